This design comes from an exercise in tuning for small area, a short achievable clock period and few clock cycles per item on the open sky130 flow, not from production work.
Only simulation tests tie the RTL to the original design; equivalence was not proved.
The runs stand in the order in which they began. Some may have run side by side, so a run need not build on the results above it, and the first need not be the original design.
The series may have gaps, and a smaller design here may also do less where the tests do not look.

[design.v]
module cm_estimator (
    input  wire               clk,
    input  wire               rst,
    input  wire               in_valid,
    output wire               in_ready,
    input  wire signed [26:0] in_data,
    input  wire               in_mapped,
    input  wire [1:0]         in_policy,
    output reg                out_valid,
    output reg                out_found,
    output reg                out_bad_policy,
    output reg  signed [26:0] out_value
);
    localparam [2:0] S_LOAD = 3'd0,
                     S_PREP = 3'd1,
                     S_DIFF = 3'd2,
                     S_SCAN = 3'd3,
                     S_DIV  = 3'd4,
                     S_DONE = 3'd5;
    localparam signed [26:0] THRESH = 27'sd12800;   
    localparam [15:0]        WINDOW = 16'd2560;     
    reg [2:0] state;
    reg [5:0] idx;
    reg [1:0] policy;
    reg signed [26:0] buf_x [0:63];
    reg [63:0]        buf_m;
    reg        [6:0]  n;        
    reg signed [33:0] sum_s;    
    reg        [58:0] sum_q;    
    reg        [3:0]  pil_n;    
    reg signed [30:0] pil_s;    
    reg [69:0] nq;
    reg [69:0] s2;
    reg [69:0] d;
    reg        [6:0]  sel_n;
    reg signed [33:0] sel_s;
    reg [5:0]  div_cnt;
    reg [34:0] div_num;
    reg [7:0]  div_den;
    reg [8:0]  div_rem;
    reg [34:0] div_q;
    reg        div_neg;
    assign in_ready = (state == S_LOAD);
    wire accept = in_valid && in_ready;
    wire signed [26:0] cur_x = buf_x[idx];
    wire               cur_m = buf_m[idx];
    wire signed [34:0] nx    = $signed({1'b0, n}) * cur_x;
    wire signed [34:0] e     = nx - sum_s;
    reg  signed [34:0] sq_in;
    wire signed [69:0] sq_prod = sq_in * sq_in;
    wire        [69:0] sq_out  = sq_prod;
    always @(*) begin
        case (state)
            S_LOAD:  sq_in = {{8{in_data[26]}}, in_data};
            S_PREP:  sq_in = {sum_s[33], sum_s};
            default: sq_in = e;
        endcase
    end
    wire signed [32:0] px     = $signed({1'b0, pil_n}) * cur_x;
    wire signed [32:0] pdiff  = px - pil_s;
    wire        [32:0] pabs   = pdiff[32] ? -pdiff : pdiff;
    wire        [32:0] pbound = pil_n * WINDOW;
    reg sel;
    always @(*) begin
        case (policy)
            2'd0:    sel = cur_m && (sq_out < d);
            2'd1:    sel = cur_m && (cur_x < THRESH);
            2'd2:    sel = cur_m && (idx >= 6'd24) && (idx < 6'd55) &&
                           (pil_n != 4'd0) && (pabs <= pbound);
            default: sel = 1'b0;
        endcase
    end
    wire [33:0] sel_abs = sel_s[33] ? -sel_s : sel_s;
    wire [8:0] rem_sh  = {div_rem[7:0], div_num[34]};
    wire       rem_ge  = rem_sh >= {1'b0, div_den};
    wire [8:0] rem_nxt = rem_ge ? rem_sh - {1'b0, div_den} : rem_sh;
    always @(posedge clk) begin
        if (accept) begin
            buf_x[idx] <= in_data;
        end
    end
    always @(posedge clk) begin
        if (rst) begin
            state          <= S_LOAD;
            idx            <= 6'd0;
            policy         <= 2'd0;
            buf_m          <= 64'd0;
            n              <= 7'd0;
            sum_s          <= 34'sd0;
            sum_q          <= 59'd0;
            pil_n          <= 4'd0;
            pil_s          <= 31'sd0;
            nq             <= 70'd0;
            s2             <= 70'd0;
            d              <= 70'd0;
            sel_n          <= 7'd0;
            sel_s          <= 34'sd0;
            div_cnt        <= 6'd0;
            div_num        <= 35'd0;
            div_den        <= 8'd0;
            div_rem        <= 9'd0;
            div_q          <= 35'd0;
            div_neg        <= 1'b0;
            out_valid      <= 1'b0;
            out_found      <= 1'b0;
            out_bad_policy <= 1'b0;
            out_value      <= 27'sd0;
        end else begin
            out_valid <= 1'b0;
            case (state)
                S_LOAD: begin
                    if (accept) begin
                        buf_m[idx] <= in_mapped;
                        if (idx == 6'd0)
                            policy <= in_policy;
                        if (in_mapped) begin
                            n     <= n + 7'd1;
                            sum_s <= sum_s + in_data;
                            sum_q <= sum_q + sq_out[58:0];
                            if (idx >= 6'd8 && idx < 6'd23 && in_data < THRESH) begin
                                pil_n <= pil_n + 4'd1;
                                pil_s <= pil_s + in_data;
                            end
                        end
                        idx <= idx + 6'd1;
                        if (idx == 6'd63)
                            state <= S_PREP;
                    end
                end
                S_PREP: begin
                    nq    <= n * sum_q;
                    s2    <= sq_out;
                    state <= S_DIFF;
                end
                S_DIFF: begin
                    d     <= nq - s2;
                    idx   <= 6'd0;
                    sel_n <= 7'd0;
                    sel_s <= 34'sd0;
                    state <= S_SCAN;
                end
                S_SCAN: begin
                    if (sel) begin
                        sel_n <= sel_n + 7'd1;
                        sel_s <= sel_s + cur_x;
                    end
                    idx <= idx + 6'd1;
                    if (idx == 6'd63)
                        state <= S_DIV;
                end
                S_DIV: begin
                    if (div_cnt == 6'd0) begin
                        div_num <= {sel_abs, 1'b0} + sel_n;
                        div_den <= {sel_n, 1'b0};
                        div_rem <= 9'd0;
                        div_q   <= 35'd0;
                        div_neg <= sel_s[33];
                        div_cnt <= 6'd1;
                        if (sel_n == 7'd0 || policy == 2'd3) begin
                            div_cnt <= 6'd0;
                            state   <= S_DONE;
                        end
                    end else begin
                        div_rem <= rem_nxt;
                        div_num <= {div_num[33:0], 1'b0};
                        div_q   <= {div_q[33:0], rem_ge};
                        div_cnt <= div_cnt + 6'd1;
                        if (div_cnt == 6'd35) begin
                            div_cnt <= 6'd0;
                            state   <= S_DONE;
                        end
                    end
                end
                S_DONE: begin
                    out_valid      <= 1'b1;
                    out_bad_policy <= (policy == 2'd3);
                    if (policy == 2'd3 || sel_n == 7'd0) begin
                        out_found <= 1'b0;
                        out_value <= 27'sd0;
                    end else begin
                        out_found <= 1'b1;
                        out_value <= div_neg ? -div_q[26:0] : div_q[26:0];
                    end
                    idx   <= 6'd0;
                    n     <= 7'd0;
                    sum_s <= 34'sd0;
                    sum_q <= 59'd0;
                    pil_n <= 4'd0;
                    pil_s <= 31'sd0;
                    state <= S_LOAD;
                end
                default: state <= S_LOAD;
            endcase
        end
    end
endmodule
[constraint.sdc]
create_clock -name core_clock -period 20.0 [get_ports {clk}]
set_input_delay 4.0000 -clock core_clock [delete_from_list [all_inputs] [get_ports {clk}]]
set_output_delay 4.0000 -clock core_clock [all_outputs]
set_load 0.01 [all_outputs]
[run.sh]
#!/bin/bash
# synth_recipe.tcl (not shown) runs the flow's synth.tcl, then flattens the netlist and writes it again
# the make line also repeats each setting of config.mk as NAME=value (left out here)
make -C /OpenROAD-flow-scripts/flow DESIGN_CONFIG=/design/flow/config.mk WORK_HOME=/design/flow/orfs CLKGATE_MAP_FILE= SYNTH_SCRIPT=/design/flow/synth_recipe.tcl finish
[config.mk]
export PLATFORM = sky130hd
export DESIGN_NAME = cm_estimator
export DESIGN_NICKNAME = cm_estimator
export VERILOG_FILES = /design/flow/design.v
export SDC_FILE = /design/flow/constraint.sdc
export NUM_CORES = 4
export LEC_CHECK = 0
export CAP_MARGIN = 20
export CORE_MARGIN = 2
export CORE_UTILIZATION = 40
export SLEW_MARGIN = 20
==> summary.txt, run 1 <==
Slew Viols, Final: 0
Syn Inst Count: 14400
Final period util: 95.9%
Final core occ: 44.3%
Slew margin rel.: 25.1%
Most frequent CP cell: fa_1
Final Cell Area: 0.182 sq mm
Drt first-iter violations: 9791
H-tree levels: 4
Max cap viols: 0
Die Span X: 647 um
Initial core utilization: 40.2%
Slowest library cell on the worst path: dfxtp_4
Vias in the first global route: 112000
Share of cells above drive strength 1: 10.7%
Area Growth Syn to Fin: 10.1%
Port Buffers: 63
DRT Pass-1 Iters: 7
Status: finished clean
# IOs: 64
Clock latency at the later pin of the worst-skew pair: 960 ps
Root Buffer: clkbuf_16
R2R Setup Slk: 830 ps
Critical path startpoint category: flop
CTS buffer count: 229
Worst Setup Slack, final: 827 ps
Clock Skew: 157 ps
Drt wl/cell: 23.3 um
Critical path capture point type: flop
Chip Height: 647 um
DR DRC count: 0
Worst r2r dst: sel_s[8]
Syn avg cell area: 11.5 sq um
Fin nets: 16900
Final Critical Period: 19170 ps
Reg clk slew, reported paths: 70 ps
CP Buf/Inv Count: 18
RSZ-0062 raised after global routing: true
Die area: 0.418 sq mm
Min-Delay Endpoint: out_value[6]
Detailed Place HPWL: 336 mm
Post-route antenna net violation count: 0
All-Layer GR Usage: 22.3%
Syn Std Cell Area: 0.165 sq mm
WP data required: 20730 ps
Post-synthesis sequential area ratio: 38.4%
Fin Setup TNS: 0 ps
Synthesis-stage register bit count: 2304
Hold_sp: out_value[6]
Tightest Pin Transition: 1120 ps
Area post-placement: 0.174 sq mm
Worst Path Arrival: 19910 ps
CP Class: reg -> reg
Asr flop ratio synth: 0%
Post-synth EDFFs: 1728
Vias/cell: 5.47
Vias: 109000
Hold Path Class: reg -> reg
Clock tree buffer depth: 4
Final wirelength: 466 mm
CTS tree: done
FP Rows: 235
Max Fclk: 52.2 MHz
Routability cong.: 0.935
Hold path depth: 2
Yosys Warn Count: 1
Initial antenna violation count: 20
Yosys cell types: 92
Core Region: 0.410 sq mm
CP top delay family: adder cells
CTS sink cnt: 2304
Worst-path fanout max: 54
Pre-CTS worst setup slack: -177 ps
Slowest stage delay, CP: 560 ps
Grt total ovfl: 0
CTS Hold Bufs: 0
Largest net degree at the start of global routing: 167
Global-route wire length before repair: 704 mm
Syn_nets: 16900
Worst R2R Path Depth: 72
Main synth FF type: edfxtp_1
Final-report setup violation count: 0
Final hold violations: 0
[worst max path at each step]
stage	startpoint	depth (start not counted)	slack (ps)	to
final	flop	72	830	sel_s[8]
after global routing	flop	70	-30	sel_s[28]
after CTS	flop	72	20	sel_s[8]
after detailed placement	flop	65	-180	sel_s[8]
after global placement	flop	67	-10	sel_s[27]
after floorplan	flop	69	930	sel_s[19]
[state kept, by name (all words and copies together), names as in the netlist, 7 cells and up, named ones only]
name	count
d	70
n	7
div_rem	8
sum_q	59
sel_n	7
buf_m	64
out_value	27
s2	69
sel_s	34
div_num	35
div_den	7
buf_x	1728
pil_s	31
div_q	27
sum_s	34
nq	66
[worst reg2reg max path, delay by kind of cell, from the launching register on]
kind,cells,cell delay (ps)
adder cells (fa/ha/maj),15,6770
AO/OA/AOI/OAI,19,4330
AND/OR/NAND/NOR,15,2760
buffers and inverters,18,2720
multiplexers,3,1430
flip-flops,1,560
XOR/XNOR,2,360
[synthesized netlist by cell type (61+ instances only)]
library cell	count	area, sq um
a21o_1	264	1980
a21oi_1	808	4040
and2_1	232	1450
buf_1	121	454
clkbuf_1	508	1910
dfxtp_1	576	11500
edfxtp_1	1728	51900
fa_1	1765	35300
ha_1	762	9530
inv_1	2139	8030
mux4_2	575	12900
nand2_1	1746	6550
nand2b_1	69	432
nand3_1	249	1250
nand4_1	61	382
nor2_1	760	2850
nor3_1	114	571
o21a_1	66	495
o21ai_0	335	1680
o21bai_1	69	518
or3_1	96	601
xnor2_1	295	2580
xor2_1	183	1600
[layer usage]
metal | share of wire (%) | up-vias | GRT usage, %
met5 | 0.012 | - | 0
met4 | 3.3 | 8 | 6.37
met3 | 7.3 | 708 | 3.33
met2 | 49 | 3717 | 37.9
met1 | 41 | 56400 | 29.5
li1 | - | 48600 | -
[cell families (layout without fill, tap and decap cells)]
logic type               Yosys count  after routing  share of synthesized area, %
AO/OA/AOI/OAI                   2014           2014                          7.54
XOR/XNOR                         478            478                          2.53
adder cells (fa/ha/maj)         2527           2527                          27.2
buffers and inverters           2824           3024                          6.48
flip-flops                      2304           2304                          38.4
multiplexers                     637            637                          8.23
other                              0              4                             0
AND/OR/NAND/NOR                 3588           3588                          9.65
[timing repair]
| item | in CTS | in global routing |
|---|---|---|
| setup buffers | 3 | 26 |
| endpoints found under the setup margin | 41 | 43 |
| pin swaps | 0 | 7 |
| resized for setup | 9 | 52 |
| gates cloned | 0 | 4 |
[cells in the final DEF, fill, tap and decap left out, types with 61 or more instances in the layout]
cell type and n:
inv_1 2135, fa_1 1763, nand2_1 1742, edfxtp_1 1728, a21oi_1 799, ha_1 762
nor2_1 699, mux4_2 575, dfxtp_1 561, buf_4 359, o21ai_0 328, xnor2_1 292
a21o_1 261, nand3_1 248, clkbuf_16 234, and2_1 230, xor2_1 182, nor3_1 109
or3_1 96, o21bai_1 69, nand2b_1 68, o21a_1 65, nand4_1 61
[metrics by stage]
stage / std cells / hold WS, ps
6_report: 20000 / 448
5_1_grt: 20000 / 463
4_1_cts: 20000 / 452
3_3_place_gp: 19600 / 431
2_1_floorplan: 14400 / 432
3_5_place_dp: 19600 / 442
[area by class of cell]
| cell class | instances | area (sq um) |
|---|---|---|
| Tap cell | 5451 | 6820 |
| Fill cell | 37800 | 229000 |
| Antenna cell | 4 | 10.0 |
| Multi-Input combinational cell | 9244 | 91800 |
| Clock inverter | 141 | 1650 |
| Clock buffer | 275 | 5980 |
| Timing Repair Buffer | 464 | 4070 |
| Sequential cell | 2304 | 63500 |
| Inverter | 2144 | 8060 |
Testbench counts, summed over its fixed seeds: cycles 52,783, groups 320.
Power of run 1 is left out: the tool's default activity adds up to more than one toggle a clock period on the data nets, which glitch-free logic cannot reach.
## Run 2: large edit since run 1, in outline
design.v: 196 -> 3772 lines; modules unchanged: 0
  cm_estimator: edited, 196 -> 329 lines
  cm_qacc: new, 1321 lines, not shown
  cm_esq: new, 1498 lines, shown in part
  cm_mulsub: new, 624 lines, not shown
==> module cm_estimator as of run 2 <==
module cm_estimator (
    input  wire               clk,
    input  wire               rst,
    input  wire               in_valid,
    output wire               in_ready,
    input  wire signed [26:0] in_data,
    input  wire               in_mapped,
    input  wire [1:0]         in_policy,
    output reg                out_valid,
    output reg                out_found,
    output reg                out_bad_policy,
    output reg  signed [26:0] out_value
);
    localparam integer N = 65;                  
    localparam signed [26:0] THRESH = 27'sd12800;   
    reg [27*N-1:0] rx;       
    reg [N-1:0]    ro;       
    reg [6:0]      clr;      
    wire [26:0] hx   = rx[27*(N-1) +: 27];      
    wire        hocc = ro[N-1] & (clr == 7'd0);
    reg  in_ready_r, busy_r;
    assign in_ready = in_ready_r;
    wire accept = in_valid & ~busy_r;
    reg [5:0] t;             
    reg [1:0] lpol;          
    reg       okreg;         
    reg       lcomplete;     
    reg       acc_r, map_r, t0_r, pil_r, gq, plt_r;
    wire [26:0] x_r = rx[26:0];
    reg        [6:0]  n;
    reg signed [33:0] S;
    reg        [58:0] Qs, Qc;
    reg        [3:0]  Pn;
    reg signed [30:0] PS;
    reg        [6:0]  ocnt;
    reg        [6:0]  ecnt;      
    reg        [3:0]  sc;        
    reg        [1:0]  epol;
    reg        [6:0]  m;
    reg        [3:0]  bone, btwo, bneg;   
    reg               tload;
    reg signed [33:0] T;
    reg        [63:0] D;
    reg        [2:0]  hbit;      
    reg               dclr, d2a, d2b;    
    reg               inj, injlast, injbad;
    wire evaluating = (sc == 4'd0) & (ecnt != 7'd0);
    wire ev_now     = hocc & evaluating;
    reg               v1, last1, virt1, bad1, p1_1;
    reg        [26:0] x1;
    reg signed [34:0] e1;
    reg               v2, last2, virt2, bad2, p1_2, sgn2, sat2, vp0_2;
    reg               v3, last3, bad3, sel3;
    reg        [26:0] x3;
    reg        [1:0]  ad_ci;
    reg               vp0_1;
    reg        [26:0] x2;
    reg        [64:0] SQs, SQc;
    reg signed [33:0] acc_s;
    reg        [6:0]  acc_n;
    reg signed [33:0] dn_s;
    reg        [6:0]  dn_n;
    reg               dn_bad, dn_v;
    reg        [1:0]  fo;        
    reg               dbusy, dfin;
    reg        [3:0]  dcnt;
    reg        [6:0]  drem;
    reg        [27:0] dq;
    reg        [7:0]  dden;
    reg               dneg, dfound, dbad;
    function elig;
        input [1:0] pol;
        input [5:0] tt;
        begin
            elig = (pol == 2'd0) | (pol == 2'd1) |
                   ((pol == 2'd2) & (tt >= 6'd24) & (tt < 6'd55));
        end
    endfunction
    wire        occ_new = in_mapped & ((t == 6'd0) ? ~in_policy[1] : okreg);
    wire        keep    = ~t0_r;
    wire        pilot   = map_r & pil_r & plt_r;
    wire [6:0]  n_nx    = acc_r ? ((keep ? n : 7'd0) + {6'd0, map_r}) : n;
    wire [33:0] S_nx    = acc_r ? ((keep ? S : 34'sd0) +
                                   (map_r ? {{7{x_r[26]}}, x_r} : 34'd0)) : S;
    wire [3:0]  Pn_nx   = acc_r ? ((keep ? Pn : 4'd0) + {3'd0, pilot}) : Pn;
    wire [30:0] PS_nx   = acc_r ? ((keep ? PS : 31'sd0) +
                                   (pilot ? {{4{x_r[26]}}, x_r} : 31'd0)) : PS;
    wire [6:0]  ocnt_nx = acc_r ? ((keep ? ocnt : 7'd0) + {6'd0, ro[0]}) : ocnt;
    wire [58:0] qs_o, qc_o;
    cm_qacc u_qacc (
        .x  (x_r),
        .g  (gq),
        .qs (Qs & {59{~(acc_r & t0_r)}}),
        .qc (Qc & {59{~(acc_r & t0_r)}}),
        .os (qs_o),
        .oc (qc_o)
    );
    wire [6:0] ecnt_dec = ecnt - {6'd0, ev_now};
    wire       act = lcomplete & (sc == 4'd0) &
                     ({1'b0, fo} + {2'd0, dbusy} <= 3'd1) &
                     ((lpol == 2'd0) ? (ecnt == 7'd0) : (ecnt_dec == 7'd0));
    wire [6:0] ecnt_nx = act ? ocnt_nx : ecnt_dec;
    wire [3:0] sc_nx   = act ? ((lpol == 2'd0) ? (n_nx[6] ? 4'd7 : 4'd6) : 4'd0)
                             : ((sc != 4'd0) ? sc - 4'd1 : 4'd0);
    wire        v0    = ev_now | inj;
    wire [26:0] x0    = hx;
    wire [34:0] e0;
    cm_mulsub u_mul (.x(x0), .one(bone), .two(btwo), .neg(bneg), .T(T), .e(e0));
    wire [64:0] sq_s, sq_c;
    cm_esq u_esq (.e(e1), .os(sq_s), .oc(sq_c));
    reg         hmode, hlast, hsq;                        
    wire        s2step = v2 & vp0_2;
    wire [64:0] ad_sum = {1'b0, D} + ~SQs + ~SQc + {63'd0, ad_ci};
    wire        lt     = ~ad_sum[64];                         
    wire        sel  = v2 & ~virt2 & ~bad2 & (p1_2 ? sgn2 : (~sat2 & lt));
    wire signed [33:0] accs_nx = sel3 ? acc_s + {{7{x3[26]}}, x3} : acc_s;
    wire        [6:0]  accn_nx = sel3 ? acc_n + 7'd1 : acc_n;
    wire dtake = dn_v & ~dbusy & ~dfin;
    wire [1:0] epol_nx = act ? lpol : epol;
    wire [6:0] m_nx    = ~act ? m : (lpol == 2'd0) ? n_nx :
                         (lpol == 2'd2) ? {3'd0, Pn} : 7'd1;
    wire [2:0] bdig [0:3];
    assign bdig[0] = {m_nx[1], m_nx[0], 1'b0};
    assign bdig[1] = {m_nx[3], m_nx[2], m_nx[1]};
    assign bdig[2] = {m_nx[5], m_nx[4], m_nx[3]};
    assign bdig[3] = {1'b0, m_nx[6], m_nx[5]};
    integer bi;
    wire       inj_nx  = ~rst & ((act & (lpol != 2'd0) & (ocnt_nx == 7'd0)) |
                                 (hsq & (hbit == 3'd1)));
    wire       hsq_nx  = act ? (lpol == 2'd0) : (hsq & (hbit != 3'd0));
    wire [7:0]  p2    = m[3:0] * m[3:0];
    wire [12:0] p2x25 = {p2, 4'd0} + {1'b0, p2, 3'd0} + {5'd0, p2};
    wire [63:0] D2    = {33'd0, p2x25, 17'd0, p2 != 8'd0};
    wire        ds_neg = dn_s[33];
    wire [34:0] dnum   = {(dn_s ^ {34{ds_neg}}), 1'b0} +
                         {27'd0, dn_n} + {33'd0, ds_neg, 1'b0};
    wire [7:0]  rsh1   = {drem, dq[27]};
    wire        rge1   = rsh1 >= dden;
    wire [7:0]  rsub1  = rsh1 - dden;
    wire [6:0]  rem1   = rge1 ? rsub1[6:0] : rsh1[6:0];
    wire [7:0]  rsh2   = {rem1, dq[26]};
    wire        rge2   = rsh2 >= dden;
    wire [7:0]  rsub2  = rsh2 - dden;
    wire [6:0] clr_nx  = (clr != 7'd0) ? clr - 7'd1 : 7'd0;
    wire       hocc_nx = ro[N-2] & (clr_nx == 7'd0);
    wire       free_nx = ~hocc_nx | ((sc_nx == 4'd0) & (ecnt_nx != 7'd0));
    wire       dbusy_nx = dtake | (dbusy & (dcnt != 4'd13));
    wire [1:0] fo_nx    = fo + {1'b0, act} - {1'b0, dtake};
    wire       ev_nx    = hocc_nx & (sc_nx == 4'd0) & (ecnt_nx != 7'd0);
    wire       actp     = (sc_nx == 4'd0) & ({1'b0, fo_nx} + {2'd0, dbusy_nx} <= 3'd1) &
                          (lpol != 2'd0) & (ecnt_nx == {6'd0, ev_nx});
    wire       rdy_if_acc  = free_nx & ((t != 6'd63) | actp);
    wire       rdy_if_nacc = free_nx & ((t != 6'd0) |
                                        ((lcomplete & ~act) ? actp : (sc_nx[3:1] == 3'd0)));
    always @(posedge clk) begin
        rx <= {rx[27*(N-1)-1:0], accept ? in_data : hx};
        ro <= {ro[N-2:0], accept ? occ_new : (hocc & ~ev_now)};
        acc_r <= accept;
        gq    <= accept & in_mapped;
        plt_r <= in_data < THRESH;
        map_r <= in_mapped;
        t0_r  <= (t == 6'd0);
        pil_r <= (t >= 6'd8) & (t < 6'd23);
        if (accept && t == 6'd0)
            lpol <= in_policy;
        okreg <= accept ? elig((t == 6'd0) ? in_policy : lpol, t + 6'd1)
                        : elig(lpol, t);
        n    <= n_nx;
        S    <= S_nx;
        Pn   <= Pn_nx;
        PS   <= PS_nx;
        ocnt <= ocnt_nx;
        Qs   <= qs_o;
        Qc   <= qc_o;
        for (bi = 0; bi < 4; bi = bi + 1) begin
            bone[bi] <= ~inj_nx & (bdig[bi] == 3'b001 || bdig[bi] == 3'b010 ||
                                   bdig[bi] == 3'b101 || bdig[bi] == 3'b110);
            btwo[bi] <= ~inj_nx & (bdig[bi] == 3'b011 || bdig[bi] == 3'b100);
            bneg[bi] <= ~inj_nx & bdig[bi][2] & (bdig[bi] != 3'b111);
        end
        tload <= act & (lpol == 2'd0);
        if (tload)
            T <= S;
        if (act) begin
            epol    <= lpol;
            m       <= m_nx;
            if (lpol == 2'd1)
                T   <= 34'sd12800;
            else if (lpol == 2'd2)
                T   <= {{3{PS[30]}}, PS};        
            injlast <= (ocnt_nx == 7'd0);
            injbad  <= (lpol == 2'd3);
        end
        if (hmode & ~hlast)
            D <= {ad_sum[62:0], 1'b0};
        else if (hmode | s2step)
            D <= ad_sum[63:0];
        else if (dclr)
            D <= 64'd0;
        else if (d2b)
            D <= D2;
        last1 <= ev_now ? (ecnt == 7'd1) : injlast;
        virt1 <= inj;
        vp0_1 <= inj & (epol == 2'd0);
        bad1  <= inj & injbad;
        p1_1  <= (epol == 2'd1);
        x1    <= x0;
        e1    <= e0;
        last3 <= last2;
        bad3  <= bad2;
        sel3  <= sel;
        x3    <= x2;
        ad_ci <= hsq ? 2'd0 : (v1 & vp0_1) ? 2'd2 : 2'd1;
        last2 <= last1;
        virt2 <= virt1;
        vp0_2 <= vp0_1;
        bad2  <= bad1;
        p1_2  <= p1_1;
        x2    <= x1;
        sgn2  <= e1[34];
        sat2  <= (e1[34:32] != {3{e1[34]}});
        if (hsq) begin
            SQs <= ~{6'd0, Qs & {59{m[hbit]}}};
            SQc <= ~{6'd0, Qc & {59{m[hbit]}}};
        end else begin
            SQs <= sq_s;
            SQc <= sq_c;
        end
        if (dtake) begin
            drem   <= dnum[34:28];
            dq     <= dnum[27:0];
            dden   <= {dn_n, 1'b0};
            dneg   <= ds_neg;
            dfound <= (dn_n != 7'd0) & ~dn_bad;
            dbad   <= dn_bad;
        end else if (dbusy) begin
            drem <= rge2 ? rsub2[6:0] : rsh2[6:0];
            dq   <= {dq[25:0], rge1, rge2};
        end
        out_found      <= dfound;
        out_bad_policy <= dbad;
        out_value      <= ~dfound ? 27'sd0 : dneg ? -dq[26:0] : dq[26:0];
        if (v3 && last3) begin
            dn_s   <= accs_nx;
            dn_n   <= accn_nx;
            dn_bad <= bad3;
        end
        if (rst) begin
            in_ready_r <= 1'b1;
            busy_r     <= 1'b0;
            clr        <= N[6:0];
            t          <= 6'd0;
            lcomplete  <= 1'b0;
            ecnt       <= 7'd0;
            sc         <= 4'd0;
            hmode      <= 1'b0;
            hsq        <= 1'b0;
            dclr       <= 1'b0;
            d2a        <= 1'b0;
            d2b        <= 1'b0;
            inj        <= 1'b0;
            v1         <= 1'b0;
            v2         <= 1'b0;
            v3         <= 1'b0;
            acc_s      <= 34'sd0;
            acc_n      <= 7'd0;
            dn_v       <= 1'b0;
            fo         <= 2'd0;
            dbusy      <= 1'b0;
            dfin       <= 1'b0;
            dcnt       <= 4'd0;
            out_valid  <= 1'b0;
        end else begin
            in_ready_r <= accept ? rdy_if_acc : rdy_if_nacc;
            busy_r     <= ~(accept ? rdy_if_acc : rdy_if_nacc);
            clr        <= clr_nx;
            if (accept)
                t <= t + 6'd1;
            if (accept && t == 6'd63)
                lcomplete <= 1'b1;
            else if (act)
                lcomplete <= 1'b0;
            ecnt <= ecnt_nx;
            sc   <= sc_nx;
            dclr   <= act & (lpol == 2'd0);
            d2a    <= act & (lpol == 2'd2);
            d2b    <= d2a;
            hsq    <= hsq_nx;
            hmode  <= hsq;
            hlast  <= hsq & (hbit == 3'd0);
            if (act)
                hbit <= n_nx[6] ? 3'd6 : 3'd5;
            else if (hsq)
                hbit <= hbit - 3'd1;
            inj  <= inj_nx;
            v1   <= v0;
            v2   <= v1;
            v3   <= v2;
            if (v3) begin
                if (last3) begin
                    acc_s <= 34'sd0;
                    acc_n <= 7'd0;
                end else begin
                    acc_s <= accs_nx;
                    acc_n <= accn_nx;
                end
            end
            if (v3 && last3)
                dn_v <= 1'b1;
            else if (dtake)
                dn_v <= 1'b0;
            fo <= fo + {1'b0, act} - {1'b0, dtake};
            out_valid <= 1'b0;
            if (dtake) begin
                dbusy <= 1'b1;
                dcnt  <= 4'd0;
            end else if (dbusy) begin
                dcnt <= dcnt + 4'd1;
                if (dcnt == 4'd13) begin
                    dbusy <= 1'b0;
                    dfin  <= 1'b1;
                end
            end else if (dfin) begin
                dfin      <= 1'b0;
                out_valid <= 1'b1;
            end
        end
    end
endmodule
==> module cm_esq as of run 2, first 58 of 1498 lines <==
module cm_esq (
    input  wire [34:0] e,
    output wire [64:0] os,
    output wire [64:0] oc
);
    wire        s = e[34];
    wire [31:0] a = e[31:0] ^ {32{e[34]}};
    wire qe_1;
    wire qe_2;
    assign {qe_2,qe_1} = (a[0]&a[23]) + (a[1]&a[22]);
    wire qe_3;
    wire qe_4;
    assign {qe_4,qe_3} = (a[0]&a[24]) + (a[1]&a[23]);
    wire qe_5;
    wire qe_6;
    assign {qe_6,qe_5} = (a[0]&a[25]) + (a[1]&a[24]) + (a[2]&a[23]);
    wire qe_7;
    wire qe_8;
    assign {qe_8,qe_7} = (a[3]&a[22]) + (a[4]&a[21]);
    wire qe_9;
    wire qe_10;
    assign {qe_10,qe_9} = (a[0]&a[26]) + (a[1]&a[25]) + (a[2]&a[24]);
    wire qe_11;
    wire qe_12;
    assign {qe_12,qe_11} = (a[3]&a[23]) + (a[4]&a[22]);
    wire qe_13;
    wire qe_14;
    assign {qe_14,qe_13} = (a[0]&a[27]) + (a[1]&a[26]) + (a[2]&a[25]);
    wire qe_15;
    wire qe_16;
    assign {qe_16,qe_15} = (a[3]&a[24]) + (a[4]&a[23]) + (a[5]&a[22]);
    wire qe_17;
    wire qe_18;
    assign {qe_18,qe_17} = (a[6]&a[21]) + (a[7]&a[20]);
    wire qe_19;
    wire qe_20;
    assign {qe_20,qe_19} = (a[0]&a[28]) + (a[1]&a[27]) + (a[2]&a[26]);
    wire qe_21;
    wire qe_22;
    assign {qe_22,qe_21} = (a[3]&a[25]) + (a[4]&a[24]) + (a[5]&a[23]);
    wire qe_23;
    wire qe_24;
    assign {qe_24,qe_23} = (a[6]&a[22]) + (a[7]&a[21]);
    wire qe_25;
    wire qe_26;
    assign {qe_26,qe_25} = (a[0]&a[29]) + (a[1]&a[28]) + (a[2]&a[27]);
    wire qe_27;
    wire qe_28;
    assign {qe_28,qe_27} = (a[3]&a[26]) + (a[4]&a[25]) + (a[5]&a[24]);
    wire qe_29;
    wire qe_30;
    assign {qe_30,qe_29} = (a[6]&a[23]) + (a[7]&a[22]) + (a[8]&a[21]);
    wire qe_31;
    wire qe_32;
    assign {qe_32,qe_31} = (a[9]&a[20]) + (a[10]&a[19]);
    wire qe_33;
    wire qe_34;
    assign {qe_34,qe_33} = (a[0]&a[30]) + (a[1]&a[29]) + (a[2]&a[28]);
removed: run.sh
==> flow/run.sh (new file) <==
#!/bin/bash
# Own layout flow: the standard ORFS flow (standard.sh, unchanged
# synthesis, floorplan, power grid, placement, CTS and routing), except that
# the buffers ORFS puts on the input and output ports are buf_4 cells instead
# of the default choice (a slow delay buffer). All of the flow's output goes to
# flow_standard.log in this folder; ORFS's own per-step logs stay under orfs/logs.
set -euo pipefail
export BUFFER_PORTS_ARGS="-buffer_cell sky130_fd_sc_hd__buf_4"
bash standard.sh > flow_standard.log 2>&1
==> standard.sh (new file) <==
#!/bin/bash
# synth_recipe.tcl (not shown) runs the flow's synth.tcl, then flattens the netlist and writes it again
# the make line also repeats each setting of config.mk as NAME=value (left out here)
make -C /OpenROAD-flow-scripts/flow DESIGN_CONFIG=/design/flow/config.mk WORK_HOME=/design/flow/orfs CLKGATE_MAP_FILE= SYNTH_SCRIPT=/design/flow/synth_recipe.tcl "${@:-finish}"
--- a/config.mk
+++ b/config.mk
@@ -6,6 +6,6 @@
 export NUM_CORES = 4
 export LEC_CHECK = 0
-export CAP_MARGIN = 20
+export CAP_MARGIN = 50
 export CORE_MARGIN = 2
 export CORE_UTILIZATION = 40
-export SLEW_MARGIN = 20
+export SLEW_MARGIN = 70
==> run 2 against run 1 <==
Net effect:
- still clean
- worst hold slack got worse by 160 ps
- via count is 39% lower
- maximum frequency increased to 3.3 times the previous value
- synthesized cell count fell by 33%
- largest cell class is now registers
==> summary.txt, run 2 <==
Largest net degree at the start of global routing: 75 (-55%)
Commonest non-fill, non-tap cells in the layout: dfxtp_1, inv_1, nor2_1
Number of flip-flops in the largest register: 1755 (+1.6%)
Core Region: 0.271 sq mm (-34%)
Post-synthesis adder-cell area fraction: 23.5% (-3.6 points)
# IOs: 64 (unchanged)
Syn Inst Count: 9664 (-33%)
Clock Skew: 49.4 ps (-108 ps)
Hold Path Class: reg -> reg
Yosys Warn Count: 1 (unchanged)
CP top delay family: adder cells
Grt total ovfl: 0 (unchanged)
Syn avg cell area: 11.3 sq um (-1.6%)
Slowest stage delay, CP: 560 ps (about the same)
Drt first-iter violations: 4725 (-52%)
CTS Hold Bufs: 0 (unchanged)
Worst Path Arrival: 6600 ps (-13310 ps)
Area Growth Syn to Fin: 14.8%
Vias: 66800 (-39%)
Biggest regs: rx (1755), ro (65)
Final-report setup violation count: 0 (unchanged)
Yosys cell types: 99 (+7.6%)
Syn_nets: 11200 (-34%)
Slew Viols, Final: 0 (unchanged)
Root Buffer: clkbuf_16
Initial core utilization: 40.3% (+0.063 points)
Final Critical Period: 5800 ps (-13370 ps)
Die Span X: 527 um (-19%)
Share of cells above drive strength 1: 9.72% (-0.95 points)
Tightest Pin Transition: 470 ps (-650 ps)
CTS buffer count: 269 (+17%)
Top-count cell post-synth: dfxtp_1
Max cap viols: 0 (unchanged)
Asr flop ratio synth: 0% (unchanged)
Critical path, cell by cell: buf_4 > a22oi_1 > xor2_1 > fa_1 > inv_1 > fa_1 > inv_1 > fa_1 > inv_1 > ha_1 > a21o_1 > nor3_1 > nand2_1 > o31ai_1 > a211oi_2 > a31oi_2 > o211ai_1 > a2111oi_4 > o31ai_1 > mux2_2 > a211oi_2
RSZ-0062 raised after global routing: false
Slew margin rel.: 68.7% (+44 points)
Final period util: 29.0% (-67 points)
Final wirelength: 270 mm (-42%)
Worst-path fanout max: 28 (-48%)
Dominant combinational cell family by area after synthesis: adder cells
Chip Height: 527 um (-19%)
DR DRC count: 0 (unchanged)
Vias/cell: 4.92 (-9.9%)
Critical path capture point type: flop
CTS sink cnt: 2619 (+14%)
WP data required: 20790 ps (+60 ps)
FP Rows: 191 (-19%)
Fin Setup TNS: 0 ps (unchanged)
Main synth FF type: dfxtp_1
DRT Pass-1 Iters: 6 (-1)
H-tree levels: 5 (+1)
Compound-Gate Fraction of Synth Area: 6.83% (-0.71 points)
Commonest non-fill, non-tap cell in the layout: dfxtp_1
Fin nets: 11300 (-33%)
Slowest library cell on the worst path: fa_1
Reg clk slew, reported paths: 60 ps (about the same)
CP Buf/Inv Count: 4 (-14)
Clock latency at the later pin of the worst-skew pair: 880 ps (-80 ps)
CTS tree: done
Synth top cells by count: dfxtp_1, inv_1, nor2_1
Post-synth top area share: 43.6% (+12 points)
Die area: 0.277 sq mm (-34%)
Cell taking the most area after synthesis: dfxtp_1
Status: finished clean
Simple-gate share of the synthesized area: 9.56% (-0.084 points)
Critical path startpoint category: flop
Port Buffers: 63 (unchanged)
Synthesis-stage register bit count: 2619 (+14%)
All-Layer GR Usage: 19.5% (-2.8 points)
Post-synthesis xor/xnor area fraction: 3.28% (+0.74 points)
Vias in the first global route: 69900 (-38%)
Post-synth EDFFs: 236 (-86%)
Post CTS Setup Buffer Count: 0 (-3)
Routability cong.: 0.914 (-2.3%)
Final hold violations: 0 (unchanged)
Max Fclk: 172 MHz (+230%)
Area of the multi-input gates: 0.0490 sq mm (-47%)
Clock tree buffer depth: 4 (unchanged)
Global-route wire length before repair: 417 mm (-41%)
Post-synthesis sequential area ratio: 50.1% (+12 points)
Sequential Area: 0.0548 sq mm (-14%)
Top reg by flops: rx
Final-layout fill cell count: 24500 (-35%)
Post-CTS sizing: 0 (-9)
CP Class: reg -> reg
Syn Std Cell Area: 0.109 sq mm (-34%)
Mux cell area share after synthesis: 0.881% (-7.3 points)
Top cells by area, synth: dfxtp_1, fa_1, edfxtp_1
Drt wl/cell: 19.9 um (-15%)
Detailed Place HPWL: 198 mm (-41%)
Post-route antenna net violation count: 0 (unchanged)
Initial antenna violation count: 21 (+5.0%)
## run 2: cell count changes in the layout (fill, tap and decap cells not counted), moves of 193 or more
cell      previous run  this run
dfxtp_1            561      2349
edfxtp_1          1728       236
nand2_1           1742       348
inv_1             2135      1277
fa_1              1763       974
mux4_2             575         1
a21oi_1            799       376
nor2_1             699      1041
ha_1               762       474
buf_4              359       136
nand3_1            248        55
## run 2: layout make-up
type	instances	area share (%)
well taps	3570	3.56
multi-input cells	5362	39.1
clock buffers	383	6.39
diodes	8	0.0160
flip-flops and latches	2619	43.7
inverters	1284	3.86
clock inverters	108	1.18
repair buffers	235	2.20
## run 2: per-stage QoR
stage	instance area [sq um]	setup WS [ps]	hold slack (ps)	std cells	util [%]
3_5_place_dp	116000	14240	312	13100	42.7
3_3_place_gp	114000	13790	310	13000	41.9
6_report	125000	14200	291	13600	46.3
2_1_floorplan	109000	14400	310	9664	-
5_1_grt	125000	13860	299	13600	46.3
4_1_cts	125000	14160	296	13600	46.2
## run 2: cells by family after synthesis
group,after synthesis
flops,2619
simple gates,2232
buf+inv,1683
fa+ha+maj,1472
compound gates,1159
xor+xnor,409
mux,90
## run 2: worst paths after layout
kind / slack [ps] / depth (start not counted) / endpoint / start
worst max-delay path: 14200 / 21 / e1[32] / bone[2]
worst min-delay path: 290 / 0 / rx[1562] / rx[1535]
worst max register to register: 14200 / 21 / e1[32] / bone[2]
worst min register to register: 290 / 0 / rx[1562] / rx[1535]
## run 2: per-layer routing
layer	wire (um)	vias up	global-route usage, %
met2	117000	2397	29.8
met5	26	-	0
met3	21600	563	4.02
met4	12200	4	8.68
met1	119000	33000	26.6
li1	-	30900	-
Testbench counts for the RTL of run 2, summed over its fixed seeds: cycles 21,971, groups 320.
Power of run 2 is not shown: the default activity estimate is doubtful for this run.
==> run 3, diff against run 2 <==
--- a/design.v
+++ b/design.v
@@ -78,13 +78,12 @@
     endfunction
     wire        occ_new = in_mapped & ((t == 6'd0) ? ~in_policy[1] : okreg);
-    wire        keep    = ~t0_r;
     wire        pilot   = map_r & pil_r & plt_r;
-    wire [6:0]  n_nx    = acc_r ? ((keep ? n : 7'd0) + {6'd0, map_r}) : n;
-    wire [33:0] S_nx    = acc_r ? ((keep ? S : 34'sd0) +
-                                   (map_r ? {{7{x_r[26]}}, x_r} : 34'd0)) : S;
-    wire [3:0]  Pn_nx   = acc_r ? ((keep ? Pn : 4'd0) + {3'd0, pilot}) : Pn;
-    wire [30:0] PS_nx   = acc_r ? ((keep ? PS : 31'sd0) +
-                                   (pilot ? {{4{x_r[26]}}, x_r} : 31'd0)) : PS;
-    wire [6:0]  ocnt_nx = acc_r ? ((keep ? ocnt : 7'd0) + {6'd0, ro[0]}) : ocnt;
+    wire        kp      = ~(acc_r & t0_r);
+    wire [6:0]  n_nx    = (kp ? n : 7'd0) + {6'd0, gq};
+    wire [33:0] S_nx    = (kp ? S : 34'sd0) + ({{7{x_r[26]}}, x_r} & {34{gq}});
+    wire        pg      = acc_r & pilot;
+    wire [3:0]  Pn_nx   = (kp ? Pn : 4'd0) + {3'd0, pg};
+    wire [30:0] PS_nx   = (kp ? PS : 31'sd0) + ({{4{x_r[26]}}, x_r} & {31{pg}});
+    wire [6:0]  ocnt_nx = (kp ? ocnt : 7'd0) + {6'd0, acc_r & ro[0]};
     wire [58:0] qs_o, qc_o;
     cm_qacc u_qacc (
@@ -234,5 +233,5 @@
             dfound <= (dn_n != 7'd0) & ~dn_bad;
             dbad   <= dn_bad;
-        end else if (dbusy) begin
+        end else begin
             drem <= rge2 ? rsub2[6:0] : rsh2[6:0];
             dq   <= {dq[25:0], rge1, rge2};
--- a/config.mk
+++ b/config.mk
@@ -9,3 +9,5 @@
 export CORE_MARGIN = 2
 export CORE_UTILIZATION = 40
+export CTS_CLUSTER_DIAMETER = 60
+export CTS_CLUSTER_SIZE = 25
 export SLEW_MARGIN = 70
==> run 3 against run 2 <==
Net effect:
- synthesized cell count hardly changed
- critical endpoint is now e1[34]
- maximum frequency is 4.4% higher
- cell area is 4.6% lower
- highest routed layer unchanged
- worst hold slack better by 11 ps
- first-iteration DRC count is 15% lower
- still clean
==> summary.txt, run 3 <==
CP Buf/Inv Count: 4 (unchanged)
Drt wl/cell: 18.7 um (-5.7%)
Tightest Pin Transition: 454 ps (-15.8 ps)
Status: finished clean
Max Fclk: 180 MHz (+4.4%)
Worst-path fanout max: 28 (unchanged)
Largest net degree at the start of global routing: 73 (-2.7%)
Final core occ: 44.6% (-1.7 points)
CP top delay family: compound AO/OA/AOI/OAI gates
WP data required: 20800 ps (about the same)
Final-layout fill cell count: 24700 (+1.0%)
Final Cell Area: 0.120 sq mm (-4.6%)
Syn_nets: 11200 (+0.072%)
Hold Path Class: reg -> reg
Share of cells above drive strength 1: 7.25% (-2.5 points)
Routability cong.: 0.898 (-1.7%)
Worst R2R Path Depth: 20 (-4.8%)
Biggest regs: rx (1755), ro (65)
Reg clk slew, reported paths: 90 ps (+30 ps)
CTS Hold Bufs: 0 (unchanged)
All-Layer GR Usage: 18.4% (-1.1 points)
Port Buffers: 63 (unchanged)
Drt first-iter violations: 4039 (-15%)
Critical path startpoint category: flop
Syn Std Cell Area: 0.108 sq mm (-1.1%)
DRT Pass-1 Iters: 7 (+1)
Top cells by area, synth: dfxtp_1, fa_1, ha_1
Top reg by flops: rx
CTS sink cnt: 2619 (unchanged)
Hold path depth: 0 (unchanged)
Vias: 65100 (-2.5%)
Asr flop ratio synth: 0% (unchanged)
Detailed Place HPWL: 183 mm (-7.4%)
DR DRC count: 0 (unchanged)
Initial antenna violation count: 12 (-43%)
Number of flip-flops in the largest register: 1755 (unchanged)
Syn Inst Count: 9672 (+0.083%)
Final Critical Period: 5560 ps (-245 ps)
Synth top cells by count: dfxtp_1, inv_1, nor2_1
Post-CTS sizing: 0 (unchanged)
Final-report setup violation count: 0 (unchanged)
CP Class: reg -> reg
Critical path, cell by cell: buf_4 > a22oi_1 > xor2_1 > fa_1 > inv_1 > fa_1 > inv_1 > fa_1 > inv_1 > ha_1 > a21o_1 > a21oi_1 > nand3b_1 > o211ai_1 > o21ai_1 > a31oi_1 > o21ai_1 > a211o_1 > a21oi_1 > xor2_1
Fin nets: 11200 (-0.93%)
Core Region: 0.268 sq mm (-1.0%)
Initial core utilization: 40.3% (about the same)
# IOs: 64 (unchanged)
Grt total ovfl: 0 (unchanged)
Critical path capture point type: flop
Clock tree buffer depth: 4 (unchanged)
Chip Height: 524 um (-0.55%)
Post CTS Setup Buffer Count: 0 (unchanged)
Top-count cell post-synth: dfxtp_1
FP Rows: 190 (-0.52%)
Slowest stage delay, CP: 550 ps (about the same)
Clock latency at the later pin of the worst-skew pair: 870 ps (about the same)
Synthesis-stage register bit count: 2619 (unchanged)
CTS tree: done
Syn avg cell area: 11.2 sq um (-1.2%)
Min-Delay Endpoint: rx[415]
Final period util: 27.8% (-1.2 points)
Final wirelength: 249 mm (-7.5%)
Worst r2r dst: e1[34]
Root Buffer: clkbuf_16
H-tree levels: 4 (-1)
Commonest non-fill, non-tap cells in the layout: dfxtp_1, inv_1, nor2_1
CTS buffer count: 173 (-36%)
Vias in the first global route: 68600 (-1.9%)
Die Span X: 524 um (-0.55%)
RSZ-0062 raised after global routing: false
Area Growth Syn to Fin: 10.7%
Slowest library cell on the worst path: fa_1
Area post-placement: 0.114 sq mm (-1.6%)
Fin Setup TNS: 0 ps (unchanged)
Global-route wire length before repair: 392 mm (-6.0%)
Main synth FF type: dfxtp_1
Slew Viols, Final: 0 (unchanged)
Worst Path Arrival: 6360 ps (-240 ps)
Post-synth EDFFs: 132 (-44%)
Post-synth top area share: 46.1% (+2.4 points)
Clock Skew: 73.2 ps (+23.8 ps)
Post-synthesis sequential area ratio: 49.7% (-0.41 points)
R2R Setup Slk: 14440 ps (+240 ps)
Slew margin rel.: 69.6% (+0.91 points)
Yosys Warn Count: 1 (unchanged)
Reg2reg start: bone[2]
Hold_sp: rx[388]
Cell taking the most area after synthesis: dfxtp_1
Commonest non-fill, non-tap cell in the layout: dfxtp_1
Die area: 0.274 sq mm (-1.1%)
Max cap viols: 0 (unchanged)
Vias/cell: 4.89 (-0.61%)
Post-route antenna net violation count: 0 (unchanged)
Final hold violations: 0 (unchanged)
Yosys cell types: 104 (+5.1%)
## run 3: changes by cell type after synthesis, moves of 29 or more
cell,delta
dfxtp_1,+104
edfxtp_1,-104
nand2_1,+83
nor2b_1,-82
and2_1,+72
xor2_1,+38
nand2b_1,-31
xnor2_1,-29
## run 3: cell type report
class	instances	area, sq um	share of cell area, %
antenna	9	22.5	0.0188
clock buffer	186	4450	3.72
clock inverter	74	1160	0.967
inverter	1286	4840	4.05
multi-input combinational	5369	48600	40.6
sequential	2619	53800	45.0
tap	3552	4440	3.71
timing repair buffer	217	2360	1.98
## run 3: cell families after synthesis
family / after synthesis / share of synthesized area (%)
fa+ha+maj: 1472 / 23.8
compound gates: 1165 / 6.93
xor+xnor: 418 / 3.39
mux: 75 / 0.751
simple gates: 2239 / 9.51
buf+inv: 1684 / 5.91
flops: 2619 / 49.7
## run 3: how the worst max path moves through the flow
| stage | start | end | slack (ps) | cells after the start |
|---|---|---|---|---|
| finish | bone[2] | e1[34] | 14440 | 20 |
| global route | bone[2] | e1[33] | 14200 | 18 |
| CTS | bone[2] | e1[33] | 14390 | 18 |
| detailed placement | in_valid | busy_r | 14210 | 10 |
| global placement | in_valid | in_ready_r | 13770 | 10 |
| floorplan | bneg[2] | e1[33] | 14640 | 18 |
## run 3: layer usage
layer	wire, um	track usage, %	share of wire (%)
met1	107000	23.5	43
met2	114000	29.7	46
met3	14200	3.11	5.7
met4	14800	9.91	5.9
met5	14	0	0.0056
## run 3: worst reg2reg max path, delay by kind of cell, from the launching register on
kind,cells,cell delay (ps)
buffers and inverters,4,540
AOI/OAI and AO/OA,9,2180
adders and majority gates,4,2020
DFF,1,320
and+or+nand+nor,1,100
xor gates and xnor gates,2,350
## run 3: through the flow
step,std cells,hold WS (ps),setup WS [ps]
global route,13300,306,14200
global placement,13000,310,13770
detailed placement,13000,312,14210
CTS,13300,303,14390
finish,13300,303,14440
floorplan,9672,310,14640
Testbench counts for the RTL of run 3, summed over its fixed seeds: cycles 21,971, groups 320.
Power of run 3 is not shown: the default activity estimate is doubtful for this run.
==> run 4, diff against run 3 <==
--- a/config.mk
+++ b/config.mk
@@ -6,4 +6,5 @@
 export NUM_CORES = 4
 export LEC_CHECK = 0
+export ABC_AREA = 1
 export CAP_MARGIN = 50
 export CORE_MARGIN = 2
==> run 4 against run 3 <==
Net effect:
- still clean
- synthesized area is 2.1% higher
- worst hold slack worse by 31 ps
- via count is 9.4% higher
- critical path depth is 19 lower
- register-to-register slack better by 90 ps
- core utilization is 0.33 points higher
- critical path type is now reg -> out
==> summary.txt, run 4 <==
FP Rows: 192 (+1.1%)
Vias: 71300 (+9.4%)
Number of flip-flops in the largest register: 1755 (unchanged)
Root Buffer: clkbuf_16
Slew margin rel.: 66.8% (-2.7 points)
Die Span X: 529 um (+1.0%)
Vias/cell: 4.82 (-1.6%)
Critical path capture point type: primary output
DR DRC count: 0 (unchanged)
Critical path, cell by cell: buf_4
Detailed Place HPWL: 211 mm (+15%)
Compound-Gate Fraction of Synth Area: 6.32% (-0.61 points)
Post-synth top area share: 45.1% (-0.93 points)
CTS tree: done
Mux cell area share after synthesis: 0.0102% (-0.74 points)
Largest net degree at the start of global routing: 77 (+5.5%)
Max cap viols: 0 (unchanged)
Post-synthesis sequential area ratio: 48.7% (-1.0 points)
Yosys cell types: 76 (-27%)
H-tree levels: 4 (unchanged)
CP Buf/Inv Count: 1 (-3)
Layout Cells excl Fill: 14800 (+11%)
Hold Slack: 271 ps (-31.4 ps)
Die area: 0.280 sq mm (+2.1%)
Max Fclk: 180 MHz (about the same)
Syn_nets: 12400 (+11%)
Port Buffers: 63 (unchanged)
Worst-path fanout max: 1 (-96%)
WP data required: 16000 ps (-4800 ps)
Area of the multi-input gates: 0.0487 sq mm (+0.24%)
Main synth FF type: dfxtp_1
Initial antenna violation count: 17 (+5)
Post-route antenna net violation count: 0 (unchanged)
Placed insts: 14500 (+11%)
Area post-placement: 0.116 sq mm (+2.3%)
Post-synthesis adder-cell area fraction: 23.3% (-0.48 points)
DRT Pass-1 Iters: 6 (-1)
Sequential Area: 0.0538 sq mm (about the same)
Share of cells above drive strength 1: 7.21% (-0.040 points)
RSZ-0062 raised after global routing: false
Tightest Pin Transition: 492 ps (+37.9 ps)
Final hold violations: 0 (unchanged)
Slowest library cell on the worst path: dfxtp_1
Worst Path Arrival: 1560 ps (-4800 ps)
Initial core utilization: 40.3% (about the same)
Area Growth Syn to Fin: 11.5%
Simple-gate share of the synthesized area: 11.0% (+1.5 points)
CTS Hold Bufs: 0 (unchanged)
Synth top cells by count: dfxtp_1, inv_1, nor2_1
Drt wl/cell: 18.7 um (-0.46%)
Clock latency at the later pin of the worst-skew pair: 910 ps (+40 ps)
Post-synthesis xor/xnor area fraction: 2.63% (-0.76 points)
Clock Skew: 81.8 ps (+8.64 ps)
Core Region: 0.274 sq mm (+2.1%)
Chip Height: 529 um (+1.0%)
Syn avg cell area: 10.1 sq um (-9.7%)
Fin Setup TNS: 0 ps (unchanged)
Syn Std Cell Area: 0.110 sq mm (+2.1%)
Fin nets: 12500 (+12%)
Clock tree buffer depth: 4 (unchanged)
Final-layout fill cell count: 25700 (+3.8%)
CP Class: reg -> out
# IOs: 64 (unchanged)
Biggest regs: rx (1755), ro (65)
Global-route wire length before repair: 432 mm (+10%)
Routability cong.: 0.960 (+6.9%)
Post CTS Setup Buffer Count: 0 (unchanged)
Asr flop ratio synth: 0% (unchanged)
Dominant combinational cell family by area after synthesis: adder cells
Final-report setup violation count: 0 (unchanged)
Post-synth EDFFs: 132 (unchanged)
Critical path startpoint category: flop
Final Critical Period: 5560 ps (+1.00 ps)
Slowest stage delay, CP: 470 ps (-80 ps)
Vias in the first global route: 74400 (+8.5%)
Slew Viols, Final: 0 (unchanged)
Final wirelength: 276 mm (+11%)
Top cells by area, synth: dfxtp_1, fa_1, inv_1
Commonest non-fill, non-tap cell in the layout: dfxtp_1
Synthesis-stage register bit count: 2619 (unchanged)
All-Layer GR Usage: 19.9% (+1.5 points)
Cell taking the most area after synthesis: dfxtp_1
Hold Path Class: reg -> reg
Post-CTS sizing: 0 (unchanged)
Final Cell Area: 0.123 sq mm (+2.9%)
Top reg by flops: rx
Final period util: 27.8% (about the same)
CTS sink cnt: 2619 (unchanged)
Drt first-iter violations: 5247 (+30%)
Top-count cell post-synth: dfxtp_1
Status: finished clean
CP top delay family: flip-flops
Yosys Warn Count: 1 (unchanged)
CTS buffer count: 186 (+7.5%)
Commonest non-fill, non-tap cells in the layout: dfxtp_1, inv_1, nor2_1
Grt total ovfl: 0 (unchanged)
Reg clk slew, reported paths: 90 ps (about the same)
Syn Inst Count: 10900 (+13%)
==> run 4: cell type report <==
cell class / count / area share, %
clock inverters: 106 / 1.18
well taps: 3686 / 3.75
clock buffers: 202 / 3.95
repair buffers: 189 / 1.71
flip-flops and latches: 2619 / 43.7
inverters: 2006 / 6.17
multi-input cells: 5986 / 39.5
diodes: 4 / 0.00813
==> run 4: final timing paths <==
kind | startpoint | cells past startpoint | endpoint | slack (ps)
worst min register to register | x2[7] | 0 | x3[7] | 270
worst min-delay path | x2[7] | 0 | x3[7] | 270
worst max-delay path | in_ready_r | 1 | in_ready | 14440
worst max register to register | clr[3] | 34 | busy_r | 14530
==> run 4: routing by layer <==
metal  global-route usage, %  vias up  wire length, um
li1                        -    33600                -
met2                    31.7     2349           123000
met5                       0        -               86
met1                    26.9    34800           122000
met3                    3.61      543            19600
met4                    7.42       12            11400
==> run 4: kinds of logic (layout without fill, tap and decap cells) <==
kind of cell	count (synthesis)	count (layout)
other	0	4
AO/OA/AOI/OAI	1202	1202
flip-flops	2619	2619
multiplexers	1	1
adder cells (fa/ha/maj)	1472	1472
XOR/XNOR	328	328
AND/OR/NAND/NOR	2983	2983
buffers and inverters	2331	2503
==> run 4: metrics by stage <==
step / utilization (%) / setup slack [ps]
3_3_place_gp: 41.9 / 13470
3_5_place_dp: 42.5 / 14220
6_report: 44.9 / 14440
5_1_grt: 44.9 / 14010
2_1_floorplan: - / 14820
4_1_cts: 44.8 / 14340
Power of run 4 is not shown: the default activity estimate is doubtful for this run.
==> run 5, diff against run 4 <==
--- a/design.v
+++ b/design.v
@@ -44,11 +44,13 @@
     reg        [2:0]  hbit;      
     reg               dclr, d2a, d2b;    
-    reg               inj, injlast, injbad;
-    wire evaluating = (sc == 4'd0) & (ecnt != 7'd0);
+    reg               injA, injv, injt, injlast, injbad;
+    reg               actd;      
+    wire evaluating = (sc == 4'd0) & (ecnt != 7'd0) & ~(actd & (epol == 2'd2));
     wire ev_now     = hocc & evaluating;
-    reg               v1, last1, virt1, bad1, p1_1;
+    reg               v1, last1, virt1, bad1, p1_1, lt1_1;
+    reg        [34:0] Ra, Rb;    
     reg        [26:0] x1;
     reg signed [34:0] e1;
-    reg               v2, last2, virt2, bad2, p1_2, sgn2, sat2, vp0_2;
+    reg               v2, last2, virt2, bad2, p1_2, lt1_2, sat2, vp0_2;
     reg               v3, last3, bad3, sel3;
     reg        [26:0] x3;
@@ -102,8 +104,11 @@
     wire [3:0] sc_nx   = act ? ((lpol == 2'd0) ? (n_nx[6] ? 4'd7 : 4'd6) : 4'd0)
                              : ((sc != 4'd0) ? sc - 4'd1 : 4'd0);
+    wire        inj   = injv | injt;
     wire        v0    = ev_now | inj;
     wire [26:0] x0    = hx;
-    wire [34:0] e0;
-    cm_mulsub u_mul (.x(x0), .one(bone), .two(btwo), .neg(bneg), .T(T), .e(e0));
+    wire [34:0] ra0, rb0;
+    cm_mulsub u_mul (.x(rx[27*(N-2) +: 27]), .one(bone), .two(btwo), .neg(bneg), .T(T),
+                     .ra(ra0), .rb(rb0));
+    wire [34:0] e0    = Ra + Rb;
     wire [64:0] sq_s, sq_c;
     cm_esq u_esq (.e(e1), .os(sq_s), .oc(sq_c));
@@ -112,5 +117,5 @@
     wire [64:0] ad_sum = {1'b0, D} + ~SQs + ~SQc + {63'd0, ad_ci};
     wire        lt     = ~ad_sum[64];                         
-    wire        sel  = v2 & ~virt2 & ~bad2 & (p1_2 ? sgn2 : (~sat2 & lt));
+    wire        sel  = v2 & ~virt2 & ~bad2 & (p1_2 ? lt1_2 : (~sat2 & lt));
     wire signed [33:0] accs_nx = sel3 ? acc_s + {{7{x3[26]}}, x3} : acc_s;
     wire        [6:0]  accn_nx = sel3 ? acc_n + 7'd1 : acc_n;
@@ -125,6 +130,5 @@
     assign bdig[3] = {1'b0, m_nx[6], m_nx[5]};
     integer bi;
-    wire       inj_nx  = ~rst & ((act & (lpol != 2'd0) & (ocnt_nx == 7'd0)) |
-                                 (hsq & (hbit == 3'd1)));
+    wire       injA_nx = ~rst & hsq & (hbit == 3'd2);
     wire       hsq_nx  = act ? (lpol == 2'd0) : (hsq & (hbit != 3'd0));
     wire [7:0]  p2    = m[3:0] * m[3:0];
@@ -143,13 +147,16 @@
     wire [6:0] clr_nx  = (clr != 7'd0) ? clr - 7'd1 : 7'd0;
     wire       hocc_nx = ro[N-2] & (clr_nx == 7'd0);
-    wire       free_nx = ~hocc_nx | ((sc_nx == 4'd0) & (ecnt_nx != 7'd0));
+    wire       free_nx = ~hocc_nx | (act ? ((lpol == 2'd1) & (ocnt_nx != 7'd0))
+                                         : ((sc[3:1] == 3'd0) & (ecnt_dec != 7'd0)));
     wire       dbusy_nx = dtake | (dbusy & (dcnt != 4'd13));
-    wire [1:0] fo_nx    = fo + {1'b0, act} - {1'b0, dtake};
-    wire       ev_nx    = hocc_nx & (sc_nx == 4'd0) & (ecnt_nx != 7'd0);
-    wire       actp     = (sc_nx == 4'd0) & ({1'b0, fo_nx} + {2'd0, dbusy_nx} <= 3'd1) &
-                          (lpol != 2'd0) & (ecnt_nx == {6'd0, ev_nx});
+    wire [1:0] fo_nx    = fo - {1'b0, dtake};
+    wire       ec0      = (ecnt == 7'd0) | ((ecnt == 7'd1) & ev_now);
+    wire       ec1      = ((ecnt == 7'd1) & ~ev_now) | ((ecnt == 7'd2) & ev_now);
+    wire       actp     = (sc[3:1] == 3'd0) & ({1'b0, fo_nx} + {2'd0, dbusy_nx} <= 3'd1) &
+                          (lpol != 2'd0) & (ec0 | (ec1 & hocc_nx)) &
+                          ~((lpol == 2'd2) & ro[N-3] & (clr_nx <= 7'd1));
     wire       rdy_if_acc  = free_nx & ((t != 6'd63) | actp);
     wire       rdy_if_nacc = free_nx & ((t != 6'd0) |
-                                        ((lcomplete & ~act) ? actp : (sc_nx[3:1] == 3'd0)));
+                                        ((lcomplete & ~act) ? actp : (act ? (lpol != 2'd0) : (sc <= 4'd2))));
     always @(posedge clk) begin
         rx <= {rx[27*(N-1)-1:0], accept ? in_data : hx};
@@ -173,8 +180,8 @@
         Qc   <= qc_o;
         for (bi = 0; bi < 4; bi = bi + 1) begin
-            bone[bi] <= ~inj_nx & (bdig[bi] == 3'b001 || bdig[bi] == 3'b010 ||
-                                   bdig[bi] == 3'b101 || bdig[bi] == 3'b110);
-            btwo[bi] <= ~inj_nx & (bdig[bi] == 3'b011 || bdig[bi] == 3'b100);
-            bneg[bi] <= ~inj_nx & bdig[bi][2] & (bdig[bi] != 3'b111);
+            bone[bi] <= ~injA_nx & (bdig[bi] == 3'b001 || bdig[bi] == 3'b010 ||
+                                    bdig[bi] == 3'b101 || bdig[bi] == 3'b110);
+            btwo[bi] <= ~injA_nx & (bdig[bi] == 3'b011 || bdig[bi] == 3'b100);
+            bneg[bi] <= ~injA_nx & bdig[bi][2] & (bdig[bi] != 3'b111);
         end
         tload <= act & (lpol == 2'd0);
@@ -204,4 +211,7 @@
         bad1  <= inj & injbad;
         p1_1  <= (epol == 2'd1);
+        lt1_1 <= $signed(hx) < THRESH;
+        Ra    <= ra0;
+        Rb    <= rb0;
         x1    <= x0;
         e1    <= e0;
@@ -216,6 +226,6 @@
         bad2  <= bad1;
         p1_2  <= p1_1;
+        lt1_2 <= lt1_1;
         x2    <= x1;
-        sgn2  <= e1[34];
         sat2  <= (e1[34:32] != {3{e1[34]}});
         if (hsq) begin
@@ -258,5 +268,8 @@
             d2a        <= 1'b0;
             d2b        <= 1'b0;
-            inj        <= 1'b0;
+            injA       <= 1'b0;
+            injv       <= 1'b0;
+            injt       <= 1'b0;
+            actd       <= 1'b0;
             v1         <= 1'b0;
             v2         <= 1'b0;
@@ -292,5 +305,8 @@
             else if (hsq)
                 hbit <= hbit - 3'd1;
-            inj  <= inj_nx;
+            injA <= injA_nx;
+            injv <= injA;
+            injt <= act & (lpol != 2'd0) & (ocnt_nx == 7'd0);
+            actd <= act;
             v1   <= v0;
             v2   <= v1;
@@ -3152,5 +3168,6 @@
     input  wire [3:0]  neg,
     input  wire [33:0] T,
-    output wire [34:0] e
+    output wire [34:0] ra,
+    output wire [34:0] rb
 );
     wire [33:0] nT = ~T;
@@ -3766,6 +3783,5 @@
     wire mb_370;
     assign {mb_370,mb_369} = mb_231 + mb_298 + mb_299;
-    wire [34:0] ra = {mb_368,mb_366,mb_364,mb_362,mb_360,mb_358,mb_356,mb_354,mb_352,mb_350,mb_348,mb_346,mb_344,mb_342,mb_340,mb_338,mb_336,mb_334,mb_332,mb_330,mb_328,mb_326,mb_324,mb_322,mb_320,mb_318,mb_316,mb_314,mb_312,mb_310,mb_308,mb_306,mb_304,mb_302,mb_233};
-    wire [34:0] rb = {mb_369,mb_367,mb_365,mb_363,mb_361,mb_359,mb_357,mb_355,mb_353,mb_351,mb_349,mb_347,mb_345,mb_343,mb_341,mb_339,mb_337,mb_335,mb_333,mb_331,mb_329,mb_327,mb_325,mb_323,mb_321,mb_319,mb_317,mb_315,mb_313,mb_311,mb_309,mb_307,mb_305,mb_303,mb_301};
-    assign e = ra + rb;
+    assign ra = {mb_368,mb_366,mb_364,mb_362,mb_360,mb_358,mb_356,mb_354,mb_352,mb_350,mb_348,mb_346,mb_344,mb_342,mb_340,mb_338,mb_336,mb_334,mb_332,mb_330,mb_328,mb_326,mb_324,mb_322,mb_320,mb_318,mb_316,mb_314,mb_312,mb_310,mb_308,mb_306,mb_304,mb_302,mb_233};
+    assign rb = {mb_369,mb_367,mb_365,mb_363,mb_361,mb_359,mb_357,mb_355,mb_353,mb_351,mb_349,mb_347,mb_345,mb_343,mb_341,mb_339,mb_337,mb_335,mb_333,mb_331,mb_329,mb_327,mb_325,mb_323,mb_321,mb_319,mb_317,mb_315,mb_313,mb_311,mb_309,mb_307,mb_305,mb_303,mb_301};
 endmodule
--- a/config.mk
+++ b/config.mk
@@ -6,8 +6,7 @@
 export NUM_CORES = 4
 export LEC_CHECK = 0
-export ABC_AREA = 1
 export CAP_MARGIN = 50
 export CORE_MARGIN = 2
-export CORE_UTILIZATION = 40
+export CORE_UTILIZATION = 55
 export CTS_CLUSTER_DIAMETER = 60
 export CTS_CLUSTER_SIZE = 25
==> run 5 against run 4 <==
Net effect:
- die area is 27% lower
- critical path depth is 20 higher
- synthesized cell count is 11% lower
- first-iteration DRC count is 2.8% lower
- via count is 8.0% lower
- clock-buffer cell count is 12 lower
- sequential share of layout area is 2.1 points higher
- core utilization is 16 points higher
- register-to-register slack worse by 170 ps
- maximum frequency is 1.5% lower
- still clean on timing, DRC and antenna
- final cell count is 15% lower
- setup slack worse by 82 ps
==> summary.txt, run 5 <==
Post-CTS sizing: 0 (unchanged)
CTS Hold Bufs: 0 (unchanged)
Die Span X: 451 um (-15%)
Grt total ovfl: 0 (unchanged)
Clock latency at the later pin of the worst-skew pair: 870 ps (-40 ps)
Chip Height: 451 um (-15%)
Main synth FF type: dfxtp_1
Top cells by area, synth: dfxtp_1, fa_1, ha_1
Final Critical Period: 5640 ps (+82.0 ps)
Initial core utilization: 55.5% (+15 points)
Final-report setup violation count: 0 (unchanged)
Asr flop ratio synth: 0% (unchanged)
Clock Skew: 70.0 ps (-11.8 ps)
Vias: 65600 (-8.0%)
Post-synth EDFFs: 132 (unchanged)
Largest net degree at the start of global routing: 68 (-12%)
Reg clk slew, reported paths: 90 ps (about the same)
Commonest non-fill, non-tap cell in the layout: dfxtp_1
Fin nets: 11300 (-9.8%)
Detailed Place HPWL: 185 mm (-12%)
Vias in the first global route: 67400 (-9.5%)
Cell taking the most area after synthesis: dfxtp_1
Syn avg cell area: 11.2 sq um (+11%)
Slew margin rel.: 66.9% (about the same)
Drt first-iter violations: 5102 (-2.8%)
Global-route wire length before repair: 397 mm (-8.0%)
All-Layer GR Usage: 25.6% (+5.7 points)
Status: finished clean
Post-synthesis sequential area ratio: 50.3% (+1.6 points)
Commonest non-fill, non-tap cells in the layout: dfxtp_1, inv_1, nor2_1
Max cap viols: 0 (unchanged)
Vias/cell: 5.23 (+8.7%)
Area Growth Syn to Fin: 9.93%
Fin Setup TNS: 0 ps (unchanged)
WP data required: 20740 ps (+4740 ps)
Worst-path fanout max: 23 (+22)
Final period util: 28.2% (+0.41 points)
Number of flip-flops in the largest register: 1755 (unchanged)
Post-synth top area share: 46.7% (+1.6 points)
Slowest library cell on the worst path: clkdlybuf4s50_1
Initial antenna violation count: 17 (unchanged)
Most frequent CP cell: clkdlybuf4s50_1
Yosys Warn Count: 1 (unchanged)
Core Region: 0.198 sq mm (-28%)
Synth top cells by count: dfxtp_1, inv_1, nor2_1
Die area: 0.203 sq mm (-27%)
Root Buffer: clkbuf_16
CP Buf/Inv Count: 5 (+4)
Syn Inst Count: 9761 (-11%)
Max Fclk: 177 MHz (-1.5%)
Top reg by flops: rx
Final wirelength: 257 mm (-7.0%)
CP Class: reg -> reg
Final Cell Area: 0.121 sq mm (-2.0%)
Syn_nets: 11300 (-9.4%)
Slew Viols, Final: 0 (unchanged)
Top-count cell post-synth: dfxtp_1
Tightest Pin Transition: 495 ps (+2.51 ps)
Biggest regs: rx (1755), ro (65)
Clock tree buffer depth: 3 (-1)
Final core occ: 61.0% (+16 points)
DRT Pass-1 Iters: 6 (unchanged)
Critical path capture point type: flop
# IOs: 64 (unchanged)
Drt wl/cell: 20.5 um (+9.8%)
Routability cong.: 0.940 (-2.1%)
DR DRC count: 0 (unchanged)
FP Rows: 163 (-15%)
Syn Std Cell Area: 0.110 sq mm (-0.53%)
CTS tree: done
Final hold violations: 0 (unchanged)
Yosys cell types: 90 (+18%)
CTS buffer count: 172 (-7.5%)
CP top delay family: simple AND/OR/NAND/NOR gates
Critical path, cell by cell: nor4_2 > nand2b_1 > nor3_2 > nor2_1 > nand3_1 > inv_1 > ha_1 > ha_1 > xor2_1 > nor4_1 > nand3_1 > or2_2 > nand2_8 > inv_4 > a222oi_1 > clkdlybuf4s50_1 > clkdlybuf4s50_1 > clkdlybuf4s50_1 > nor2_1 > nand2_1 > a21oi_1
Area post-placement: 0.114 sq mm (-1.9%)
RSZ-0062 raised after global routing: false
Port Buffers: 63 (unchanged)
Post CTS Setup Buffer Count: 0 (unchanged)
Hold Path Class: reg -> reg
Critical path startpoint category: flop
Worst Path Arrival: 6380 ps (+4820 ps)
Share of cells above drive strength 1: 7.70% (+0.48 points)
CTS sink cnt: 2693 (+2.8%)
Slowest stage delay, CP: 600 ps (+130 ps)
Post-route antenna net violation count: 0 (unchanged)
H-tree levels: 4 (unchanged)
Synthesis-stage register bit count: 2693 (+2.8%)
## run 5: cell types whose count changed in the layout (fill, tap and decap cells not counted), moves of 93 or more
cell / change
nand2_1: -776
inv_1: -662
nor2_1: -323
and2_1: +242
o21ai_0: -147
o22ai_1: -147
and3_1: +130
xnor2_1: +124
nand3_1: -110
a21o_1: +93
## run 5: stage by stage
step | worst slack [ps] | cells | hold slack (ps)
after global routing | 14020 | 12500 | 289
after floorplan | 14830 | 9761 | 310
after global placement | 12520 | 12200 | 309
after detailed placement | 14280 | 12200 | 312
final | 14360 | 12500 | 291
after CTS | 14290 | 12500 | 289
## run 5: cell type report
cell class / count / area, sq um
Clock buffer: 190 / 4500
Inverter: 1297 / 4880
Timing Repair Buffer: 226 / 2260
Tap cell: 2640 / 3300
Sequential cell: 2693 / 55300
Antenna cell: 17 / 42.5
Multi-Input combinational cell: 5373 / 48900
Fill cell: 16200 / 77200
Clock inverter: 97 / 1510
## run 5: path summary, 6_finish.rpt
check                           cells after the start      end     from  slack, ps
worst max-delay path                               21  btwo[1]  ecnt[4]      14360
worst min-delay path                                0  rx[939]  rx[912]        290
worst min register to register                      0  rx[939]  rx[912]        290
worst max register to register                     21  btwo[1]  ecnt[4]      14360
## run 5: layer usage
layer | routed length [um] | track usage [%]
met1 | 113000 | 34.9
met2 | 115000 | 39.8
met3 | 18400 | 5.45
met4 | 10800 | 10.3
met5 | 35 | 0
## run 5: cells by family after synthesis
| kind of cell | synth area share (%) |
|---|---|
| AOI/OAI and AO/OA | 6.73 |
| xor gates and xnor gates | 3.38 |
| adders and majority gates | 23.5 |
| buffers and inverters | 5.84 |
| DFF | 50.3 |
| muxes | 0.802 |
| and+or+nand+nor | 9.44 |
Testbench counts for the RTL of run 5, summed over its fixed seeds: cycles 21,971, groups 320.
Power of run 5 is not shown: the default activity estimate is doubtful for this run.
==> run 6, diff against run 5 <==
--- a/config.mk
+++ b/config.mk
@@ -8,5 +8,5 @@
 export CAP_MARGIN = 50
 export CORE_MARGIN = 2
-export CORE_UTILIZATION = 55
+export CORE_UTILIZATION = 40
 export CTS_CLUSTER_DIAMETER = 60
 export CTS_CLUSTER_SIZE = 25
==> run 6 against run 5 <==
Net effect:
- now fails the layout checks on antenna violations
- via count barely moved
- worst hold slack got worse by 9.9 ps
- clock skew rose by 8.2 ps
- synthesized cell count did not move
- critical path depth fell by 20
- core utilization fell by 16 points
- global-route usage fell by 6.7 points
- clock-buffer cell count rose by 11
- critical endpoint is now in_ready
==> summary.txt, run 6 <==
Status: complete, but fails checks
Layout Check Fails: antenna violations
Vias/cell: 4.88 (-6.7%)
Asr flop ratio synth: 0% (unchanged)
Top-count cell post-synth: dfxtp_1
Routability cong.: 0.918 (-2.3%)
Synth top cells by count: dfxtp_1, inv_1, nor2_1
Root Buffer: clkbuf_16
Core Region: 0.273 sq mm (+38%)
Syn_nets: 11300 (unchanged)
Final period util: 27.4% (-0.84 points)
Yosys Warn Count: 1 (unchanged)
Synthesis-stage register bit count: 2693 (unchanged)
Commonest non-fill, non-tap cell in the layout: dfxtp_1
Top reg by flops: rx
CP Buf/Inv Count: 1 (-4)
Biggest regs: rx (1755), ro (65)
Port Buffers: 63 (unchanged)
Max cap viols: 0 (unchanged)
Die Span X: 528 um (+17%)
CTS sink cnt: 2693 (unchanged)
Sequential Area: 0.0553 sq mm (about the same)
DR DRC count: 0 (unchanged)
Gr busiest metal: met2
Final hold violations: 0 (unchanged)
WP data required: 16000 ps (-4740 ps)
Post-route antenna net violation count: 1 (+1)
Global-route wire length before repair: 407 mm (+2.4%)
Syn Std Cell Area: 0.110 sq mm (unchanged)
Hold Path Class: reg -> reg
Yosys cell types: 90 (unchanged)
Slew Viols, Final: 0 (unchanged)
Critical path capture point type: primary output
Worst R2R Path Depth: 14 (-33%)
Final-report setup violation count: 0 (unchanged)
Share of cells above drive strength 1: 7.64% (-0.054 points)
Die area: 0.279 sq mm (+37%)
CTS Hold Bufs: 0 (unchanged)
Vias in the first global route: 67700 (+0.50%)
Slew margin rel.: 65.1% (-1.8 points)
Commonest non-fill, non-tap cells in the layout: dfxtp_1, inv_1, nor2_1
CTS tree: done
Max Fclk: 183 MHz (+3.1%)
Post-synth EDFFs: 132 (unchanged)
Fin nets: 11300 (-0.18%)
Final wirelength: 263 mm (+2.3%)
Grt met2 use: 28.5% (-11 points)
RSZ-0062 raised after global routing: false
Reg clk slew, reported paths: 90 ps (about the same)
R2R Setup Slk: 14720 ps (+360 ps)
Area of the multi-input gates: 0.0490 sq mm (+0.15%)
FP Rows: 192 (+18%)
Hold path depth: 0 (unchanged)
# IOs: 64 (unchanged)
DRT Pass-1 Iters: 6 (unchanged)
Slowest stage delay, CP: 450 ps (-150 ps)
Grt total ovfl: 0 (unchanged)
Pre-CTS worst setup slack: 14120 ps (-155 ps)
Fin Setup TNS: 0 ps (unchanged)
Post CTS Setup Buffer Count: 0 (unchanged)
Area Growth Syn to Fin: 10.8%
CP Class: reg -> out
H-tree levels: 4 (unchanged)
Tightest Pin Transition: 523 ps (+28.7 ps)
Drt wl/cell: 19.5 um (-4.6%)
Worst Setup Slack, final: 14530 ps (+168 ps)
Clock Skew: 78.2 ps (+8.19 ps)
Syn avg cell area: 11.2 sq um (unchanged)
Post-synth top area share: 46.7% (unchanged)
Main synth FF type: dfxtp_1
Slowest library cell on the worst path: dfxtp_1
M1 GR Usage: 26.6% (-8.3 points)
Drt first-iter violations: 5070 (-0.63%)
GRT met3 Usage: 4.20% (-1.2 points)
Clock latency at the later pin of the worst-skew pair: 890 ps (+20 ps)
Chip Height: 528 um (+17%)
Clock tree buffer depth: 4 (+1)
CTS buffer count: 181 (+5.2%)
Post-synthesis sequential area ratio: 50.3% (unchanged)
Detailed Place HPWL: 193 mm (+4.2%)
Top cells by area, synth: dfxtp_1, fa_1, ha_1
CP top delay family: flip-flops
Syn Inst Count: 9761 (unchanged)
Critical path, cell by cell: buf_4
Number of flip-flops in the largest register: 1755 (unchanged)
Final core occ: 44.5% (-16 points)
WP depth: 1 (-95%)
Worst Path Arrival: 1470 ps (-4910 ps)
Post-CTS sizing: 0 (unchanged)
Cell taking the most area after synthesis: dfxtp_1
All-Layer GR Usage: 18.9% (-6.7 points)
Initial antenna violation count: 14 (-3)
Largest net degree at the start of global routing: 68 (unchanged)
Vias: 65600 (+0.069%)
Initial core utilization: 40.2% (-15 points)
Final Critical Period: 5470 ps (-168 ps)
Critical path startpoint category: flop
Worst-path fanout max: 1 (-96%)
Final-layout fill cell count: 25300 (+56%)
==> run 6: cell counts after synthesis <==
Identical to the previous run, type by type.
==> run 6: cell type report <==
cell class                      count  share of cell area, %
Sequential cell                  2693                   45.5
Multi-Input combinational cell   5373                   40.2
Inverter                         1297                   4.02
Clock buffer                      201                   3.97
Tap cell                         3589                   3.69
Timing Repair Buffer              197                   1.64
Clock inverter                     80                  0.954
Antenna cell                       13                 0.0267
==> run 6: kinds of logic after synthesis <==
| kind of cell | count (synthesis) | synth area share [%] |
|---|---|---|
| adders and majority gates | 1477 | 23.5 |
| buffers and inverters | 1695 | 5.84 |
| DFF | 2693 | 50.3 |
| and+or+nand+nor | 2243 | 9.44 |
| xor gates and xnor gates | 423 | 3.38 |
| AOI/OAI and AO/OA | 1148 | 6.73 |
| muxes | 82 | 0.802 |
==> run 6: through the flow <==
| step | std cells | hold WS (ps) | cell area, sq um |
|---|---|---|---|
| floorplan | 9761 | 310 | 110000 |
| global placement | 13100 | 310 | 114000 |
| detailed placement | 13100 | 312 | 115000 |
| CTS | 13400 | 270 | 121000 |
| global route | 13400 | 282 | 122000 |
| finish | 13400 | 281 | 122000 |
==> run 6: worst paths after layout <==
check             startpoint  endpoint
hold / removal      rx[1319]  rx[1346]
hold reg to reg     rx[1319]  rx[1346]
setup reg to reg      rx[26]    Qc[31]
setup / recovery  in_ready_r  in_ready
==> run 6: routing by layer <==
layer / share of wire [%] / wire [um]
met3: 7.7 / 20200
met2: 43 / 113000
met5: 0.024 / 62
met1: 45 / 119000
met4: 4.0 / 10400
Power of run 6 is not shown: the default activity estimate is doubtful for this run.
==> run 7, diff against run 6 <==
--- a/design.v
+++ b/design.v
@@ -44,7 +44,7 @@
     reg        [2:0]  hbit;      
     reg               dclr, d2a, d2b;    
-    reg               injA, injv, injt, injlast, injbad;
-    reg               actd;      
-    wire evaluating = (sc == 4'd0) & (ecnt != 7'd0) & ~(actd & (epol == 2'd2));
+    reg               injA, injB, injv, injt, injlast, injbad;
+    reg               actd, actd2;   
+    wire evaluating = (sc == 4'd0) & (ecnt != 7'd0) & ~((actd | actd2) & (epol == 2'd2));
     wire ev_now     = hocc & evaluating;
     reg               v1, last1, virt1, bad1, p1_1, lt1_1;
@@ -125,10 +125,10 @@
                          (lpol == 2'd2) ? {3'd0, Pn} : 7'd1;
     wire [2:0] bdig [0:3];
-    assign bdig[0] = {m_nx[1], m_nx[0], 1'b0};
-    assign bdig[1] = {m_nx[3], m_nx[2], m_nx[1]};
-    assign bdig[2] = {m_nx[5], m_nx[4], m_nx[3]};
-    assign bdig[3] = {1'b0, m_nx[6], m_nx[5]};
+    assign bdig[0] = {m[1], m[0], 1'b0};
+    assign bdig[1] = {m[3], m[2], m[1]};
+    assign bdig[2] = {m[5], m[4], m[3]};
+    assign bdig[3] = {1'b0, m[6], m[5]};
     integer bi;
-    wire       injA_nx = ~rst & hsq & (hbit == 3'd2);
+    wire       injA_nx = ~rst & hsq & (hbit == 3'd3);
     wire       hsq_nx  = act ? (lpol == 2'd0) : (hsq & (hbit != 3'd0));
     wire [7:0]  p2    = m[3:0] * m[3:0];
@@ -148,5 +148,6 @@
     wire       hocc_nx = ro[N-2] & (clr_nx == 7'd0);
     wire       free_nx = ~hocc_nx | (act ? ((lpol == 2'd1) & (ocnt_nx != 7'd0))
-                                         : ((sc[3:1] == 3'd0) & (ecnt_dec != 7'd0)));
+                                         : ((sc[3:1] == 3'd0) & (ecnt_dec != 7'd0) &
+                                            ~(actd & (epol == 2'd2))));
     wire       dbusy_nx = dtake | (dbusy & (dcnt != 4'd13));
     wire [1:0] fo_nx    = fo - {1'b0, dtake};
@@ -154,9 +155,13 @@
     wire       ec1      = ((ecnt == 7'd1) & ~ev_now) | ((ecnt == 7'd2) & ev_now);
     wire       actp     = (sc[3:1] == 3'd0) & ({1'b0, fo_nx} + {2'd0, dbusy_nx} <= 3'd1) &
-                          (lpol != 2'd0) & (ec0 | (ec1 & hocc_nx)) &
-                          ~((lpol == 2'd2) & ro[N-3] & (clr_nx <= 7'd1));
+                          (lpol != 2'd0) & (ec0 | (ec1 & hocc_nx & ~(actd & (epol == 2'd2)))) &
+                          ~((lpol == 2'd2) & ((ro[N-3] & (clr_nx <= 7'd1)) |
+                                              (ro[N-4] & (clr_nx <= 7'd2))));
     wire       rdy_if_acc  = free_nx & ((t != 6'd63) | actp);
     wire       rdy_if_nacc = free_nx & ((t != 6'd0) |
-                                        ((lcomplete & ~act) ? actp : (act ? (lpol != 2'd0) : (sc <= 4'd2))));
+                                        ((lcomplete & ~act) ? actp :
+                                         act ? ((lpol != 2'd0) &
+                                                ~((lpol == 2'd2) & ro[N-3] & (clr_nx <= 7'd1)))
+                                             : (sc <= 4'd2)));
     always @(posedge clk) begin
         rx <= {rx[27*(N-1)-1:0], accept ? in_data : hx};
@@ -180,8 +185,8 @@
         Qc   <= qc_o;
         for (bi = 0; bi < 4; bi = bi + 1) begin
-            bone[bi] <= ~injA_nx & (bdig[bi] == 3'b001 || bdig[bi] == 3'b010 ||
-                                    bdig[bi] == 3'b101 || bdig[bi] == 3'b110);
-            btwo[bi] <= ~injA_nx & (bdig[bi] == 3'b011 || bdig[bi] == 3'b100);
-            bneg[bi] <= ~injA_nx & bdig[bi][2] & (bdig[bi] != 3'b111);
+            bone[bi] <= ~injA & (bdig[bi] == 3'b001 || bdig[bi] == 3'b010 ||
+                                 bdig[bi] == 3'b101 || bdig[bi] == 3'b110);
+            btwo[bi] <= ~injA & (bdig[bi] == 3'b011 || bdig[bi] == 3'b100);
+            bneg[bi] <= ~injA & bdig[bi][2] & (bdig[bi] != 3'b111);
         end
         tload <= act & (lpol == 2'd0);
@@ -269,4 +274,6 @@
             d2b        <= 1'b0;
             injA       <= 1'b0;
+            injB       <= 1'b0;
+            actd2      <= 1'b0;
             injv       <= 1'b0;
             injt       <= 1'b0;
@@ -306,7 +313,9 @@
                 hbit <= hbit - 3'd1;
             injA <= injA_nx;
-            injv <= injA;
+            injB <= injA;
+            injv <= injB;
             injt <= act & (lpol != 2'd0) & (ocnt_nx == 7'd0);
             actd <= act;
+            actd2 <= actd;
             v1   <= v0;
             v2   <= v1;
--- a/config.mk
+++ b/config.mk
@@ -8,5 +8,5 @@
 export CAP_MARGIN = 50
 export CORE_MARGIN = 2
-export CORE_UTILIZATION = 40
+export CORE_UTILIZATION = 45
 export CTS_CLUSTER_DIAMETER = 60
 export CTS_CLUSTER_SIZE = 25
==> run 7 against run 6 <==
Net effect:
- now clean on timing, DRC and antenna
- first-iteration DRC count fell by 9.6%
- clock-buffer cell count fell by 11
- cell area barely moved
- worst hold slack got worse by 22 ps
- setup slack got worse by 33 ps
- final cell count fell by 2.4%
- synthesized area rose by 0.23%
- critical path type unchanged
- critical endpoint unchanged
- largest cell class unchanged
==> summary.txt, run 7 <==
Slowest stage delay, CP: 450 ps (about the same)
DRT Pass-1 Iters: 6 (unchanged)
Critical path, cell by cell: buf_4
Chip Height: 498 um (-5.6%)
Syn_nets: 11300 (+0.51%)
Worst-path fanout max: 1 (unchanged)
Main synth FF type: dfxtp_1
Fin Setup TNS: 0 ps (unchanged)
Sequential Area: 0.0553 sq mm (about the same)
Area Growth Syn to Fin: 10.5%
Post CTS Setup Buffer Count: 0 (unchanged)
Die Span X: 498 um (-5.6%)
Final period util: 27.5% (+0.16 points)
Yosys Warn Count: 1 (unchanged)
CTS tree: done
DR DRC count: 0 (unchanged)
H-tree levels: 4 (unchanged)
Fin nets: 11300 (+0.45%)
Share of cells above drive strength 1: 7.39% (-0.25 points)
Area of the multi-input gates: 0.0489 sq mm (about the same)
Largest net degree at the start of global routing: 88 (+29%)
CTS sink cnt: 2695 (+0.074%)
Core Region: 0.243 sq mm (-11%)
Top cells by area, synth: dfxtp_1, fa_1, ha_1
Synth top cells by count: dfxtp_1, inv_1, nor2_1
Slowest library cell on the worst path: dfxtp_1
Slew Viols, Final: 0 (unchanged)
Final Critical Period: 5510 ps (+33.0 ps)
All-Layer GR Usage: 20.7% (+1.8 points)
Biggest regs: rx (1755), ro (65)
Max cap viols: 0 (unchanged)
CP Class: reg -> out
R2R Setup Slk: 14840 ps (+120 ps)
Syn Std Cell Area: 0.110 sq mm (+0.23%)
Worst R2R Path Depth: 18 (+4)
Drt wl/cell: 19.4 um (-0.90%)
Routability cong.: 0.904 (-1.5%)
Top-count cell post-synth: dfxtp_1
Post-synthesis sequential area ratio: 50.2% (-0.077 points)
Status: finished clean
Post-CTS sizing: 0 (unchanged)
CTS buffer count: 178 (-1.7%)
Clock tree buffer depth: 3 (-1)
Vias/cell: 5.02 (+2.7%)
CP Buf/Inv Count: 1 (unchanged)
Global-route wire length before repair: 400 mm (-1.7%)
CP top delay family: flip-flops
Commonest non-fill, non-tap cell in the layout: dfxtp_1
Initial core utilization: 45.2% (+5.1 points)
Critical path startpoint category: flop
Syn avg cell area: 11.2 sq um (-0.37%)
Number of flip-flops in the largest register: 1755 (unchanged)
Hold Path Class: reg -> reg
Yosys cell types: 94 (+4.4%)
CTS Hold Bufs: 0 (unchanged)
Top reg by flops: rx
Commonest non-fill, non-tap cells in the layout: dfxtp_1, inv_1, nor2_1
Critical path capture point type: primary output
Die area: 0.248 sq mm (-11%)
Clock Skew: 96.8 ps (+18.6 ps)
WP depth: 1 (unchanged)
Slew margin rel.: 65.6% (+0.51 points)
Asr flop ratio synth: 0% (unchanged)
Final core occ: 50.0% (+5.5 points)
Final hold violations: 0 (unchanged)
Clock latency at the later pin of the worst-skew pair: 910 ps (+20 ps)
Post-synth EDFFs: 132 (unchanged)
Synthesis-stage register bit count: 2695 (+0.074%)
WP data required: 16000 ps (about the same)
Port Buffers: 63 (unchanged)
Root Buffer: clkbuf_16
Tightest Pin Transition: 512 ps (-11.3 ps)
Vias in the first global route: 69000 (+1.9%)
Worst Path Arrival: 1510 ps (+40 ps)
Detailed Place HPWL: 182 mm (-5.6%)
Final-layout fill cell count: 21700 (-14%)
Post-route antenna net violation count: 0 (-1)
RSZ-0062 raised after global routing: false
Cell taking the most area after synthesis: dfxtp_1
Final-report setup violation count: 0 (unchanged)
Max Fclk: 182 MHz (-0.60%)
Final wirelength: 254 mm (-3.3%)
Reg clk slew, reported paths: 90 ps (about the same)
Hold path depth: 0 (unchanged)
Drt first-iter violations: 4584 (-9.6%)
FP Rows: 181 (-5.7%)
Post-synth top area share: 46.6% (-0.069 points)
Vias: 65800 (+0.27%)
# IOs: 64 (unchanged)
Syn Inst Count: 9819 (+0.59%)
Grt total ovfl: 0 (unchanged)
Initial antenna violation count: 17 (+3)
==> run 7: cell types whose count changed after synthesis, sizes merged, moves of 10 or more <==
cell | before | now
nand2 | 372 | 418
o2bb2ai | 1 | 34
a21oi | 360 | 389
mux2i | 43 | 19
a211oi | 39 | 23
a22o | 78 | 63
clkbuf | 362 | 375
a22oi | 96 | 84
nor2 | 1070 | 1060
o21ai | 217 | 207
==> run 7: area by class of cell <==
type,count,share of cell area (%)
timing repair buffer,203,1.68
multi-input combinational,5415,40.2
inverter,1301,4.02
sequential,2695,45.5
antenna,8,0.0165
clock inverter,109,1.50
clock buffer,190,3.73
tap,3202,3.30
==> run 7: per-layer routing <==
layer | up-vias | track usage (%) | part of all wire (%)
li1 | 30900 | - | -
met1 | 32600 | 28.6 | 45
met2 | 1875 | 32.3 | 44
met3 | 474 | 3.68 | 6.4
met4 | 0 | 8.11 | 4.1
met5 | - | 0 | 0
==> run 7: worst paths after layout <==
kind / start / to
setup / recovery: in_ready_r / in_ready
hold / removal: rx[175] / rx[202]
setup reg to reg: D[1] / D[50]
hold reg to reg: rx[175] / rx[202]
==> run 7: cells by family after synthesis <==
family	Yosys count	synth area share, %
DFF	2695	50.2
and+or+nand+nor	2276	9.53
buffers and inverters	1709	5.85
adders and majority gates	1477	23.5
AOI/OAI and AO/OA	1183	6.99
xor gates and xnor gates	417	3.32
muxes	62	0.627
==> run 7: stage by stage <==
step                instances  setup slack, ps  cell area, sq um  hold slack, ps
floorplan                9819            14780            110000             310
global placement        12800            13700            114000             309
detailed placement      12800            14260            115000             312
CTS                     13100            14380            121000             237
global route            13100            14410            122000             250
finish                  13100            14490            122000             259
Testbench counts for the RTL of run 7, summed over its fixed seeds: cycles 21,971, groups 320.
Power of run 7 is not shown: the default activity estimate is doubtful for this run.
==> run 8, diff against run 7 <==
==> design.v: back to that of run 3 <==
--- a/config.mk
+++ b/config.mk
@@ -8,5 +8,5 @@
 export CAP_MARGIN = 50
 export CORE_MARGIN = 2
-export CORE_UTILIZATION = 45
+export CORE_UTILIZATION = 50
 export CTS_CLUSTER_DIAMETER = 60
 export CTS_CLUSTER_SIZE = 25
==> run 8 against run 7 <==
Net effect:
- sequential cell count down 76
- synthesized cell count is 1.5% lower
- core utilization up 5.3 points
- clock-buffer cell count is 7 lower
- global-route usage up 2.4 points
- die area down 11%
- maximum frequency fell by 0.66%
- final cell count shrank 4.0%
- register-to-register slack got worse by 380 ps
- critical path depth grew 17
==> summary.txt, run 8 <==
R2R Setup Slk: 14460 ps (-380 ps)
Commonest non-fill, non-tap cells in the layout: dfxtp_1, inv_1, nor2_1
Critical path capture point type: flop
Worst Setup Slack, final: 14460 ps (-36.6 ps)
Main synth FF type: dfxtp_1
Hold_sp: rx[596]
FP Rows: 170 (-6.1%)
Post-synthesis sequential area ratio: 49.7% (-0.52 points)
Post CTS Setup Buffer Count: 0 (unchanged)
CP Class: reg -> reg
Grt total ovfl: 0 (unchanged)
Share of cells above drive strength 1: 7.31% (-0.085 points)
Layout Cells excl Fill: 12600 (-4.0%)
Vias in the first global route: 66500 (-3.6%)
Post-CTS sizing: 0 (unchanged)
Clock latency at the later pin of the worst-skew pair: 870 ps (-40 ps)
DR DRC count: 0 (unchanged)
Tightest Pin Transition: 518 ps (+5.78 ps)
CTS tree: done
Largest net degree at the start of global routing: 77 (-13%)
Fin nets: 11200 (-1.3%)
CTS sink cnt: 2619 (-2.8%)
Worst r2r dst: e1[33]
Number of flip-flops in the largest register: 1755 (unchanged)
Hold Path Class: reg -> reg
Vias/cell: 5.14 (+2.4%)
Yosys Warn Count: 1 (unchanged)
Final hold violations: 0 (unchanged)
Clock Skew: 71.0 ps (-25.8 ps)
Drt wl/cell: 19.8 um (+2.1%)
Biggest regs: rx (1755), ro (65)
CTS buffer count: 167 (-6.2%)
Area Growth Syn to Fin: 9.82%
Placed insts: 12300 (-3.8%)
Syn avg cell area: 11.2 sq um (-0.24%)
Max Fclk: 180 MHz (-0.66%)
Syn Inst Count: 9672 (-1.5%)
Worst-path fanout max: 28 (+27)
Min-Delay Endpoint: rx[623]
Syn_nets: 11200 (-1.3%)
Hold Slack: 293 ps (+33.8 ps)
Top-count cell post-synth: dfxtp_1
Worst Path Arrival: 6290 ps (+4780 ps)
Worst R2R Path Depth: 18 (unchanged)
Max cap viols: 0 (unchanged)
Top cells by area, synth: dfxtp_1, fa_1, ha_1
RSZ-0062 raised after global routing: false
Chip Height: 469 um (-5.9%)
Cell taking the most area after synthesis: dfxtp_1
Detailed Place HPWL: 181 mm (-0.72%)
Synth top cells by count: dfxtp_1, inv_1, nor2_1
Synthesis-stage register bit count: 2619 (-2.8%)
# IOs: 64 (unchanged)
Post-synth top area share: 46.1% (-0.59 points)
Routability cong.: 0.922 (+2.0%)
Final period util: 27.7% (+0.18 points)
Final wirelength: 249 mm (-1.9%)
Initial antenna violation count: 21 (+4)
Drt first-iter violations: 4923 (+7.4%)
Core Region: 0.215 sq mm (-12%)
Fin Setup TNS: 0 ps (unchanged)
Yosys cell types: 104 (+11%)
Critical path startpoint category: flop
WP data required: 20750 ps (+4750 ps)
H-tree levels: 4 (unchanged)
DRT Pass-1 Iters: 15 (+9)
Post-route antenna net violation count: 0 (unchanged)
Root Buffer: clkbuf_16
Pre-CTS worst setup slack: 14140 ps (-120 ps)
Final Critical Period: 5540 ps (+36.6 ps)
Clock tree buffer depth: 3 (unchanged)
Port Buffers: 63 (unchanged)
Syn Std Cell Area: 0.108 sq mm (-1.7%)
CTS Hold Bufs: 0 (unchanged)
Slew margin rel.: 65.5% (-0.14 points)
Die area: 0.220 sq mm (-11%)
Vias: 64700 (-1.6%)
Status: finished clean
Hold path depth: 0 (unchanged)
Slew Viols, Final: 0 (unchanged)
Post-synth EDFFs: 132 (unchanged)
Asr flop ratio synth: 0% (unchanged)
Final-report setup violation count: 0 (unchanged)
Initial core utilization: 50.3% (+5.1 points)
Reg clk slew, reported paths: 90 ps (about the same)
Global-route wire length before repair: 389 mm (-2.8%)
Reg2reg start: bone[2]
Top reg by flops: rx
All-Layer GR Usage: 23.1% (+2.4 points)
Commonest non-fill, non-tap cell in the layout: dfxtp_1
Die Span X: 469 um (-5.9%)
run 8: final cells by class:
cell class / count / area, sq um
antenna: 10 / 25.0
clock buffer: 183 / 4380
clock inverter: 84 / 1320
fill: 18400 / 96100
inverter: 1286 / 4840
multi-input combinational: 5369 / 48500
sequential: 2619 / 53800
tap: 2838 / 3550
timing repair buffer: 213 / 2250
run 8: worst max path at each step:
stage | to | from | cells past startpoint | slack [ps]
final | e1[33] | bone[2] | 18 | 14460
after global routing | e1[27] | bone[2] | 20 | 14180
after CTS | e1[33] | bone[2] | 18 | 14470
after detailed placement | busy_r | in_valid | 10 | 14140
after global placement | in_ready_r | in_valid | 10 | 13740
after floorplan | e1[33] | bneg[2] | 18 | 14640
run 8: logic make-up after synthesis:
kind of cell             count (synthesis)  share of synthesized area [%]
buffers and inverters                 1684                           5.91
XOR/XNOR                               418                           3.39
AND/OR/NAND/NOR                       2239                           9.51
multiplexers                            75                          0.751
AO/OA/AOI/OAI                         1165                           6.93
adder cells (fa/ha/maj)               1472                           23.8
flip-flops                            2619                           49.7
run 8: routing by layer:
layer / vias to the layer above / share of wire [%] / global-route usage [%]
li1: 30400 / - / -
met2: 2046 / 43 / 35.1
met4: 6 / 2.5 / 5.98
met3: 382 / 7.6 / 4.75
met5: - / 0.11 / 0
met1: 31900 / 46 / 33.5
run 8: metrics by stage:
step / util [%] / instance area (sq um)
6_report: 55.3 / 119000
3_5_place_dp: 52.5 / 113000
2_1_floorplan: - / 108000
4_1_cts: 55.2 / 119000
5_1_grt: 55.3 / 119000
3_3_place_gp: 51.9 / 111000
run 8: critical path, cell delays in order (launching register included):
cell and delay [ps]:
dfxtp_1 320, buf_4 360, a22oi_1 170, xor2_1 180, fa_1 580, inv_1 70
fa_1 490, fa_1 500, ha_1 390, nand2_1 100, a2111o_1 360, and2_1 190
o31a_1 380, a31o_2 270, o221ai_1 300, a41o_1 310, nand4_1 150, a31o_1 210
xnor2_1 120
Testbench counts for the RTL of run 8, summed over its fixed seeds: cycles 21,971, groups 320.
Power of run 8 is not shown: the default activity estimate is doubtful for this run.
==> run 9, diff against run 8 <==
==> design.v: back to that of run 7 <==
--- a/config.mk
+++ b/config.mk
@@ -8,6 +8,6 @@
 export CAP_MARGIN = 50
 export CORE_MARGIN = 2
-export CORE_UTILIZATION = 50
-export CTS_CLUSTER_DIAMETER = 60
-export CTS_CLUSTER_SIZE = 25
+export CORE_UTILIZATION = 45
+export CTS_CLUSTER_DIAMETER = 65
+export CTS_CLUSTER_SIZE = 30
 export SLEW_MARGIN = 70
==> run 9 against run 8 <==
Net effect:
- still clean
- synthesized cell count rose by 1.5%
- global-route usage shrank 2.4 points
- synthesized area is 1.8% higher
- critical path depth down 17
- clock-buffer cell count down 5
- sequential cell count is 76 higher
- cell area grew 2.3%
- non-clock buffer count shrank 10
- core utilization down 5.3 points
- final cell count increased by 4.1%
- first-iteration DRC count is 5.5% lower
- critical endpoint is now in_ready
==> summary.txt, run 9 <==
Initial antenna violation count: 15 (-29%)
Post CTS Setup Buffer Count: 0 (unchanged)
Global-route wire length before repair: 399 mm (+2.5%)
CP Class: reg -> out
Final-report setup violation count: 0 (unchanged)
Top cells by area, synth: dfxtp_1, fa_1, ha_1
Vias in the first global route: 68800 (+3.4%)
DRT Pass-1 Iters: 5 (-10)
H-tree levels: 4 (unchanged)
Port Buffers: 63 (unchanged)
Drt first-iter violations: 4654 (-5.5%)
Sequential Area: 0.0553 sq mm (+2.8%)
CTS Hold Bufs: 0 (unchanged)
Simple-gate share of the synthesized area: 9.53% (+0.012 points)
CP top delay family: flip-flops
Vias/cell: 5.02 (-2.4%)
Area Growth Syn to Fin: 10.4%
Critical path, cell by cell: buf_4
Clock Skew: 84.4 ps (+13.4 ps)
Post-route antenna net violation count: 0 (unchanged)
Core Region: 0.243 sq mm (+13%)
Yosys Warn Count: 1 (unchanged)
Tightest Pin Transition: 492 ps (-26.1 ps)
CTS tree: done
Routability cong.: 0.904 (-1.9%)
Number of flip-flops in the largest register: 1755 (unchanged)
CTS buffer count: 166 (-0.60%)
Grt total ovfl: 0 (unchanged)
Layout Cells excl Fill: 13100 (+4.1%)
Max Fclk: 182 MHz (+0.74%)
Drt wl/cell: 19.4 um (-2.1%)
Mux cell area share after synthesis: 0.627% (-0.12 points)
Biggest regs: rx (1755), ro (65)
Main synth FF type: dfxtp_1
Post-CTS sizing: 0 (unchanged)
Syn_nets: 11300 (+1.4%)
Slew Viols, Final: 0 (unchanged)
Slowest stage delay, CP: 450 ps (-130 ps)
Final Critical Period: 5500 ps (-40.5 ps)
Final wirelength: 254 mm (+1.9%)
Post-synthesis sequential area ratio: 50.2% (+0.52 points)
Vias: 65800 (+1.6%)
Chip Height: 498 um (+6.3%)
CTS sink cnt: 2695 (+2.9%)
Yosys cell types: 94 (-9.6%)
Die area: 0.248 sq mm (+13%)
RSZ-0062 raised after global routing: false
Synthesis-stage register bit count: 2695 (+2.9%)
Final hold violations: 0 (unchanged)
All-Layer GR Usage: 20.6% (-2.4 points)
Slew margin rel.: 67.1% (+1.6 points)
Status: finished clean
Post-synth top area share: 46.6% (+0.59 points)
Critical path capture point type: primary output
Reg clk slew, reported paths: 110 ps (+20 ps)
Die Span X: 498 um (+6.3%)
# IOs: 64 (unchanged)
Syn avg cell area: 11.2 sq um (+0.24%)
Dominant combinational cell family by area after synthesis: adder cells
Clock latency at the later pin of the worst-skew pair: 900 ps (+30 ps)
Compound-Gate Fraction of Synth Area: 6.99% (+0.062 points)
Synth top cells by count: dfxtp_1, inv_1, nor2_1
Area of the multi-input gates: 0.0489 sq mm (+0.80%)
Top reg by flops: rx
Placed insts: 12800 (+4.0%)
FP Rows: 181 (+6.5%)
Cell taking the most area after synthesis: dfxtp_1
Worst-path fanout max: 1 (-96%)
DR DRC count: 0 (unchanged)
Root Buffer: clkbuf_16
Asr flop ratio synth: 0% (unchanged)
Post-synthesis xor/xnor area fraction: 3.32% (-0.067 points)
Worst Path Arrival: 1500 ps (-4790 ps)
Post-synth EDFFs: 132 (unchanged)
Top-count cell post-synth: dfxtp_1
Largest net degree at the start of global routing: 88 (+14%)
Hold Path Class: reg -> reg
Share of cells above drive strength 1: 7.29% (-0.017 points)
WP data required: 16000 ps (-4750 ps)
Critical path startpoint category: flop
Syn Inst Count: 9819 (+1.5%)
Commonest non-fill, non-tap cell in the layout: dfxtp_1
Syn Std Cell Area: 0.110 sq mm (+1.8%)
Initial core utilization: 45.2% (-5.1 points)
CP Buf/Inv Count: 1 (-1)
Fin nets: 11300 (+1.2%)
Post-synthesis adder-cell area fraction: 23.5% (-0.35 points)
Commonest non-fill, non-tap cells in the layout: dfxtp_1, inv_1, nor2_1
Final-layout fill cell count: 21700 (+18%)
Detailed Place HPWL: 182 mm (+0.72%)
Clock tree buffer depth: 3 (unchanged)
Max cap viols: 0 (unchanged)
Final period util: 27.5% (-0.20 points)
Slowest library cell on the worst path: dfxtp_1
Fin Setup TNS: 0 ps (unchanged)
-- run 9: cell types whose count changed in the layout (fill, tap and decap cells not counted), moves of 12 or more --
cell / previous run / this run
ha_1: 481 / 500
mux2i_1: 35 / 18
o2bb2ai_1: 1 / 33
nand2_1: 423 / 405
nor2_1: 1021 / 1055
clkinv_16: 8 / 26
a21o_1: 97 / 119
xor2_1: 174 / 187
xnor2_1: 242 / 212
inv_1: 1277 / 1297
buf_16: 19 / 7
dfxtp_1: 2444 / 2528
-- run 9: cells by family (layout without fill, tap and decap cells) --
group	Yosys count	after routing
buffers and inverters	1709	1790
xor gates and xnor gates	417	417
DFF	2695	2695
adders and majority gates	1477	1477
muxes	62	62
other	0	13
AOI/OAI and AO/OA	1183	1183
and+or+nand+nor	2276	2276
-- run 9: final cells by class --
class                   instances  area share [%]
well taps                    3202            3.30
repair buffers                203            1.68
clock inverters               108            1.60
clock buffers                 178            3.52
flip-flops and latches       2695            45.6
multi-input cells            5415            40.3
inverters                    1301            4.03
diodes                         13          0.0268
-- run 9: per-layer routing --
metal  global-route usage [%]  up-vias  share of wire (%)
li1                         -    30800                  -
met4                     8.09        2                4.3
met2                     32.2     1821                 44
met3                     3.52      485                6.2
met1                     28.6    32600                 46
met5                        0        -             0.0071
-- run 9: path summary, 6_finish.rpt --
path	from	endpoint	slack, ps	depth (start not counted)
worst max-delay path	in_ready_r	in_ready	14500	1
worst min register to register	rx[1344]	rx[1371]	290	0
worst min-delay path	rx[1344]	rx[1371]	290	0
worst max register to register	D[1]	D[41]	14860	18
-- run 9: through the flow --
stage	hold WS [ps]	setup WS, ps	utilization, %	instance area, sq um
2_1_floorplan	310	14780	-	110000
3_3_place_gp	309	13700	46.8	114000
3_5_place_dp	312	14260	47.3	115000
4_1_cts	277	14400	49.8	121000
5_1_grt	281	14410	49.9	121000
6_report	288	14500	49.9	121000
Testbench counts for the RTL of run 9, summed over its fixed seeds: cycles 21,971, groups 320.
Power of run 9 is not shown: the default activity estimate is doubtful for this run.
==> run 10, diff against run 9 <==
--- a/config.mk
+++ b/config.mk
@@ -6,8 +6,8 @@
 export NUM_CORES = 4
 export LEC_CHECK = 0
-export CAP_MARGIN = 50
+export CAP_MARGIN = 40
 export CORE_MARGIN = 2
 export CORE_UTILIZATION = 45
-export CTS_CLUSTER_DIAMETER = 65
-export CTS_CLUSTER_SIZE = 30
-export SLEW_MARGIN = 70
+export CTS_CLUSTER_DIAMETER = 60
+export CTS_CLUSTER_SIZE = 25
+export SLEW_MARGIN = 60
==> run 10 against run 9 <==
Net effect:
- still clean
- global-route usage is 0.12 points higher
- critical path depth unchanged
- final cell count about the same
- synthesized area did not move
- synthesized cell count unchanged
- first-iteration DRC count is 0.73% higher
- routed wire length grew 0.11%
- largest cell class unchanged
- highest routed layer unchanged
==> summary.txt, run 10 <==
M1 GR Usage: 28.6% (about the same)
Die area: 0.248 sq mm (unchanged)
All-Layer GR Usage: 20.8% (+0.12 points)
Area Growth Syn to Fin: 9.72%
Area of the multi-input gates: 0.0486 sq mm (-0.63%)
Hold Path Class: reg -> reg
Final core occ: 49.6% (-0.30 points)
Slew Viols, Final: 0 (unchanged)
Layout Cells excl Fill: 13100 (-0.069%)
Final Critical Period: 5480 ps (-20.6 ps)
Initial antenna violation count: 13 (-2)
Asr flop ratio synth: 0% (unchanged)
Placed insts: 12800 (-0.13%)
Slew margin rel.: 54.8% (-12 points)
Main synth FF type: dfxtp_1
Syn_nets: 11300 (unchanged)
CTS tree: done
Reg clk slew, reported paths: 90 ps (-20 ps)
Post-route antenna net violation count: 0 (unchanged)
CTS buffer count: 177 (+6.6%)
Syn avg cell area: 11.2 sq um (unchanged)
Post CTS Setup Buffer Count: 0 (unchanged)
Yosys cell types: 94 (unchanged)
DR DRC count: 0 (unchanged)
Fin nets: 11300 (-0.071%)
Post-synthesis sequential area ratio: 50.2% (unchanged)
Drt wl/cell: 19.4 um (+0.18%)
Final period util: 27.4% (-0.10 points)
CP Buf/Inv Count: 1 (unchanged)
Syn Inst Count: 9819 (unchanged)
Critical path startpoint category: flop
Post-synth EDFFs: 132 (unchanged)
Final hold violations: 0 (unchanged)
Core Region: 0.243 sq mm (unchanged)
Die Span X: 498 um (unchanged)
Clock tree buffer depth: 3 (unchanged)
Yosys Warn Count: 1 (unchanged)
Detailed Place HPWL: 181 mm (-0.74%)
Top reg by flops: rx
Vias: 65900 (+0.22%)
H-tree levels: 4 (unchanged)
Root Buffer: clkbuf_16
Post-CTS sizing: 0 (unchanged)
Drt first-iter violations: 4688 (+0.73%)
Tightest Pin Transition: 672 ps (+180 ps)
Syn Std Cell Area: 0.110 sq mm (unchanged)
Final-report setup violation count: 0 (unchanged)
Port Buffers: 63 (unchanged)
RSZ-0062 raised after global routing: false
Top-count cell post-synth: dfxtp_1
Fin Setup TNS: 0 ps (unchanged)
Biggest regs: rx (1755), ro (65)
Sequential Area: 0.0553 sq mm (about the same)
GRT met3 Usage: 3.94% (+0.41 points)
Largest net degree at the start of global routing: 88 (unchanged)
Worst Path Arrival: 1480 ps (-20 ps)
CP top delay family: flip-flops
Slowest library cell on the worst path: dfxtp_1
Vias/cell: 5.03 (+0.29%)
Post-synth top area share: 46.6% (unchanged)
DRT Pass-1 Iters: 6 (+1)
Vias in the first global route: 69400 (+0.84%)
# IOs: 64 (unchanged)
Gr busiest metal: met2
Critical path, cell by cell: buf_4
Number of flip-flops in the largest register: 1755 (unchanged)
Clock Skew: 87.6 ps (+3.18 ps)
Global-route wire length before repair: 402 mm (+0.74%)
CP Class: reg -> out
Slowest stage delay, CP: 460 ps (about the same)
Top cells by area, synth: dfxtp_1, fa_1, ha_1
FP Rows: 181 (unchanged)
Status: finished clean
Commonest non-fill, non-tap cells in the layout: dfxtp_1, inv_1, nor2_1
CTS Hold Bufs: 0 (unchanged)
Max cap viols: 0 (unchanged)
Share of cells above drive strength 1: 6.57% (-0.72 points)
Routability cong.: 0.904 (unchanged)
Initial core utilization: 45.2% (unchanged)
Final-layout fill cell count: 21700 (+0.24%)
Grt total ovfl: 0 (unchanged)
Cell taking the most area after synthesis: dfxtp_1
Critical path capture point type: primary output
Commonest non-fill, non-tap cell in the layout: dfxtp_1
Synthesis-stage register bit count: 2695 (unchanged)
Grt met2 use: 32.3% (+0.12 points)
Worst-path fanout max: 1 (unchanged)
CTS sink cnt: 2695 (unchanged)
WP data required: 16000 ps (about the same)
Synth top cells by count: dfxtp_1, inv_1, nor2_1
Clock latency at the later pin of the worst-skew pair: 900 ps (about the same)
Chip Height: 498 um (unchanged)
Max Fclk: 182 MHz (+0.37%)
Final wirelength: 254 mm (+0.11%)
-- run 10: cell counts after synthesis --
Identical to the previous run, type by type.
-- run 10: layout make-up --
type	count	area share [%]
sequential	2695	45.8
timing repair buffer	184	1.28
tap	3202	3.32
clock buffer	190	3.76
multi-input combinational	5415	40.3
inverter	1301	4.05
antenna	12	0.0249
clock inverter	107	1.47
-- run 10: per-layer routing --
| metal | share of wire [%] | vias to the layer above |
|---|---|---|
| met2 | 44 | 1885 |
| met3 | 6.8 | 475 |
| met4 | 3.9 | 4 |
| met5 | 0.012 | - |
| li1 | - | 30900 |
| met1 | 45 | 32700 |
-- run 10: cells by family after synthesis --
logic type / share of synthesized area (%)
XOR/XNOR: 3.32
buffers and inverters: 5.85
adder cells (fa/ha/maj): 23.5
AND/OR/NAND/NOR: 9.53
flip-flops: 50.2
AO/OA/AOI/OAI: 6.99
multiplexers: 0.627
-- run 10: final timing paths --
check	startpoint	endpoint	slack, ps	cells after the start
worst max-delay path	in_ready_r	in_ready	14520	1
worst min-delay path	rx[1344]	rx[1371]	270	0
worst max register to register	e1[34]	SQc[34]	14550	12
worst min register to register	rx[1344]	rx[1371]	270	0
-- run 10: per-stage QoR --
step           setup slack [ps]  hold WS (ps)  area (sq um)
2_1_floorplan             14780           310        110000
3_3_place_gp              13700           309        114000
3_5_place_dp              13970           312        114000
4_1_cts                   14440           261        121000
5_1_grt                   14320           279        121000
6_report                  14520           268        121000
-- run 10: worst register-to-register path, cell delays in order, from the launching register on --
cell and delay, ps:
dfxtp_1 310, buf_4 410, ha_1 370, buf_4 280
inv_1 310, nand2_1 160, fa_1 580, fa_1 460
fa_1 480, fa_1 520, fa_1 520, fa_1 480
a21oi_1 420
Power of run 10 is not shown: the default activity estimate is doubtful for this run.
==> run 11, diff against run 10 <==
--- a/config.mk
+++ b/config.mk
@@ -6,8 +6,8 @@
 export NUM_CORES = 4
 export LEC_CHECK = 0
-export CAP_MARGIN = 40
+export CAP_MARGIN = 30
 export CORE_MARGIN = 2
 export CORE_UTILIZATION = 45
-export CTS_CLUSTER_DIAMETER = 60
-export CTS_CLUSTER_SIZE = 25
-export SLEW_MARGIN = 60
+export CTS_CLUSTER_DIAMETER = 65
+export CTS_CLUSTER_SIZE = 30
+export SLEW_MARGIN = 50
==> run 11 against run 10 <==
Net effect:
- final cell count shrank 0.15%
- synthesized area did not move
- die area unchanged
==> summary.txt, run 11 <==
Status: finished clean
CTS buffer count: 163 (-7.9%)
Fin Setup TNS: 0 ps (unchanged)
Die Span X: 498 um (unchanged)
Number of flip-flops in the largest register: 1755 (unchanged)
Vias in the first global route: 68900 (-0.77%)
Yosys Warn Count: 1 (unchanged)
Vias/cell: 5.02 (-0.18%)
CTS sink cnt: 2695 (unchanged)
Asr flop ratio synth: 0% (unchanged)
Syn Std Cell Area: 0.110 sq mm (unchanged)
H-tree levels: 4 (unchanged)
Main synth FF type: dfxtp_1
CTS Hold Bufs: 0 (unchanged)
Routability cong.: 0.904 (unchanged)
CP Class: reg -> reg
CTS tree: done
Max cap viols: 0 (unchanged)
Root Buffer: clkbuf_16
Clock latency at the later pin of the worst-skew pair: 900 ps (about the same)
Top cells by area, synth: dfxtp_1, fa_1, ha_1
Final hold violations: 0 (unchanged)
RSZ-0062 raised after global routing: false
Fin nets: 11300 (-0.17%)
DR DRC count: 0 (unchanged)
Syn_nets: 11300 (unchanged)
Area Growth Syn to Fin: 9.20%
Top-count cell post-synth: dfxtp_1
Biggest regs: rx (1755), ro (65)
Syn avg cell area: 11.2 sq um (unchanged)
Drt first-iter violations: 4540 (-3.2%)
Worst Path Arrival: 6200 ps (+4720 ps)
Post CTS Setup Buffer Count: 0 (unchanged)
Critical path startpoint category: flop
Final period util: 27.4% (about the same)
Critical path capture point type: flop
Final wirelength: 253 mm (-0.40%)
Commonest non-fill, non-tap cells in the layout: dfxtp_1, inv_1, nor2_1
WP data required: 20720 ps (+4720 ps)
Core Region: 0.243 sq mm (unchanged)
Post-synth EDFFs: 132 (unchanged)
Initial core utilization: 45.2% (unchanged)
Grt total ovfl: 0 (unchanged)
Port Buffers: 63 (unchanged)
Clock tree buffer depth: 3 (unchanged)
Post-CTS sizing: 0 (unchanged)
Vias: 65700 (-0.33%)
Cell taking the most area after synthesis: dfxtp_1
All-Layer GR Usage: 20.6% (-0.13 points)
Reg clk slew, reported paths: 100 ps (about the same)
Hold Path Class: reg -> reg
Top reg by flops: rx
Synthesis-stage register bit count: 2695 (unchanged)
Tightest Pin Transition: 722 ps (+50.2 ps)
Syn Inst Count: 9819 (unchanged)
Final Critical Period: 5480 ps (+1.70 ps)
Worst-path fanout max: 30 (+29)
Drt wl/cell: 19.3 um (-0.24%)
DRT Pass-1 Iters: 8 (+2)
Yosys cell types: 94 (unchanged)
Synth top cells by count: dfxtp_1, inv_1, nor2_1
Global-route wire length before repair: 399 mm (-0.68%)
Commonest non-fill, non-tap cell in the layout: dfxtp_1
Slew margin rel.: 50.6% (-4.2 points)
Post-synthesis sequential area ratio: 50.2% (unchanged)
Slew Viols, Final: 0 (unchanged)
Die area: 0.248 sq mm (unchanged)
# IOs: 64 (unchanged)
Share of cells above drive strength 1: 6.15% (-0.42 points)
Max Fclk: 182 MHz (about the same)
FP Rows: 181 (unchanged)
Clock Skew: 94.2 ps (+6.67 ps)
Post-synth top area share: 46.6% (unchanged)
Initial antenna violation count: 16 (+3)
Post-route antenna net violation count: 0 (unchanged)
Largest net degree at the start of global routing: 88 (unchanged)
Detailed Place HPWL: 181 mm (-0.13%)
Final-report setup violation count: 0 (unchanged)
Chip Height: 498 um (unchanged)
## run 11: worst paths after layout
path                            endpoint  slack, ps  cells after the start      from
worst max-delay path              Qc[31]      14520                     12    rx[26]
worst min register to register  rx[1186]        300                      0  rx[1159]
worst min-delay path            rx[1186]        300                      0  rx[1159]
worst max register to register    Qc[31]      14520                     12    rx[26]
## run 11: critical path: stages (launching register included)
cell and delay (ps):
dfxtp_2 320, buf_4 440, xor2_1 500, nand2_2 500
nor2_1 290, fa_1 480, fa_1 540, inv_1 60
fa_1 450, fa_1 520, fa_1 530, fa_1 550
inv_1 40
## run 11: metrics by stage
stage / area (sq um) / hold WS [ps] / util, % / worst slack (ps) / cells
after global placement: 114000 / 309 / 46.8 / 13700 / 12800
final: 120000 / 302 / 49.4 / 14520 / 13100
after detailed placement: 114000 / 312 / 46.9 / 13930 / 12800
after global routing: 120000 / 297 / 49.4 / 14260 / 13100
after CTS: 120000 / 292 / 49.4 / 14460 / 13100
after floorplan: 110000 / 310 / - / 14780 / 9819
## run 11: cell families (layout without fill, tap and decap cells)
kind of cell	after synthesis	count (layout)	share of synthesized area, %
compound gates	1183	1183	6.99
xor+xnor	417	417	3.32
fa+ha+maj	1477	1477	23.5
buf+inv	1709	1762	5.85
flops	2695	2695	50.2
mux	62	62	0.627
other cells	0	12	0
simple gates	2276	2276	9.53
## run 11: final cells by class
class | count | area, sq um
diodes | 12 | 30.0
fillers | 21800 | 123000
clock inverters | 110 | 1930
well taps | 3202 | 4010
clock buffers | 172 | 4160
inverters | 1301 | 4890
repair buffers | 179 | 1410
flip-flops and latches | 2695 | 55300
multi-input cells | 5415 | 48400
## run 11: routing by layer
metal | track usage (%) | routed length [um]
met5 | 0 | 13
met4 | 7.95 | 9620
met3 | 3.73 | 15200
met2 | 32.1 | 112000
met1 | 28.6 | 116000
Power of run 11 is not shown: the default activity estimate is doubtful for this run.
==> run 12, diff against run 11 <==
--- a/config.mk
+++ b/config.mk
@@ -9,5 +9,5 @@
 export CORE_MARGIN = 2
 export CORE_UTILIZATION = 45
-export CTS_CLUSTER_DIAMETER = 65
-export CTS_CLUSTER_SIZE = 30
-export SLEW_MARGIN = 50
+export CTS_CLUSTER_DIAMETER = 60
+export CTS_CLUSTER_SIZE = 25
+export SLEW_MARGIN = 40
==> run 12 against run 11 <==
Net effect:
- still clean
- critical endpoint is now in_ready
- setup slack lost 2.2 ps
- global-route usage is essentially flat
- critical path depth shrank 11
- largest cell class unchanged
- worst hold slack lost 26 ps
==> summary.txt, run 12 <==
Status: finished clean
WP depth: 1 (-11)
CTS sink cnt: 2695 (unchanged)
Hold path depth: 0 (unchanged)
DR DRC count: 0 (unchanged)
Top cells by area, synth: dfxtp_1, fa_1, ha_1
Reg clk slew, reported paths: 90 ps (about the same)
Worst-path fanout max: 1 (-97%)
Yosys Warn Count: 1 (unchanged)
Fin Setup TNS: 0 ps (unchanged)
Yosys cell types: 94 (unchanged)
Top reg by flops: rx
Synthesis-stage register bit count: 2695 (unchanged)
Post-route antenna net violation count: 0 (unchanged)
Slew margin rel.: 39.8% (-11 points)
Origin of the worst setup path: in_ready_r
Clock tree buffer depth: 3 (unchanged)
CP Buf/Inv Count: 1 (-2)
Final period util: 27.4% (about the same)
Commonest non-fill, non-tap cell in the layout: dfxtp_1
# IOs: 64 (unchanged)
Slowest library cell on the worst path: dfxtp_1
Final Critical Period: 5490 ps (+2.20 ps)
Top-count cell post-synth: dfxtp_1
Commonest non-fill, non-tap cells in the layout: dfxtp_1, inv_1, nor2_1
Tightest Pin Transition: 897 ps (+175 ps)
Routability cong.: 0.904 (unchanged)
Global-route wire length before repair: 400 mm (+0.21%)
Post-synth EDFFs: 132 (unchanged)
WP data required: 16000 ps (-4720 ps)
Syn avg cell area: 11.2 sq um (unchanged)
CTS buffer count: 173 (+6.1%)
Root Buffer: clkbuf_16
Drt wl/cell: 19.3 um (-0.19%)
CTS tree: done
Syn_nets: 11300 (unchanged)
Core Region: 0.243 sq mm (unchanged)
Critical path capture point type: primary output
Syn Inst Count: 9819 (unchanged)
Critical path, cell by cell: buf_4
Largest net degree at the start of global routing: 88 (unchanged)
Critical path startpoint category: flop
Biggest regs: rx (1755), ro (65)
All-Layer GR Usage: 20.6% (about the same)
Clock Skew: 91.2 ps (-3.03 ps)
Reg2reg start: rx[26]
Min-Delay Endpoint: rx[1371]
Share of cells above drive strength 1: 6.12% (-0.033 points)
Synth top cells by count: dfxtp_1, inv_1, nor2_1
Port Buffers: 63 (unchanged)
Slowest stage delay, CP: 470 ps (-80 ps)
Placed insts: 12800 (unchanged)
Detailed Place HPWL: 181 mm (about the same)
Worst r2r dst: Qc[26]
Chip Height: 498 um (unchanged)
Post CTS Setup Buffer Count: 0 (unchanged)
R2R Setup Slk: 14580 ps (+60 ps)
Grt total ovfl: 0 (unchanged)
Hold Path Class: reg -> reg
Layout Cells excl Fill: 13100 (+0.069%)
Max Fclk: 182 MHz (about the same)
Die area: 0.248 sq mm (unchanged)
Vias/cell: 5.01 (-0.20%)
Final wirelength: 253 mm (-0.12%)
Asr flop ratio synth: 0% (unchanged)
Hold_sp: rx[1344]
Initial antenna violation count: 15 (-1)
Drt first-iter violations: 4595 (+1.2%)
Worst Setup Slack, final: 14510 ps (-2.20 ps)
Final hold violations: 0 (unchanged)
Vias in the first global route: 69000 (+0.24%)
RSZ-0062 raised after global routing: false
Pre-CTS worst setup slack: 13710 ps (-227 ps)
Post-CTS sizing: 0 (unchanged)
Main synth FF type: dfxtp_1
Worst R2R Path Depth: 12 (unchanged)
Final-report setup violation count: 0 (unchanged)
Post-synthesis sequential area ratio: 50.2% (unchanged)
Number of flip-flops in the largest register: 1755 (unchanged)
DRT Pass-1 Iters: 6 (-2)
CP Class: reg -> out
Max cap viols: 0 (unchanged)
Fin nets: 11300 (+0.062%)
FP Rows: 181 (unchanged)
Initial core utilization: 45.2% (unchanged)
Post-synth top area share: 46.6% (unchanged)
Slew Viols, Final: 0 (unchanged)
Die Span X: 498 um (unchanged)
Cell taking the most area after synthesis: dfxtp_1
H-tree levels: 4 (unchanged)
Vias: 65600 (-0.13%)
Clock latency at the later pin of the worst-skew pair: 910 ps (about the same)
CTS Hold Bufs: 0 (unchanged)
Area Growth Syn to Fin: 9.22% (about the same)
CP top delay family: flip-flops
Syn Std Cell Area: 0.110 sq mm (unchanged)
Worst Path Arrival: 1490 ps (-4710 ps)
[run 12: cell counts after synthesis]
Identical to the previous run, type by type.
[run 12: cell families (layout without fill, tap and decap cells)]
group           Yosys count  in the layout  synth area share, %
flops                  2695           2695                 50.2
simple gates           2276           2276                 9.53
compound gates         1183           1183                 6.99
fa+ha+maj              1477           1477                 23.5
other cells               0             16                    0
buf+inv                1709           1767                 5.85
mux                      62             62                0.627
xor+xnor                417            417                 3.32
[run 12: layout make-up]
class | count | area (sq um)
clock buffer | 186 | 4440
fill | 21800 | 123000
inverter | 1301 | 4880
clock inverter | 104 | 1730
tap | 3202 | 4010
multi-input combinational | 5415 | 48400
timing repair buffer | 176 | 1370
antenna | 16 | 40.0
sequential | 2695 | 55300
[run 12: worst max-delay path by stage]
stage | endpoint | slack (ps)
6_report | in_ready | 14510
3_5_place_dp | in_ready_r | 13710
3_3_place_gp | in_ready_r | 13700
4_1_cts | in_ready | 14460
5_1_grt | Qc[31] | 14270
2_1_floorplan | in_ready_r | 14780
[run 12: metal layers]
metal	part of all wire [%]	wire (um)	GRT usage (%)	up-vias
li1	-	-	-	30800
met1	45	114000	28.4	32500
met2	44	112000	32.2	1824
met3	6.6	16800	3.90	449
met4	4.0	10000	8.00	0
met5	0	0	0	-
[run 12: worst reg2reg max path, stage by stage (launching register included)]
cell	delay, ps
dfxtp_2	320
buf_4	420
xor2_1	580
nand2_2	480
nor2_1	300
fa_1	470
fa_1	550
inv_1	60
fa_1	440
fa_1	520
fa_1	530
fa_1	560
inv_1	40
[run 12: through the flow]
step                hold slack [ps]  instance area, sq um  utilization [%]
finish                          276                120000             49.4
global route                    279                120000             49.4
CTS                             268                120000             49.4
detailed placement              312                114000             46.8
global placement                309                114000             46.8
floorplan                       310                110000                -
Power of run 12 is not shown: the default activity estimate is doubtful for this run.

## port drivers added, routing unchanged
In the flow no input, the clock included, has a driving cell. The finished layouts below were timed again as built, in two steps.
Step 1 (the two cells are an assumption about what drives the block):
set clk [get_ports {clk}]
set_driving_cell -lib_cell sky130_fd_sc_hd__clkbuf_16 $clk
set_driving_cell -lib_cell sky130_fd_sc_hd__buf_2 [delete_from_list [all_inputs] $clk]
Step 2, shift: input delay + t, output delay - t, t = (earliest + latest rising clock arrival at the registers) / 2. This alone moves slack from input paths to output paths.
a / b / c = ideal ports / drivers / drivers and shift; a / b = the first two.
run | t (ns) | setup slack, ns | worst setup path after step 2 | latest minus earliest clock arrival (ns) | slew at the worst register clock pin (ns)
run 1 | 0.984 | 0.827 / 0.827 / 0.827 | register to register | 0.160 / 0.160 | 0.07 / 0.07
run 2 | 0.944 | 14.197 / 14.197 / 14.197 | register to register | 0.062 / 0.062 | 0.07 / 0.07
run 3 | 0.943 | 14.442 / 14.442 / 14.219 | input to register | 0.074 / 0.074 | 0.10 / 0.10
run 4 | 0.967 | 14.441 / 14.337 / 14.525 | input to register | 0.090 / 0.090 | 0.09 / 0.09
run 5 | 0.916 | 14.359 / 14.359 / 14.307 | input to register | 0.071 / 0.070 | 0.10 / 0.10
run 6 | 0.950 | 14.527 / 14.424 / 14.171 | input to register | 0.095 / 0.095 | 0.10 / 0.10
run 7 | 0.947 | 14.494 / 14.405 / 14.314 | input to register | 0.099 / 0.099 | 0.10 / 0.10
run 8 | 0.914 | 14.457 / 14.457 / 14.297 | input to register | 0.072 / 0.072 | 0.10 / 0.10
run 9 | 0.943 | 14.498 / 14.411 / 14.294 | input to register | 0.098 / 0.098 | 0.11 / 0.11
run 10 | 0.946 | 14.518 / 14.432 / 13.940 | input to register | 0.094 / 0.093 | 0.09 / 0.09
run 11 | 0.942 | 14.517 / 14.462 / 13.955 | input to register | 0.096 / 0.096 | 0.11 / 0.11
run 12 | 0.951 | 14.514 / 14.427 / 13.731 | input to register | 0.100 / 0.099 | 0.10 / 0.10
The setup slack of run 12, which loses most, moves by -0.087 ns with the drivers and by -0.783 ns with both steps.
